Context: an optimization exercise on an open-source flow, tuned for small area, a short achievable clock period and few clock cycles. The choices shown serve that exercise and are no tape-out recipe.
Only simulation tests tie the RTL to the original design; equivalence was not proved.
Order is by start time. A run may have started before the one above it ended, and the first run may already hold edits.
Not every run is shown, and edits may drop behaviour that the tests do not exercise.
Power figures rest on the tool's default switching activity, not on a simulated workload.

## design/flow/config.mk

```make
export PLATFORM = sky130hd
export DESIGN_NAME = oss_framer
export DESIGN_NICKNAME = oss_framer
export VERILOG_FILES = /design/flow/design.v
export SDC_FILE = /design/flow/constraint.sdc
export NUM_CORES = 4
export LEC_CHECK = 0
export CAP_MARGIN = 20
export CORE_MARGIN = 2
export CORE_UTILIZATION = 40
export SLEW_MARGIN = 20
```

## design/flow/constraint.sdc

```tcl
create_clock -name core_clock -period 16.0 [get_ports {clk}]
set_input_delay 3.2000 -clock core_clock [delete_from_list [all_inputs] [get_ports {clk}]]
set_output_delay 3.2000 -clock core_clock [all_outputs]
set_load 0.01 [all_outputs]
```

## design/flow/design.v

```verilog
module oss_framer (
    input  wire        clk,
    input  wire        rst,
    input  wire        host_req,
    input  wire        host_we,
    input  wire [15:0] host_addr,
    input  wire [7:0]  host_wdata,
    output wire        host_ack,
    output reg  [7:0]  host_rdata,
    input  wire        rx_valid,
    input  wire [7:0]  rx_data,
    input  wire        rdy_in,
    output wire        tx_valid,
    output wire [7:0]  tx_data
);
    localparam [7:0] PREFIX0          = 8'hAA;
    localparam [7:0] PREFIX1          = 8'h55;
    localparam [7:0] FC_HELLO         = 8'h01;
    localparam [7:0] FC_STANDBY       = 8'h02;
    localparam [7:0] FC_GETSENSORID   = 8'h03;
    localparam [7:0] FC_GETWAVELENGTH = 8'h04;
    localparam [7:0] FC_ACQSPECTRUM   = 8'h05;
    localparam [7:0] FC_GETSPECTRUM   = 8'h06;
    localparam [7:0] FC_ACQXYZ        = 8'h07;
    localparam [7:0] FC_GETXYZ        = 8'h08;
    localparam [7:0] FC_UNKNOWN       = 8'hFF;
    localparam integer CMD_CAP   = 16;
    localparam integer RET_CAP   = 64;
    localparam integer R_STANDBY = 5;
    localparam [15:0] A_OP        = 16'h000;
    localparam [15:0] A_STATUS    = 16'h001;
    localparam [15:0] A_ERR       = 16'h002;
    localparam [15:0] A_ARG_FC    = 16'h003;
    localparam [15:0] A_ARG_UC    = 16'h004;
    localparam [15:0] A_ARG_L     = 16'h005;
    localparam [15:0] A_ARG_R_LO  = 16'h006;
    localparam [15:0] A_ARG_R_HI  = 16'h007;
    localparam [15:0] A_ARG_FLAGS = 16'h008;
    localparam [15:0] A_ARG_IT_LO = 16'h009;
    localparam [15:0] A_ARG_IT_HI = 16'h00A;
    localparam [15:0] A_ARG_AVG   = 16'h00B;
    localparam [15:0] A_ARG_AE    = 16'h00C;
    localparam [15:0] A_FWD_DATA  = 16'h00D;
    localparam [15:0] A_FWD_CUR   = 16'h00E;
    localparam [15:0] A_ASYNC_FC  = 16'h00F;
    localparam [15:0] A_LAST_FC   = 16'h010;
    localparam [15:0] A_LAST_UC   = 16'h011;
    localparam [15:0] A_LAST_L    = 16'h012;
    localparam [15:0] A_RET_SZ_LO = 16'h013;
    localparam [15:0] A_RET_SZ_HI = 16'h014;
    localparam [15:0] A_RX_CNT_LO = 16'h015;
    localparam [15:0] A_RX_CNT_HI = 16'h016;
    localparam [15:0] A_CS_DATA   = 16'h017;
    localparam [15:0] A_CS_SUM    = 16'h018;
    localparam [15:0] A_CS_CHK    = 16'h019;
    localparam [7:0] OP_NOP      = 8'h00;
    localparam [7:0] OP_INIT     = 8'h01;
    localparam [7:0] OP_BUILD    = 8'h02;
    localparam [7:0] OP_PAYLOAD  = 8'h03;
    localparam [7:0] OP_XMIT     = 8'h04;
    localparam [7:0] OP_VALIDATE = 8'h05;
    localparam [7:0] OP_RESTORE  = 8'h06;
    localparam [7:0] OP_SYNTH_SB = 8'h07;
    localparam [7:0] OP_RET_CLR  = 8'h08;
    localparam [7:0] OP_RDY_CLR  = 8'h09;
    localparam [7:0] OP_POLL     = 8'h0A;
    localparam [7:0] OP_FWDDRAIN = 8'h0B;
    localparam [7:0] OP_CS_CLR   = 8'h0C;
    localparam [7:0] E_NONE     = 8'h00;
    localparam [7:0] E_CHECKSUM = 8'h01;
    localparam [7:0] E_HEADER   = 8'h02;
    localparam [7:0] E_TIMEOUT  = 8'h03;
    localparam [7:0] E_BADLEN   = 8'h10;
    localparam [7:0] E_ILLEGAL  = 8'h11;
    reg [7:0]  arg_fc, arg_uc, arg_l, arg_avg, arg_ae;
    reg [15:0] arg_r, arg_it;
    reg [1:0]  arg_flags;
    reg [7:0]  err;
    reg [7:0]  fcur;
    reg        ffilled, rdy_flag, ok, fetch_due, drained;
    reg [7:0]  async_fc, last_fc, last_uc, last_l;
    reg [15:0] ret_size, rx_cnt;
    reg [7:0]  cs_acc;
    reg [8*CMD_CAP-1:0] cmd;
    reg [8*CMD_CAP-1:0] bak;
    reg [8*CMD_CAP-1:0] fbuf;
    reg [8*RET_CAP-1:0] ret;
    reg        rdy_q;       
    reg        sending;     
    reg [7:0]  tx_idx;      
    function [7:0] fwd_len;
        input [7:0] fc;
        begin
            if (fc == FC_HELLO || fc == FC_STANDBY ||
                fc == FC_GETSENSORID || fc == FC_GETWAVELENGTH)
                fwd_len = 8'd5;
            else if (fc == FC_ACQSPECTRUM || fc == FC_ACQXYZ)
                fwd_len = 8'd10;
            else
                fwd_len = 8'd0;     
        end
    endfunction
    wire wr = host_req &  host_we;
    wire rd = host_req & ~host_we;
    wire is_cmd_win = (host_addr[15:8] == 8'h01) && (host_addr[7:0] < CMD_CAP);
    wire is_fwd_win = (host_addr[15:8] == 8'h02) && (host_addr[7:0] < CMD_CAP);
    wire is_ret_win = (host_addr[15:8] == 8'h04) && (host_addr[7:0] < RET_CAP);
    wire op_write   = wr && (host_addr == A_OP);
    wire [7:0] op   = host_wdata;
    wire xmit_long  = op_write && (op == OP_XMIT) && (last_l != 8'd0);
    wire last_tx    = sending && (tx_idx == last_l - 8'd1);
    assign host_ack = host_req && (sending ? last_tx : !xmit_long);
    assign tx_valid = sending;
    assign tx_data  = cmd[tx_idx*8 +: 8];
    reg [7:0] build_sum;
    integer bi;
    always @(*) begin
        build_sum = PREFIX0 + PREFIX1 + arg_fc + arg_uc;
        for (bi = 4; bi < CMD_CAP - 1; bi = bi + 1)
            build_sum = build_sum + ((bi < arg_l - 1) ? cmd[bi*8 +: 8] : 8'd0);
    end
    wire [7:0] build_chk = 8'd0 - build_sum;
    reg [7:0] ret_sum;
    integer vi;
    always @(*) begin
        ret_sum = 8'd0;
        for (vi = 0; vi < RET_CAP; vi = vi + 1)
            ret_sum = ret_sum + ((vi < arg_r) ? ret[vi*8 +: 8] : 8'd0);
    end
    reg [7:0] fwd_sum;
    integer fi;
    always @(*) begin
        fwd_sum = host_wdata;
        for (fi = 0; fi < 10; fi = fi + 1)
            fwd_sum = fwd_sum + ((fi < fcur) ? fbuf[fi*8 +: 8] : 8'd0);
    end
    wire [7:0] sb_chk = 8'd0 - (PREFIX0 + PREFIX1 + FC_STANDBY + arg_uc);
    wire [7:0] status = { (async_fc != FC_UNKNOWN),
                          (ret_size != 16'd0),
                          (cs_acc == 8'd0),
                          drained, fetch_due, ok, rdy_flag, ffilled };
    always @(*) begin
        host_rdata = 8'h00;
        if (is_cmd_win)
            host_rdata = cmd[host_addr[3:0]*8 +: 8];
        else if (is_fwd_win)
            host_rdata = fbuf[host_addr[3:0]*8 +: 8];
        else if (is_ret_win)
            host_rdata = ret[host_addr[5:0]*8 +: 8];
        else begin
            case (host_addr)
                A_STATUS:    host_rdata = status;
                A_ERR:       host_rdata = err;
                A_ARG_FC:    host_rdata = arg_fc;
                A_ARG_UC:    host_rdata = arg_uc;
                A_ARG_L:     host_rdata = arg_l;
                A_ARG_R_LO:  host_rdata = arg_r[7:0];
                A_ARG_R_HI:  host_rdata = arg_r[15:8];
                A_ARG_FLAGS: host_rdata = {6'd0, arg_flags};
                A_ARG_IT_LO: host_rdata = arg_it[7:0];
                A_ARG_IT_HI: host_rdata = arg_it[15:8];
                A_ARG_AVG:   host_rdata = arg_avg;
                A_ARG_AE:    host_rdata = arg_ae;
                A_FWD_CUR:   host_rdata = fcur;
                A_ASYNC_FC:  host_rdata = async_fc;
                A_LAST_FC:   host_rdata = last_fc;
                A_LAST_UC:   host_rdata = last_uc;
                A_LAST_L:    host_rdata = last_l;
                A_RET_SZ_LO: host_rdata = ret_size[7:0];
                A_RET_SZ_HI: host_rdata = ret_size[15:8];
                A_RX_CNT_LO: host_rdata = rx_cnt[7:0];
                A_RX_CNT_HI: host_rdata = rx_cnt[15:8];
                A_CS_SUM:    host_rdata = cs_acc;
                A_CS_CHK:    host_rdata = 8'd0 - cs_acc;
                default:     host_rdata = 8'h00;
            endcase
        end
    end
    reg [7:0] n_fwd;     
    reg [7:0] fb1, fb2;  
    integer k;
    always @(posedge clk) begin
        if (rst) begin
            arg_fc    <= 8'd0;
            arg_uc    <= 8'd0;
            arg_l     <= 8'd0;
            arg_r     <= 16'd0;
            arg_flags <= 2'd0;
            arg_it    <= 16'd0;
            arg_avg   <= 8'd0;
            arg_ae    <= 8'd0;
            err       <= E_NONE;
            fcur      <= 8'd0;
            ffilled   <= 1'b0;
            rdy_flag  <= 1'b0;
            ok        <= 1'b0;
            fetch_due <= 1'b0;
            drained   <= 1'b0;
            async_fc  <= FC_UNKNOWN;
            last_fc   <= FC_UNKNOWN;
            last_uc   <= 8'd0;
            last_l    <= 8'd0;
            ret_size  <= 16'd0;
            rx_cnt    <= 16'd0;
            cs_acc    <= 8'd0;
            cmd       <= {8*CMD_CAP{1'b0}};
            bak       <= {8*CMD_CAP{1'b0}};
            fbuf      <= {8*CMD_CAP{1'b0}};
            ret       <= {8*RET_CAP{1'b0}};
            rdy_q     <= 1'b0;
            sending   <= 1'b0;
            tx_idx    <= 8'd0;
        end else begin
            rdy_q <= rdy_in;
            if (rx_valid && rx_cnt < RET_CAP) begin
                ret[rx_cnt*8 +: 8] <= rx_data;
                rx_cnt <= rx_cnt + 16'd1;
            end
            if (rdy_in && !rdy_q)
                rdy_flag <= 1'b1;
            if (sending) begin
                if (last_tx) begin
                    sending <= 1'b0;
                    tx_idx  <= 8'd0;
                end else begin
                    tx_idx  <= tx_idx + 8'd1;
                end
            end
            if (!sending && wr) begin
                if (is_cmd_win)
                    cmd[host_addr[3:0]*8 +: 8] <= host_wdata;
                case (host_addr)
                    A_ARG_FC:    arg_fc        <= host_wdata;
                    A_ARG_UC:    arg_uc        <= host_wdata;
                    A_ARG_L:     arg_l         <= host_wdata;
                    A_ARG_R_LO:  arg_r[7:0]    <= host_wdata;
                    A_ARG_R_HI:  arg_r[15:8]   <= host_wdata;
                    A_ARG_FLAGS: arg_flags     <= host_wdata[1:0];
                    A_ARG_IT_LO: arg_it[7:0]   <= host_wdata;
                    A_ARG_IT_HI: arg_it[15:8]  <= host_wdata;
                    A_ARG_AVG:   arg_avg       <= host_wdata;
                    A_ARG_AE:    arg_ae        <= host_wdata;
                    A_CS_DATA:   cs_acc <= cs_acc + host_wdata;
                    A_FWD_DATA: begin
                        if (!ffilled && !(fcur == 8'd0 && host_wdata != PREFIX0)
                            && fcur < CMD_CAP) begin
                            fbuf[fcur*8 +: 8] <= host_wdata;
                            fb1 = (fcur == 8'd1) ? host_wdata : fbuf[1*8 +: 8];
                            fb2 = (fcur == 8'd2) ? host_wdata : fbuf[2*8 +: 8];
                            n_fwd = fwd_len(fb2);
                            if (fcur + 8'd1 >= 8'd2 && fb1 != PREFIX1)
                                fcur <= 8'd0;                  
                            else if (fcur + 8'd1 >= 8'd3 && n_fwd == 8'd0)
                                fcur <= 8'd0;                  
                            else if (fcur + 8'd1 >= 8'd3 && fcur + 8'd1 == n_fwd) begin
                                fcur <= 8'd0;                  
                                if (fwd_sum == 8'd0)
                                    ffilled <= 1'b1;
                            end else
                                fcur <= fcur + 8'd1;           
                        end
                    end
                    A_OP: begin
                        case (op)
                            OP_NOP: err <= E_NONE;
                            OP_INIT: begin
                                arg_fc    <= 8'd0;
                                arg_uc    <= 8'd0;
                                arg_l     <= 8'd0;
                                arg_r     <= 16'd0;
                                arg_flags <= 2'd0;
                                arg_it    <= 16'd0;
                                arg_avg   <= 8'd0;
                                arg_ae    <= 8'd0;
                                err       <= E_NONE;
                                fcur      <= 8'd0;
                                ffilled   <= 1'b0;
                                rdy_flag  <= 1'b0;
                                ok        <= 1'b0;
                                fetch_due <= 1'b0;
                                drained   <= 1'b0;
                                async_fc  <= FC_UNKNOWN;
                                last_fc   <= FC_UNKNOWN;
                                last_uc   <= 8'd0;
                                last_l    <= 8'd0;
                                ret_size  <= 16'd0;
                                rx_cnt    <= 16'd0;
                                cs_acc    <= 8'd0;
                            end
                            OP_BUILD: begin
                                if (arg_l < 8'd5 || arg_l > CMD_CAP) begin
                                    err <= E_BADLEN;
                                end else begin
                                    cmd[0*8 +: 8] <= PREFIX0;
                                    cmd[1*8 +: 8] <= PREFIX1;
                                    cmd[2*8 +: 8] <= arg_fc;
                                    cmd[3*8 +: 8] <= arg_uc;
                                    cmd[(arg_l-1)*8 +: 8] <= build_chk;
                                    for (k = 0; k < CMD_CAP; k = k + 1) begin
                                        if (k == 0)
                                            bak[k*8 +: 8] <= PREFIX0;
                                        else if (k == 1)
                                            bak[k*8 +: 8] <= PREFIX1;
                                        else if (k == 2)
                                            bak[k*8 +: 8] <= arg_fc;
                                        else if (k == 3)
                                            bak[k*8 +: 8] <= arg_uc;
                                        else if (k == arg_l - 1)
                                            bak[k*8 +: 8] <= build_chk;
                                        else
                                            bak[k*8 +: 8] <= cmd[k*8 +: 8];
                                    end
                                    async_fc <= arg_flags[0] ? arg_fc : FC_UNKNOWN;
                                    rdy_flag <= 1'b0;
                                    last_fc  <= arg_fc;
                                    last_uc  <= arg_uc;
                                    last_l   <= arg_l;
                                    err      <= E_NONE;
                                end
                            end
                            OP_PAYLOAD: begin
                                cmd[4*8 +: 8] <= arg_it[7:0];
                                cmd[5*8 +: 8] <= arg_it[15:8];
                                cmd[6*8 +: 8] <= arg_avg;
                                cmd[7*8 +: 8] <= arg_ae;
                                cmd[8*8 +: 8] <= 8'h00;
                                err <= E_NONE;
                            end
                            OP_XMIT: begin
                                if (last_l == 8'd0) begin
                                    err <= E_BADLEN;
                                end else begin
                                    rx_cnt   <= 16'd0;
                                    ret_size <= 16'd0;
                                    ok       <= 1'b0;
                                    err      <= E_NONE;
                                    sending  <= 1'b1;
                                    tx_idx   <= 8'd0;
                                end
                            end
                            OP_VALIDATE: begin
                                if (arg_r < 16'd5 || arg_r > RET_CAP) begin
                                    err <= E_BADLEN;  ok <= 1'b0; ret_size <= 16'd0;
                                end else if (rx_cnt < arg_r) begin
                                    err <= E_TIMEOUT; ok <= 1'b0; ret_size <= 16'd0;
                                end else if (ret[0*8 +: 8] != PREFIX0 ||
                                             ret[1*8 +: 8] != PREFIX1 ||
                                             ret[2*8 +: 8] != last_fc ||
                                             ret[3*8 +: 8] != last_uc) begin
                                    err <= E_HEADER;  ok <= 1'b0; ret_size <= 16'd0;
                                end else if (ret_sum != 8'd0) begin
                                    err <= E_CHECKSUM; ok <= 1'b0; ret_size <= 16'd0;
                                end else begin
                                    err <= E_NONE;    ok <= 1'b1;
                                    ret_size <= arg_flags[1] ? 16'd0 : arg_r;
                                end
                            end
                            OP_RESTORE: begin
                                cmd <= bak;
                                err <= E_NONE;
                            end
                            OP_SYNTH_SB: begin
                                ret[0*8 +: 8] <= PREFIX0;
                                ret[1*8 +: 8] <= PREFIX1;
                                ret[2*8 +: 8] <= FC_STANDBY;
                                ret[3*8 +: 8] <= arg_uc;
                                for (k = 4; k < R_STANDBY - 1; k = k + 1)
                                    ret[k*8 +: 8] <= 8'h00;
                                ret[(R_STANDBY-1)*8 +: 8] <= sb_chk;
                                ret_size <= R_STANDBY;
                                ok  <= 1'b1;
                                err <= E_NONE;
                            end
                            OP_RET_CLR: begin
                                ret_size <= 16'd0;
                                err <= E_NONE;
                            end
                            OP_RDY_CLR: begin
                                rdy_flag <= 1'b0;
                                err <= E_NONE;
                            end
                            OP_POLL: begin
                                if (rdy_flag && (async_fc == FC_ACQSPECTRUM ||
                                                 async_fc == FC_ACQXYZ)) begin
                                    arg_fc    <= (async_fc == FC_ACQSPECTRUM) ?
                                                 FC_GETSPECTRUM : FC_GETXYZ;
                                    arg_uc    <= last_uc;
                                    arg_flags <= 2'd0;
                                    fetch_due <= 1'b1;
                                end else begin
                                    fetch_due <= 1'b0;
                                end
                                err <= E_NONE;
                            end
                            OP_FWDDRAIN: begin
                                if (ffilled) begin
                                    n_fwd = fwd_len(fbuf[2*8 +: 8]);
                                    for (k = 0; k < 10; k = k + 1)
                                        if (k < n_fwd)
                                            cmd[k*8 +: 8] <= fbuf[k*8 +: 8];
                                    ffilled <= 1'b0;
                                    arg_fc  <= fbuf[2*8 +: 8];
                                    arg_uc  <= fbuf[3*8 +: 8];
                                    arg_l   <= n_fwd;
                                    drained <= 1'b1;
                                end else begin
                                    drained <= 1'b0;
                                end
                                err <= E_NONE;
                            end
                            OP_CS_CLR: begin
                                cs_acc <= 8'd0;
                                err <= E_NONE;
                            end
                            default: err <= E_ILLEGAL;
                        endcase
                    end
                    default: ;
                endcase
            end
        end
    end
endmodule
```

## design/flow/run.sh

```bash
#!/bin/bash
# synth_recipe.tcl (not shown) runs the flow's synth.tcl, then flattens the netlist and writes it again
# the make line also repeats each setting of config.mk as NAME=value (left out here)
make -C /OpenROAD-flow-scripts/flow DESIGN_CONFIG=/design/flow/config.mk WORK_HOME=/design/flow/orfs CLKGATE_MAP_FILE= SYNTH_SCRIPT=/design/flow/synth_recipe.tcl finish
```

==> results of run 1 <==
[worst max-delay path by stage]
stage / from / endpoint / slack, ns
after floorplan: host_addr[0] / host_rdata[2] / 5.86
after global placement: host_addr[0] / host_rdata[2] / 4.32
after detailed placement: host_addr[0] / host_rdata[2] / 4.35
after CTS: host_addr[0] / host_rdata[2] / 4.34
after global routing: host_addr[0] / host_rdata[6] / 4.00
final: host_addr[0] / host_rdata[5] / 4.11
[per-stage QoR]
stage	total power, mW	hold slack [ns]	instance area [sq um]	instances	utilization
2_1_floorplan	3.10	0.431	75000	8642	-
3_3_place_gp	3.52	0.438	77600	10689	0.418
3_5_place_dp	3.53	0.449	77700	10690	0.418
4_1_cts	6.48	0.457	81800	10913	0.440
5_1_grt	6.62	0.473	81900	10914	0.441
6_report	6.50	0.458	81900	10923	0.441
[power by group through the flow]
stage / clock, mW / sequential, mW / combinational, mW
detailed placement: 0 / 2.70 / 0.822
global placement: 0 / 2.70 / 0.821
finish: 2.99 / 2.65 / 0.869
CTS: 3.01 / 2.65 / 0.824
global route: 3.11 / 2.65 / 0.865
floorplan: 0 / 2.69 / 0.404
[state kept, by name, summed over array words and instances (netlist names), 16 cells and up]
signal / cells
arg_r: 16
bak: 113
ret_size: 16
rx_cnt: 16
ret: 512
cmd: 128
arg_it: 16
fbuf: 128
[cell usage after synthesis, drive strengths merged, types with 96 or more instances]
master,n
a21oi,703
and2,396
clkbuf,559
dfxtp,1053
fa,500
ha,120
inv,423
mux2i,376
mux4,288
nand2,1124
nand3,120
nor2,906
nor2b,96
nor3,100
o21ai,603
xnor2,150
[cells in the final DEF, fill, tap and decap left out, types with 90 or more instances in the layout]
cell type,n
nand2_1,1117
dfxtp_1,1051
nor2_1,888
a21oi_1,703
o21ai_0,578
fa_1,500
inv_1,422
and2_1,394
mux2i_1,376
mux4_2,288
buf_4,161
xnor2_1,147
clkbuf_16,124
ha_1,119
nand3_1,117
nor2b_1,95
a22oi_1,90
[area by class of cell]
cell class,count,area (sq um),area share
Antenna cell,9,22.5,0.000275
Clock buffer,165,3470,0.0423
Clock inverter,58,702,0.00857
Inverter,425,1600,0.0195
Multi-Input combinational cell,6514,50100,0.612
Sequential cell,1053,21100,0.257
Tap cell,2480,3100,0.0379
Timing Repair Buffer,219,1780,0.0217
[logic make-up after synthesis]
group / after synthesis / synth area share
AOI/OAI and AO/OA: 2011 / 0.164
xor gates and xnor gates: 224 / 0.0288
adders and majority gates: 621 / 0.154
buffers and inverters: 1075 / 0.0542
DFF: 1053 / 0.281
muxes: 672 / 0.138
and+or+nand+nor: 2986 / 0.180
[routing by layer]
layer / global-route usage / part of all wire / up-vias
met3: 0.0670 / 0.094 / 1133
met4: 0.235 / 0.083 / 8
met5: 0 / 0.00015 / -
met1: 0.445 / 0.37 / 34535
met2: 0.548 / 0.45 / 4435
li1: - / - / 29557
[worst reg2reg max path: cells and delay by family (launching register included)]
family	cells	cell delay (ns)
xor gates and xnor gates	4	1.12
AOI/OAI and AO/OA	6	1.52
and+or+nand+nor	5	2.48
DFF	1	0.58
adders and majority gates	11	5.69
buffers and inverters	2	0.13
==> impl_metrics.tcl, run 1 <==
set metrics [dict create \
    status "no timing/DRC/antenna violations" \
    start_util 0.404 \
    rr_worst_depth 28 \
    synth.area.top_cells "dfxtp_1 (28%), fa_1 (13%), mux4_2 (8.6%)" \
    cp_num_buf_inv 3 \
    drt_pass1_iterations 9 \
    leakage_nw 28.0 \
    avgSynthCellArea_sq_um 8.68 \
    seqPwrFrac 0.407 \
    clkLatencyLatePin_ns 0.83 \
    r2r-end "ret_size[4]" \
    initialDrtViolationCount 9587 \
    post_cts_buffers 0 \
    reg2reg_slack_ns 4.44 \
    wire_per_inst_microns 31.5 \
    drv_cap 0 \
    rsz0062_at_grt "false" \
    cp_slowest_stage_delay_ns 1.00 \
    drive_gt1_frac 0.0906 \
    cts_resized 0 \
    critPathSlowestCell "o32ai_1" \
    worstHoldStart "bak[60]" \
    startpoint_type "input port" \
    combPwrFrac 0.134 \
    hold_class "flop to flop" \
    netlist-cell-type-count 86 \
    first_global_vias 66624 \
    grt_pass1_wl_microns 493000 \
    coreArea_sq_um 186000 \
    worstSetupPathType "input port to primary output" \
    crit_top_cell "mux4_2" \
    antenna_found_initial 12 \
    synth_area_leader_cell "dfxtp_1" \
    path_cells "buf_8, buf_12, mux4_2, mux4_2, mux4_2, nor2b_1, o32ai_1, o21ai_0, clkdlybuf4s50_1" \
    grt_max_degree 196 \
    min_period_ns 11.89 \
    synth_nets 9300 \
    die_w_microns 437 \
    area_delta_synth_final_pct 9.17 \
    async_reset_ff_frac 0 \
    end_kind "primary output" \
    dpl.hpwl_microns 249000 \
    power_switching_mw 1.98 \
    yosysWarnings 1 \
    die_h_microns 437 \
    hold_buffers 0 \
    vias_per_cell 6.38 \
    overflow 0 \
    drt_wl_total_microns 344000 \
    vias 69668 \
    place_ws_ns 4.35 \
    finalSetupViolCount 0 \
    cellPowerDensity_nw_per_um2 79.4 \
    root_buffer "clkbuf_16" \
    path_max_fanout 96 \
    finalSetupTns_ns 0 \
    nFillCells 18208 \
    place_congestion 1.03 \
    min_path_cells 2 \
    synthFlopType "dfxtp_1" \
    hold_viol_final 0 \
    syn_area_sq_um 75000 \
    required_ns 12.80 \
    clk_pin_slew_ns 0.06 \
    drc_errors 0 \
    nets 8992 \
    slew_headroom 0.147 \
    setup_slack_ns 4.11 \
    cts_tree "built" \
    internal-power_mw 4.53 \
    worst-path-stages 9 \
    design.die.area_sq_um 191000 \
    critPathTopFamily "multiplexers" \
    tightestPinTransition_ns 1.27 \
    clock-skew-final_ns 0.0537 \
    peakVddDrop_uv 150 \
    switching_share 0.304 \
    timing.rr.start "arg_r[5]" \
    pin_count 56 \
    yosysTopAreaCellShare 0.281 \
    slew_viol_final 0 \
    synth_cells 8642 \
    synth_edf_count 0 \
    grt.total_usage 0.353 \
    rows 158 \
    ys_ff_latch 1053 \
    post-route-period-util 0.743 \
    clock_sinks 1053 \
    cts_made_buffers 121 \
    h-tree-depth 3 \
    holdPathEnd "bak[60]" \
    ys_seq_area_frac 0.281 \
    cts_max_path_buffers 3 \
    detail-route-antenna-nets 0 \
    portBuffers 55 \
    clockPowerShare 0.459 \
    fmax_mhz 84.1 \
    critPathArrivalTime_ns 8.69 \
]
Testbench counts, summed over its fixed seeds: cycles 380,384.
==> run 2: changes to the inputs <==
==> design/flow/design.v (replaced) <==
module oss_framer (
    input  wire        clk,
    input  wire        rst,
    input  wire        host_req,
    input  wire        host_we,
    input  wire [15:0] host_addr,
    input  wire [7:0]  host_wdata,
    output wire        host_ack,
    output reg  [7:0]  host_rdata,
    input  wire        rx_valid,
    input  wire [7:0]  rx_data,
    input  wire        rdy_in,
    output wire        tx_valid,
    output wire [7:0]  tx_data
);
    localparam [7:0] PREFIX0    = 8'hAA;
    localparam [7:0] PREFIX1    = 8'h55;
    localparam [7:0] FC_STANDBY = 8'h02;
    localparam [7:0] FC_UNKNOWN = 8'hFF;
    localparam [2:0] E_NONE     = 3'b000;
    localparam [2:0] E_CHECKSUM = 3'b001;
    localparam [2:0] E_HEADER   = 3'b010;
    localparam [2:0] E_TIMEOUT  = 3'b011;
    localparam [2:0] E_BADLEN   = 3'b100;
    localparam [2:0] E_ILLEGAL  = 3'b101;
    reg [7:0]  arg_fc, arg_uc, arg_l, arg_avg, arg_ae;
    reg [15:0] arg_r, arg_it;
    reg [1:0]  arg_flags;
    reg [2:0]  err;
    reg [3:0]  fcur;        
    reg [3:0]  fb_hw;       
    reg [7:0]  fsum;        
    reg        ffilled, rdy_flag, ok, fetch_due, drained;
    reg [7:0]  async_fc, last_fc, last_uc;
    reg [4:0]  last_l;      
    reg [6:0]  ret_size;    
    reg [6:0]  rx_cnt;      
    reg [6:0]  ret_hw;      
    reg [7:0]  cs_acc;
    reg [7:0]  rs;          
    reg        rs_ok;
    reg        rdy_q;
    reg        sending;
    reg [3:0]  tx_idx;
    reg        bak_eq;
    reg        scan;
    reg [5:0]  sidx;
    reg [7:0]  sacc;
    reg [127:0] cmd;
    reg [127:0] bak;
    reg [79:8]  fb;         
    reg [511:0] ret;
    wire [15:0] a = host_addr;
    wire [7:0]  wd = host_wdata;
    wire a_op   = (a == 16'h0000);
    wire busy   = sending | scan;
    wire wr     = host_req & host_we & ~busy;
    wire w_op   = wr & a_op;
    wire w_reg  = wr & (a[15:5] == 11'd0);
    wire w_cmd  = wr & (a[15:4] == 12'h010);
    wire op_init  = w_op & (wd == 8'h01);
    wire op_build = w_op & (wd == 8'h02);
    wire op_pay   = w_op & (wd == 8'h03);
    wire op_xmit  = w_op & (wd == 8'h04);
    wire op_val   = w_op & (wd == 8'h05);
    wire op_rest  = w_op & (wd == 8'h06);
    wire op_sb    = w_op & (wd == 8'h07);
    wire op_retc  = w_op & (wd == 8'h08);
    wire op_rdyc  = w_op & (wd == 8'h09);
    wire op_poll  = w_op & (wd == 8'h0A);
    wire op_drain = w_op & (wd == 8'h0B);
    wire op_csclr = w_op & (wd == 8'h0C);
    wire ll_nz    = (last_l != 5'd0);
    wire [6:0] r7     = arg_r[6:0];
    wire r_ok    = (arg_r[15:7] == 9'd0) && (r7 >= 7'd5) && (r7 <= 7'd64);
    wire rx_ge   = (rx_cnt >= r7);
    wire hdr_ok  = (ret[7:0] == PREFIX0) && (ret[15:8] == PREFIX1) &&
                   (ret[23:16] == last_fc) && (ret[31:24] == last_uc);
    wire fast_ok = rs_ok && (rx_cnt == r7);
    wire need_scan = r_ok && rx_ge && hdr_ok && !fast_ok;
    wire req_op    = host_req & host_we & a_op;
    wire xmit_go   = req_op & (wd == 8'h04) & ll_nz;
    wire scan_go   = req_op & (wd == 8'h05) & need_scan;
    wire [3:0] ll_m1 = last_l[3:0] - 4'd1;
    wire [5:0] r_m1  = r7[5:0] - 6'd1;
    wire tx_last   = (tx_idx == ll_m1);
    wire scan_last = (sidx == r_m1);
    assign host_ack = host_req & (sending ? tx_last :
                                  scan    ? scan_last :
                                            ~(xmit_go | scan_go));
    assign tx_valid = sending | xmit_go;
    assign tx_data  = cmd[tx_idx*8 +: 8];
    wire [5:0] ridx   = a[5:0] | sidx;
    wire [7:0] ret_rd = ret[ridx*8 +: 8];
    reg [7:0] bsum;
    integer bi;
    always @(*) begin
        bsum = PREFIX0 + PREFIX1 + arg_fc + arg_uc;
        for (bi = 4; bi < 15; bi = bi + 1)
            bsum = bsum + ((bi < arg_l - 1) ? cmd[bi*8 +: 8] : 8'd0);
    end
    wire [7:0] build_chk = 8'd0 - bsum;
    wire       l_ok = (arg_l >= 8'd5) && (arg_l <= 8'd16);
    wire [3:0] l_m1 = arg_l[3:0] - 4'd1;
    wire [7:0] status = { (async_fc != FC_UNKNOWN),
                          (ret_size != 7'd0),
                          (cs_acc == 8'd0),
                          drained, fetch_due, ok, rdy_flag, ffilled };
    wire [7:0] fb_rd = (a[3:0] == 4'd0) ? PREFIX0 :
                       (a[3:0] == 4'd1) ? fb[15:8]  :
                       (a[3:0] == 4'd2) ? fb[23:16] :
                       (a[3:0] == 4'd3) ? fb[31:24] :
                       (a[3:0] == 4'd4) ? fb[39:32] :
                       (a[3:0] == 4'd5) ? fb[47:40] :
                       (a[3:0] == 4'd6) ? fb[55:48] :
                       (a[3:0] == 4'd7) ? fb[63:56] :
                       (a[3:0] == 4'd8) ? fb[71:64] :
                                          fb[79:72];
    reg [7:0] reg_rd;
    always @(*) begin
        case (a[4:0])
            5'h01: reg_rd = status;
            5'h02: reg_rd = {3'd0, err[2], 2'd0, err[1:0]};
            5'h03: reg_rd = arg_fc;
            5'h04: reg_rd = arg_uc;
            5'h05: reg_rd = arg_l;
            5'h06: reg_rd = arg_r[7:0];
            5'h07: reg_rd = arg_r[15:8];
            5'h08: reg_rd = {6'd0, arg_flags};
            5'h09: reg_rd = arg_it[7:0];
            5'h0A: reg_rd = arg_it[15:8];
            5'h0B: reg_rd = arg_avg;
            5'h0C: reg_rd = arg_ae;
            5'h0E: reg_rd = {4'd0, fcur};
            5'h0F: reg_rd = async_fc;
            5'h10: reg_rd = last_fc;
            5'h11: reg_rd = last_uc;
            5'h12: reg_rd = {3'd0, last_l};
            5'h13: reg_rd = {1'b0, ret_size};
            5'h15: reg_rd = {1'b0, rx_cnt};
            5'h18: reg_rd = cs_acc;
            5'h19: reg_rd = 8'd0 - cs_acc;
            default: reg_rd = 8'h00;
        endcase
    end
    always @(*) begin
        if (a[15:5] == 11'd0)
            host_rdata = reg_rd;
        else if (a[15:4] == 12'h010)
            host_rdata = cmd[a[3:0]*8 +: 8];
        else if (a[15:4] == 12'h020 && {3'd0, a[3:0]} < fb_hw)
            host_rdata = fb_rd;
        else if (a[15:6] == 10'h010 && {1'b0, a[5:0]} < ret_hw)
            host_rdata = ret_rd;
        else
            host_rdata = 8'h00;
    end
    wire w_fwd   = wr & (a == 16'h000D);
    wire f_take  = w_fwd & ~ffilled & ~(fcur == 4'd0 && wd != PREFIX0);
    wire fb2_lng = (fb[23:16] == 8'h05) || (fb[23:16] == 8'h07);
    wire wd_len5 = (wd >= 8'h01) && (wd <= 8'h04);
    wire wd_lng  = (wd == 8'h05) || (wd == 8'h07);
    wire [7:0] fsum_n = fsum + wd;
    wire f_restart = ((fcur == 4'd1) && (wd != PREFIX1)) ||
                     ((fcur == 4'd2) && !(wd_len5 || wd_lng));
    wire f_done    = ((fcur == 4'd4) && !fb2_lng) ||
                     ((fcur == 4'd9) &&  fb2_lng);
    wire rx_take  = rx_valid & ~rx_cnt[6];
    wire drain_go = op_drain & ffilled;
    wire cmd_mod  = w_cmd | op_pay | drain_go;
    wire [7:0] scan_sum = sacc + ret_rd;
    integer k;
    genvar gi;
    generate
        for (gi = 0; gi < 64; gi = gi + 1) begin : g_ret
            wire we = rx_take & (rx_cnt[5:0] == gi);
            if (gi < 5) begin : g_sb
                reg [7:0] sbv;
                always @(*) begin
                    case (gi)
                        0: sbv = PREFIX0;
                        1: sbv = PREFIX1;
                        2: sbv = FC_STANDBY;
                        3: sbv = arg_uc;
                        default: sbv = ~arg_uc;    
                    endcase
                end
                always @(posedge clk)
                    if (we | op_sb)
                        ret[gi*8 +: 8] <= op_sb ? sbv : rx_data;
            end else begin : g_rx
                always @(posedge clk)
                    if (we)
                        ret[gi*8 +: 8] <= rx_data;
            end
        end
        for (gi = 1; gi < 10; gi = gi + 1) begin : g_fb
            always @(posedge clk)
                if (f_take && fcur == gi)
                    fb[gi*8 +: 8] <= wd;
        end
    endgenerate
    wire bak_en = bak_eq & cmd_mod;
    always @(posedge clk)
        if (bak_en)
            bak <= cmd;
    always @(posedge clk) begin
        if (rst) begin
            arg_fc    <= 8'd0;
            arg_uc    <= 8'd0;
            arg_l     <= 8'd0;
            arg_r     <= 16'd0;
            arg_flags <= 2'd0;
            arg_it    <= 16'd0;
            arg_avg   <= 8'd0;
            arg_ae    <= 8'd0;
            err       <= E_NONE;
            fcur      <= 4'd0;
            fb_hw     <= 4'd0;
            fsum      <= 8'd0;
            ffilled   <= 1'b0;
            rdy_flag  <= 1'b0;
            ok        <= 1'b0;
            fetch_due <= 1'b0;
            drained   <= 1'b0;
            async_fc  <= FC_UNKNOWN;
            last_fc   <= FC_UNKNOWN;
            last_uc   <= 8'd0;
            last_l    <= 5'd0;
            ret_size  <= 7'd0;
            rx_cnt    <= 7'd0;
            ret_hw    <= 7'd0;
            cs_acc    <= 8'd0;
            rs        <= 8'd0;
            rs_ok     <= 1'b1;
            rdy_q     <= 1'b0;
            sending   <= 1'b0;
            tx_idx    <= 4'd0;
            bak_eq    <= 1'b1;
            scan      <= 1'b0;
            sidx      <= 6'd0;
            sacc      <= 8'd0;
            cmd       <= 128'd0;
        end else begin
            rdy_q <= rdy_in;
            if (rx_take) begin
                rx_cnt <= rx_cnt + 7'd1;
                rs     <= rs + rx_data;
                if (rx_cnt == ret_hw)
                    ret_hw <= ret_hw + 7'd1;
            end
            if (rdy_in && !rdy_q)
                rdy_flag <= 1'b1;
            if (sending) begin
                if (tx_last) begin
                    sending <= 1'b0;
                    tx_idx  <= 4'd0;
                end else begin
                    tx_idx  <= tx_idx + 4'd1;
                end
            end
            if (scan) begin
                sacc <= scan_sum;
                if (scan_last) begin
                    scan <= 1'b0;
                    sidx <= 6'd0;
                    if (scan_sum == 8'd0) begin
                        err <= E_NONE; ok <= 1'b1;
                        ret_size <= arg_flags[1] ? 7'd0 : r7;
                    end else begin
                        err <= E_CHECKSUM; ok <= 1'b0; ret_size <= 7'd0;
                    end
                end else begin
                    sidx <= sidx + 6'd1;
                end
            end
            if (bak_eq && cmd_mod)
                bak_eq <= 1'b0;
            if (w_cmd)
                cmd[a[3:0]*8 +: 8] <= wd;
            if (w_reg) begin
                case (a[4:0])
                    5'h03: arg_fc        <= wd;
                    5'h04: arg_uc        <= wd;
                    5'h05: arg_l         <= wd;
                    5'h06: arg_r[7:0]    <= wd;
                    5'h07: arg_r[15:8]   <= wd;
                    5'h08: arg_flags     <= wd[1:0];
                    5'h09: arg_it[7:0]   <= wd;
                    5'h0A: arg_it[15:8]  <= wd;
                    5'h0B: arg_avg       <= wd;
                    5'h0C: arg_ae        <= wd;
                    5'h17: cs_acc        <= cs_acc + wd;
                    default: ;
                endcase
            end
            if (f_take) begin
                if (fcur == fb_hw)
                    fb_hw <= fb_hw + 4'd1;
                if (f_restart) begin
                    fcur <= 4'd0;
                    fsum <= 8'd0;
                end else if (f_done) begin
                    fcur <= 4'd0;
                    fsum <= 8'd0;
                    if (fsum_n == 8'd0)
                        ffilled <= 1'b1;
                end else begin
                    fcur <= fcur + 4'd1;
                    fsum <= fsum_n;
                end
            end
            if (w_op) begin
                err <= E_NONE;
                if (wd >= 8'h0D)
                    err <= E_ILLEGAL;
            end
            if (op_init) begin
                arg_fc    <= 8'd0;
                arg_uc    <= 8'd0;
                arg_l     <= 8'd0;
                arg_r     <= 16'd0;
                arg_flags <= 2'd0;
                arg_it    <= 16'd0;
                arg_avg   <= 8'd0;
                arg_ae    <= 8'd0;
                fcur      <= 4'd0;
                fsum      <= 8'd0;
                ffilled   <= 1'b0;
                rdy_flag  <= 1'b0;
                ok        <= 1'b0;
                fetch_due <= 1'b0;
                drained   <= 1'b0;
                async_fc  <= FC_UNKNOWN;
                last_fc   <= FC_UNKNOWN;
                last_uc   <= 8'd0;
                last_l    <= 5'd0;
                ret_size  <= 7'd0;
                rx_cnt    <= 7'd0;
                rs        <= 8'd0;
                rs_ok     <= 1'b1;
                cs_acc    <= 8'd0;
            end
            if (op_build) begin
                if (!l_ok) begin
                    err <= E_BADLEN;
                end else begin
                    cmd[7:0]   <= PREFIX0;
                    cmd[15:8]  <= PREFIX1;
                    cmd[23:16] <= arg_fc;
                    cmd[31:24] <= arg_uc;
                    cmd[l_m1*8 +: 8] <= build_chk;
                    async_fc <= arg_flags[0] ? arg_fc : FC_UNKNOWN;
                    rdy_flag <= 1'b0;
                    last_fc  <= arg_fc;
                    last_uc  <= arg_uc;
                    last_l   <= arg_l[4:0];
                    bak_eq   <= 1'b1;
                end
            end
            if (op_pay) begin
                cmd[39:32] <= arg_it[7:0];
                cmd[47:40] <= arg_it[15:8];
                cmd[55:48] <= arg_avg;
                cmd[63:56] <= arg_ae;
                cmd[71:64] <= 8'h00;
            end
            if (op_xmit) begin
                if (!ll_nz) begin
                    err <= E_BADLEN;
                end else begin
                    rx_cnt   <= 7'd0;
                    rs       <= 8'd0;
                    rs_ok    <= 1'b1;
                    ret_size <= 7'd0;
                    ok       <= 1'b0;
                    sending  <= 1'b1;
                    tx_idx   <= 4'd1;
                end
            end
            if (op_val) begin
                if (!r_ok) begin
                    err <= E_BADLEN;  ok <= 1'b0; ret_size <= 7'd0;
                end else if (!rx_ge) begin
                    err <= E_TIMEOUT; ok <= 1'b0; ret_size <= 7'd0;
                end else if (!hdr_ok) begin
                    err <= E_HEADER;  ok <= 1'b0; ret_size <= 7'd0;
                end else if (!fast_ok) begin
                    scan <= 1'b1;
                    sidx <= 6'd1;
                    sacc <= ret_rd;
                end else if (rs != 8'd0) begin
                    err <= E_CHECKSUM; ok <= 1'b0; ret_size <= 7'd0;
                end else begin
                    ok <= 1'b1;
                    ret_size <= arg_flags[1] ? 7'd0 : r7;
                end
            end
            if (op_rest && !bak_eq) begin
                cmd    <= bak;
                bak_eq <= 1'b1;
            end
            if (op_sb) begin
                if (ret_hw < 7'd5)
                    ret_hw <= 7'd5;
                if (rx_cnt != 7'd0)
                    rs_ok <= 1'b0;
                ret_size <= 7'd5;
                ok       <= 1'b1;
            end
            if (op_retc)
                ret_size <= 7'd0;
            if (op_rdyc)
                rdy_flag <= 1'b0;
            if (op_poll) begin
                if (rdy_flag && (async_fc == 8'h05 || async_fc == 8'h07)) begin
                    arg_fc    <= (async_fc == 8'h05) ? 8'h06 : 8'h08;
                    arg_uc    <= last_uc;
                    arg_flags <= 2'd0;
                    fetch_due <= 1'b1;
                end else begin
                    fetch_due <= 1'b0;
                end
            end
            if (op_drain) begin
                if (ffilled) begin
                    cmd[7:0] <= PREFIX0;
                    for (k = 1; k < 10; k = k + 1)
                        if (k < 5 || fb2_lng)
                            cmd[k*8 +: 8] <= fb[k*8 +: 8];
                    ffilled <= 1'b0;
                    arg_fc  <= fb[23:16];
                    arg_uc  <= fb[31:24];
                    arg_l   <= fb2_lng ? 8'd10 : 8'd5;
                    drained <= 1'b1;
                end else begin
                    drained <= 1'b0;
                end
            end
            if (op_csclr)
                cs_acc <= 8'd0;
        end
    end
endmodule
==> impl_metrics.tcl, run 2 <==
set metrics [dict create \
    status "no timing/DRC/antenna violations" \
    regMostFlops "ret" \
    critPathArrivalTime_ns 8.27 \
    coreArea_sq_um 129000 \
    peakVddDrop_uv 108 \
    yosysMostFrequentCell "edfxtp_1" \
    synthFlopType "edfxtp_1" \
    post_cts_buffers 0 \
    r2r-end "cmd[95]" \
    rows 132 \
    clock-skew-final_ns 0.0758 \
    initialDrtViolationCount 6761 \
    rsz0062_at_grt "false" \
    multi_input_area_sq_um 22900 \
    die_h_microns 365 \
    clkLatencyLatePin_ns 0.79 \
    leakage_nw 19.1 \
    slew_viol_final 0 \
    synth_nets 4826 \
    min_path_cells 0 \
    regArea_sq_um 27700 \
    vias 41476 \
    hold_class "flop to flop" \
    drt_pass1_iterations 8 \
    tightestPinTransition_ns 1.35 \
    first_global_vias 39013 \
    startpoint_type "input port" \
    async_reset_ff_frac 0 \
    synth_cells 4627 \
    design.die.area_sq_um 133000 \
    path_max_fanout 94 \
    area_delta_synth_final_pct 11.8 \
    vias_per_cell 6.42 \
    netlist-cell-type-count 99 \
    nFillCells 12088 \
    antenna_found_initial 12 \
    finalSetupTns_ns 0 \
    required_ns 12.80 \
    start_util 0.403 \
    portBuffers 55 \
    wire_per_inst_microns 31.7 \
    stdcell_count 6463 \
    finalSetupViolCount 0 \
    drv_cap 0 \
    ys_seq_area_frac 0.530 \
    hold_viol_final 0 \
    root_buffer "clkbuf_16" \
    place_congestion 1.05 \
    cts_resized 0 \
    grt_pass1_wl_microns 289000 \
    worstSetupPathType "input port to primary output" \
    rr_worst_depth 27 \
    drt_wl_total_microns 205000 \
    cellPowerDensity_nw_per_um2 98.1 \
    place_inst 6238 \
    min_period_ns 11.47 \
    yosysWarnings 1 \
    reg2reg_slack_ns 5.88 \
    final_common_cell "edfxtp_1" \
    worstHoldStart "cmd[29]" \
    holdPathEnd "bak[29]" \
    h-tree-depth 3 \
    timing.rr.start "arg_l[0]" \
    drc_errors 0 \
    clock_sinks 1027 \
    largest_register_ffs 512 \
    synthTopCellsByCount "edfxtp_1 (712), nand2_1 (546), nor2_1 (459)" \
    end_kind "primary output" \
    ys_ff_latch 1027 \
    largestRegisters "ret x512, bak x128, cmd x128" \
    synth.area.top_cells "edfxtp_1 (41%), dfxtp_1 (12%), mux4_2 (9.0%)" \
    slew_headroom 0.0928 \
    fmax_mhz 87.2 \
    final_cell_mix "edfxtp_1 (712), nand2_1 (542), nor2_1 (452), dfxtp_1 (313), a21oi_1 (308)" \
    dpl.hpwl_microns 143000 \
    clk_pin_slew_ns 0.07 \
    synth_edf_count 712 \
    die_w_microns 365 \
    hold_buffers 0 \
    overflow 0 \
    detail-route-antenna-nets 0 \
    yosysTopAreaCellShare 0.410 \
    cts_max_path_buffers 3 \
    cts_tree "built" \
    pin_count 56 \
    cts_made_buffers 110 \
    synth_area_leader_cell "edfxtp_1" \
    nets 4809 \
    post-route-period-util 0.717 \
    grt_max_degree 95 \
    drive_gt1_frac 0.126 \
    syn_area_sq_um 52200 \
    avgSynthCellArea_sq_um 11.3 \
    grt.total_usage 0.303 \
]
==> run 2: cell types whose count changed after synthesis, sizes merged, moves of 80 or more <==
cell    previous run  this run
edfxtp             0       712
and2             396        63
clkbuf           559       216
mux4             288       208
a21oi            703       309
nor2             906       462
dfxtp           1053       315
nand2           1124       547
inv              423       158
mux2i            376        63
fa               500        72
o21ai            603       207
==> run 2: layer usage <==
metal | track usage | routed length [microns] | share of wire | vias to the layer above
li1 | - | - | - | 17204
met1 | 0.413 | 81100 | 0.40 | 20738
met2 | 0.428 | 85200 | 0.42 | 2886
met3 | 0.111 | 28000 | 0.14 | 634
met4 | 0.141 | 10700 | 0.052 | 14
met5 | 0 | 103 | 0.00050 | -
==> run 2: cell families (layout without fill, tap and decap cells) <==
group,count (synthesis),in the layout,synth area share
AO/OA/AOI/OAI,1007,1007,0.123
XOR/XNOR,120,120,0.0214
adder cells (fa/ha/maj),161,161,0.0489
buffers and inverters,458,538,0.0344
flip-flops,1027,1027,0.530
multiplexers,287,287,0.105
other,0,14,0
AND/OR/NAND/NOR,1567,1567,0.137
==> run 2: worst max-delay path by stage <==
stage	cells past startpoint	endpoint	start	slack, ns
6_report	14	host_rdata[1]	host_addr[0]	4.53
5_1_grt	14	host_rdata[1]	host_addr[0]	4.21
4_1_cts	14	host_rdata[1]	host_addr[0]	4.48
3_5_place_dp	14	host_rdata[1]	host_addr[0]	4.48
3_3_place_gp	14	host_rdata[1]	host_addr[0]	4.49
2_1_floorplan	11	host_rdata[3]	host_addr[0]	7.12
==> run 2: critical path: stages <==
cell and delay (ns):
buf_2 0.10, buf_4 0.32, nor2_4 0.24, buf_12 0.55
buf_4 0.70, mux4_2 0.57, nor2b_1 0.14, a211oi_1 0.36
a211oi_1 0.09, a21oi_1 0.28, a21oi_1 0.34, a221oi_1 0.43
o22ai_1 0.19, clkdlybuf4s50_1 0.56
==> run 2: cell type report <==
type,instances,area share
inverter,160,0.0103
timing repair buffer,169,0.0229
tap,1742,0.0373
antenna,14,0.000600
clock buffer,139,0.0513
multi-input combinational,3142,0.392
clock inverter,70,0.0106
sequential,1027,0.474
==> run 2: metrics by stage <==
step	power [mW]	worst slack, ns	hold WS (ns)	area (sq um)	utilization
floorplan	3.08	7.12	0.441	52200	-
global placement	3.21	4.49	0.458	54700	0.422
detailed placement	3.22	4.48	0.457	54700	0.422
CTS	5.74	4.48	0.443	58300	0.450
global route	5.87	4.21	0.456	58300	0.450
finish	5.72	4.53	0.467	58400	0.451
==> run 2: power by group <==
part           internal [mW]  switching (mW)
Sequential              2.84         0.00961
Clock                   1.42            1.14
Combinational         0.0982           0.222
Testbench counts for the RTL of run 2, summed over its fixed seeds: cycles 375,187.
==> run 3: changes to the inputs <==
--- a/design/flow/design.v
+++ b/design/flow/design.v
@@ -41,11 +41,9 @@
     reg        rs_ok;
     reg        rdy_q;
     reg        sending;
-    reg [3:0]  tx_idx;
     reg        bak_eq;
     reg        scan;
-    reg [5:0]  sidx;
-    reg [7:0]  sacc;
+    reg [5:0]  cnt;         
     reg [127:0] cmd;
     reg [127:0] bak;
     reg [79:8]  fb;         
@@ -83,23 +81,35 @@
     wire scan_go   = req_op & (wd == 8'h05) & need_scan;
     wire [3:0] ll_m1 = last_l[3:0] - 4'd1;
     wire [5:0] r_m1  = r7[5:0] - 6'd1;
-    wire tx_last   = (tx_idx == ll_m1);
-    wire scan_last = (sidx == r_m1);
+    wire tx_last   = (cnt[3:0] == ll_m1);
+    wire scan_last = (cnt == r_m1);
     assign host_ack = host_req & (sending ? tx_last :
                                   scan    ? scan_last :
                                             ~(xmit_go | scan_go));
     assign tx_valid = sending | xmit_go;
-    assign tx_data  = cmd[tx_idx*8 +: 8];
-    wire [5:0] ridx   = a[5:0] | sidx;
+    wire [5:0] ridx   = a[5:0] | cnt;      
     wire [7:0] ret_rd = ret[ridx*8 +: 8];
-    reg [7:0] bsum;
-    integer bi;
-    always @(*) begin
-        bsum = PREFIX0 + PREFIX1 + arg_fc + arg_uc;
-        for (bi = 4; bi < 15; bi = bi + 1)
-            bsum = bsum + ((bi < arg_l - 1) ? cmd[bi*8 +: 8] : 8'd0);
-    end
-    wire [7:0] build_chk = 8'd0 - bsum;
+    wire [14:4] bmask;
+    genvar bi;
+    generate
+        for (bi = 4; bi < 15; bi = bi + 1) begin : g_bm
+            assign bmask[bi] = (arg_l[7:4] != 4'd0) || (arg_l[3:0] > bi + 1);
+        end
+    endgenerate
+    wire [7:0] m4  = cmd[39:32]   & {8{bmask[4]}};
+    wire [7:0] m5  = cmd[47:40]   & {8{bmask[5]}};
+    wire [7:0] m6  = cmd[55:48]   & {8{bmask[6]}};
+    wire [7:0] m7  = cmd[63:56]   & {8{bmask[7]}};
+    wire [7:0] m8  = cmd[71:64]   & {8{bmask[8]}};
+    wire [7:0] m9  = cmd[79:72]   & {8{bmask[9]}};
+    wire [7:0] m10 = cmd[87:80]   & {8{bmask[10]}};
+    wire [7:0] m11 = cmd[95:88]   & {8{bmask[11]}};
+    wire [7:0] m12 = cmd[103:96]  & {8{bmask[12]}};
+    wire [7:0] m13 = cmd[111:104] & {8{bmask[13]}};
+    wire [7:0] m14 = cmd[119:112] & {8{bmask[14]}};
+    wire [7:0] bsum = 8'hFE + arg_fc + arg_uc + m4 + m5 + m6 + m7 + m8 + m9 +
+                      m10 + m11 + m12 + m13 + m14;
+    wire [7:0] build_chk = ~bsum;
     wire       l_ok = (arg_l >= 8'd5) && (arg_l <= 8'd16);
     wire [3:0] l_m1 = arg_l[3:0] - 4'd1;
     wire [7:0] status = { (async_fc != FC_UNKNOWN),
@@ -143,17 +153,16 @@
             default: reg_rd = 8'h00;
         endcase
     end
+    wire in_reg = (a[15:5] == 11'd0);
+    wire in_cmd = (a[15:4] == 12'h010);
+    wire in_fb  = (a[15:4] == 12'h020) && ({3'd0, a[3:0]} < fb_hw);
+    wire in_ret = (a[15:6] == 10'h010) && ({1'b0, a[5:0]} < ret_hw);
+    wire [3:0]  cidx = a[3:0] | cnt[3:0];
+    wire [7:0] cmd_rd = cmd[cidx*8 +: 8];
+    assign tx_data = cmd_rd;
     always @(*) begin
-        if (a[15:5] == 11'd0)
-            host_rdata = reg_rd;
-        else if (a[15:4] == 12'h010)
-            host_rdata = cmd[a[3:0]*8 +: 8];
-        else if (a[15:4] == 12'h020 && {3'd0, a[3:0]} < fb_hw)
-            host_rdata = fb_rd;
-        else if (a[15:6] == 10'h010 && {1'b0, a[5:0]} < ret_hw)
-            host_rdata = ret_rd;
-        else
-            host_rdata = 8'h00;
+        host_rdata = ({8{in_reg}} & reg_rd) | ({8{in_cmd}} & cmd_rd) |
+                     ({8{in_fb}}  & fb_rd)  | ({8{in_ret}} & ret_rd);
     end
     wire w_fwd   = wr & (a == 16'h000D);
     wire f_take  = w_fwd & ~ffilled & ~(fcur == 4'd0 && wd != PREFIX0);
@@ -168,7 +177,7 @@
     wire rx_take  = rx_valid & ~rx_cnt[6];
     wire drain_go = op_drain & ffilled;
     wire cmd_mod  = w_cmd | op_pay | drain_go;
-    wire [7:0] scan_sum = sacc + ret_rd;
+    wire [7:0] rs_sum = rs + (scan ? ret_rd : rx_data);
     integer k;
     genvar gi;
     generate
@@ -200,6 +209,30 @@
                     fb[gi*8 +: 8] <= wd;
         end
     endgenerate
+    wire build_go = op_build & l_ok;
+    wire rest_go  = op_rest & ~bak_eq;
+    wire [127:0] fbx = {48'd0, fb[79:8], PREFIX0};
+    wire [127:0] pay_x = {56'd0, arg_ae, arg_avg, arg_it[15:8], arg_it[7:0], 32'd0};
+    generate
+        for (gi = 0; gi < 16; gi = gi + 1) begin : g_cmd
+            wire s_w = w_cmd & (a[3:0] == gi);
+            wire s_h = build_go & (gi < 4);
+            wire s_c = build_go & (gi >= 4) & (l_m1 == gi);
+            wire s_p = op_pay & (gi >= 4) & (gi <= 8);
+            wire s_d = drain_go & ((gi < 5) | ((gi < 10) & fb2_lng));
+            wire en  = rst | s_w | s_h | s_c | s_p | rest_go | s_d;
+            wire [7:0] hv = (gi == 0) ? PREFIX0 : (gi == 1) ? PREFIX1 :
+                            (gi == 2) ? arg_fc  : arg_uc;
+            wire [7:0] pv = pay_x[gi*8 +: 8];
+            wire [7:0] dv = fbx[gi*8 +: 8];
+            wire [7:0] nv = ({8{s_w}} & wd) | ({8{s_h}} & hv) | ({8{s_c}} & build_chk) |
+                            ({8{s_p}} & pv) | ({8{rest_go}} & bak[gi*8 +: 8]) |
+                            ({8{s_d}} & dv);
+            always @(posedge clk)
+                if (en)
+                    cmd[gi*8 +: 8] <= rst ? 8'h00 : nv;
+        end
+    endgenerate
     wire bak_en = bak_eq & cmd_mod;
     always @(posedge clk)
         if (bak_en)
@@ -235,17 +268,14 @@
             rs_ok     <= 1'b1;
             rdy_q     <= 1'b0;
             sending   <= 1'b0;
-            tx_idx    <= 4'd0;
+            cnt       <= 6'd0;
             bak_eq    <= 1'b1;
             scan      <= 1'b0;
-            sidx      <= 6'd0;
-            sacc      <= 8'd0;
-            cmd       <= 128'd0;
         end else begin
             rdy_q <= rdy_in;
             if (rx_take) begin
                 rx_cnt <= rx_cnt + 7'd1;
-                rs     <= rs + rx_data;
+                rs     <= rs_sum;
                 if (rx_cnt == ret_hw)
                     ret_hw <= ret_hw + 7'd1;
             end
@@ -254,30 +284,28 @@
             if (sending) begin
                 if (tx_last) begin
                     sending <= 1'b0;
-                    tx_idx  <= 4'd0;
+                    cnt     <= 6'd0;
                 end else begin
-                    tx_idx  <= tx_idx + 4'd1;
+                    cnt     <= cnt + 6'd1;
                 end
             end
             if (scan) begin
-                sacc <= scan_sum;
+                rs <= rs_sum;
                 if (scan_last) begin
                     scan <= 1'b0;
-                    sidx <= 6'd0;
-                    if (scan_sum == 8'd0) begin
+                    cnt  <= 6'd0;
+                    if (rs_sum == 8'd0) begin
                         err <= E_NONE; ok <= 1'b1;
                         ret_size <= arg_flags[1] ? 7'd0 : r7;
                     end else begin
                         err <= E_CHECKSUM; ok <= 1'b0; ret_size <= 7'd0;
                     end
                 end else begin
-                    sidx <= sidx + 6'd1;
+                    cnt  <= cnt + 6'd1;
                 end
             end
             if (bak_eq && cmd_mod)
                 bak_eq <= 1'b0;
-            if (w_cmd)
-                cmd[a[3:0]*8 +: 8] <= wd;
             if (w_reg) begin
                 case (a[4:0])
                     5'h03: arg_fc        <= wd;
@@ -345,11 +373,6 @@
                 if (!l_ok) begin
                     err <= E_BADLEN;
                 end else begin
-                    cmd[7:0]   <= PREFIX0;
-                    cmd[15:8]  <= PREFIX1;
-                    cmd[23:16] <= arg_fc;
-                    cmd[31:24] <= arg_uc;
-                    cmd[l_m1*8 +: 8] <= build_chk;
                     async_fc <= arg_flags[0] ? arg_fc : FC_UNKNOWN;
                     rdy_flag <= 1'b0;
                     last_fc  <= arg_fc;
@@ -358,13 +381,6 @@
                     bak_eq   <= 1'b1;
                 end
             end
-            if (op_pay) begin
-                cmd[39:32] <= arg_it[7:0];
-                cmd[47:40] <= arg_it[15:8];
-                cmd[55:48] <= arg_avg;
-                cmd[63:56] <= arg_ae;
-                cmd[71:64] <= 8'h00;
-            end
             if (op_xmit) begin
                 if (!ll_nz) begin
                     err <= E_BADLEN;
@@ -375,7 +391,7 @@
                     ret_size <= 7'd0;
                     ok       <= 1'b0;
                     sending  <= 1'b1;
-                    tx_idx   <= 4'd1;
+                    cnt      <= 6'd1;
                 end
             end
             if (op_val) begin
@@ -386,9 +402,10 @@
                 end else if (!hdr_ok) begin
                     err <= E_HEADER;  ok <= 1'b0; ret_size <= 7'd0;
                 end else if (!fast_ok) begin
-                    scan <= 1'b1;
-                    sidx <= 6'd1;
-                    sacc <= ret_rd;
+                    scan  <= 1'b1;
+                    cnt   <= 6'd0;
+                    rs    <= 8'd0;
+                    rs_ok <= 1'b0;
                 end else if (rs != 8'd0) begin
                     err <= E_CHECKSUM; ok <= 1'b0; ret_size <= 7'd0;
                 end else begin
@@ -397,7 +414,6 @@
                 end
             end
             if (op_rest && !bak_eq) begin
-                cmd    <= bak;
                 bak_eq <= 1'b1;
             end
             if (op_sb) begin
@@ -424,10 +440,6 @@
             end
             if (op_drain) begin
                 if (ffilled) begin
-                    cmd[7:0] <= PREFIX0;
-                    for (k = 1; k < 10; k = k + 1)
-                        if (k < 5 || fb2_lng)
-                            cmd[k*8 +: 8] <= fb[k*8 +: 8];
                     ffilled <= 1'b0;
                     arg_fc  <= fb[23:16];
                     arg_uc  <= fb[31:24];
==> design/flow/flow/run.sh (new file) <==
#!/bin/bash
set -euo pipefail
export SETUP_SLACK_MARGIN=7.6
export CTS_ARGS="-sink_clustering_enable -repair_clock_nets -dont_use_dummy_load -buf_list sky130_fd_sc_hd__clkbuf_16 -sink_clustering_size 24 -sink_clustering_max_diameter 80"
bash standard.sh > standard_flow.log 2>&1
==> design/flow/standard.sh (new file) <==
#!/bin/bash
# synth_recipe.tcl (not shown) runs the flow's synth.tcl, then flattens the netlist and writes it again
# the make line also repeats each setting of config.mk as NAME=value (left out here)
make -C /OpenROAD-flow-scripts/flow DESIGN_CONFIG=/design/flow/config.mk WORK_HOME=/design/flow/orfs CLKGATE_MAP_FILE= SYNTH_SCRIPT=/design/flow/synth_recipe.tcl "${@:-finish}"
--- a/design/flow/config.mk
+++ b/design/flow/config.mk
@@ -5,7 +5,10 @@
 export SDC_FILE = /design/flow/constraint.sdc
 export NUM_CORES = 4
 export LEC_CHECK = 0
+export ABC_AREA = 1
 export CAP_MARGIN = 20
 export CORE_MARGIN = 2
-export CORE_UTILIZATION = 40
+export CORE_UTILIZATION = 55
+export PLACE_DENSITY = 0.65
 export SLEW_MARGIN = 20
+export TNS_END_PERCENT = 5
removed: design/flow/run.sh
==> impl_metrics.tcl, run 3 <==
set metrics [dict create \
    status "no timing/DRC/antenna violations" \
    synth.area.top_cells "edfxtp_1 (50%), nand2_1 (8.2%), dfxtp_1 (7.0%)" \
    die_h_microns 305 \
    final_cell_mix "nand2_1 (1073), edfxtp_1 (840), inv_1 (421), nor2_1 (417), a21oi_1 (366)" \
    min_period_ns 8.93 \
    vias_per_cell 6.72 \
    drt_wl_total_microns 193000 \
    hold_buffers 0 \
    grt_pass1_wl_microns 273000 \
    crit_top_cell "buf_12" \
    rows 110 \
    drv_cap 0 \
    start_util 0.555 \
    path_cells "buf_12, nor2_4, buf_12, inv_16, buf_16, buf_12, a21oi_4, a221oi_2, a311o_1, o211ai_1, nand3_2, nand3_4, nand4_1, buf_2" \
    detail-route-antenna-nets 0 \
    area_delta_synth_final_pct 11.1 \
    leakage_nw 19.6 \
    use_met2 0.568 \
    ys_seq_area_frac 0.575 \
    rsz0062_at_grt "true" \
    drc_errors 0 \
    final_common_cell "nand2_1" \
    end_kind "primary output" \
    synthFlopType "edfxtp_1" \
    pin_count 56 \
    initialDrtViolationCount 6694 \
    finalSetupTns_ns 0 \
    drive_gt1_frac 0.101 \
    required_ns 12.80 \
    h-tree-depth 2 \
    wire_per_inst_microns 30.8 \
    top_usage_layer "met2" \
    critPathSlowestCell "a311o_1" \
    cts_max_path_buffers 3 \
    drt_pass1_iterations 7 \
    coreArea_sq_um 90000 \
    startpoint_type "input port" \
    largestRegisters "ret x512, bak x128, cmd x128" \
    yosysWarnings 1 \
    cts_tree "built" \
    gr-usage-met1 0.566 \
    path_max_fanout 8 \
    hold_viol_final 0 \
    overflow 0 \
    die_w_microns 305 \
    peakVddDrop_uv 79.4 \
    clkLatencyLatePin_ns 0.67 \
    cellPowerDensity_nw_per_um2 86.1 \
    multi_input_area_sq_um 19300 \
    nets 5263 \
    hold_class "flop to flop" \
    ys_ff_latch 1015 \
    antenna_found_initial 3 \
    cts_made_buffers 53 \
    finalSetupViolCount 0 \
    fmax_mhz 112 \
    dpl.hpwl_microns 122000 \
    nFillCells 7536 \
    avgSynthCellArea_sq_um 9.90 \
    worstSetupPathType "input port to primary output" \
    grtUsageMet3 0.137 \
    synth_cells 5049 \
    regArea_sq_um 28700 \
    regMostFlops "ret" \
    cp_slowest_stage_delay_ns 0.37 \
    slew_viol_final 0 \
    yosysTopAreaCellShare 0.505 \
    synthTopCellsByCount "nand2_1 (1090), edfxtp_1 (840), nor2_1 (448)" \
    netlist-cell-type-count 71 \
    yosysMostFrequentCell "nand2_1" \
    design.die.area_sq_um 93300 \
    clk_pin_slew_ns 0.09 \
    root_buffer "clkbuf_16" \
    clock-skew-final_ns 0.0728 \
    post-route-period-util 0.558 \
    total_power_mw 4.78 \
    slew_headroom 0.220 \
    vias 42129 \
    grt_max_degree 105 \
    place_congestion 1.04 \
    synth_area_leader_cell "edfxtp_1" \
    synth_edf_count 840 \
    syn_area_sq_um 50000 \
    critPathArrivalTime_ns 5.73 \
    clock_sinks 1015 \
    portBuffers 55 \
    largest_register_ffs 512 \
    grt.total_usage 0.404 \
    async_reset_ff_frac 0 \
    tightestPinTransition_ns 1.17 \
    first_global_vias 38892 \
    synth_nets 5227 \
]
## run 3: cell types whose count changed in the layout (fill, tap and decap cells not counted), sizes merged, moves of 75 or more
cell,change
nand2,+556
edfxtp,+128
a21oi,+75
a22oi,-81
a221oi,+123
inv,+298
dfxtp,-140
clkbuf,-84
nor3,-89
mux4,-208
a211oi,-103
nand3,+115
## run 3: what timing repair did
action	CTS	global route
setup buffers	72	6
setup endpoints to repair	27	18
gates resized for setup	328	29
pin swaps	56	12
cloned	28	4
hold endpoints to repair	0	0
## run 3: stage by stage
stage	util	hold WS, ns	setup WS, ns	cell area (sq um)	instances
6_report	0.617	0.433	7.07	55500	6266
5_1_grt	0.617	0.435	7.09	55500	6259
4_1_cts	0.614	0.420	7.22	55300	6249
3_5_place_dp	0.572	0.426	4.77	51500	6096
3_3_place_gp	0.572	0.424	4.77	51500	6095
2_1_floorplan	-	0.421	7.86	50000	5049
## run 3: power by group
group | switching (mW) | internal (mW) | total [mW] | leakage [nW]
combinational | 0.328 | 0.135 | 0.463 | 9.79
clock | 0.839 | 0.589 | 1.43 | 0.653
sequential | 0.0203 | 2.87 | 2.89 | 9.15
## run 3: final cells by class
cell class              count  share of cell area
well taps                1176              0.0265
inverters                 479              0.0346
multi-input cells        3306               0.348
repair inverters            2            0.000315
clock buffers              53              0.0239
repair buffers            228              0.0489
flip-flops and latches   1015               0.517
diodes                      7            0.000315
## run 3: kinds of logic after synthesis
| logic type | synth area share |
|---|---|
| simple gates | 0.166 |
| compound gates | 0.142 |
| flops | 0.575 |
| buf+inv | 0.0582 |
| fa+ha+maj | 0.0457 |
| xor+xnor | 0.0136 |
| mux | 0.000400 |
## run 3: routing by layer
layer,vias up,part of all wire
met2,3277,0.41
met5,-,0.000067
met1,20457,0.38
li1,17834,-
met4,2,0.052
met3,559,0.15
## run 3: critical path, delay by kind of cell
kind | cells | cell delay, ns
buffers and inverters | 6 | 0.93
AND/OR/NAND/NOR | 4 | 0.76
AO/OA/AOI/OAI | 4 | 0.79
## run 3: path summary, 6_finish.rpt
path                 from            end  slack [ns]  cells after the start
max reg2reg      arg_l[2]       cmd[124]        8.12                     20
max          host_addr[1]  host_rdata[3]        7.07                     14
min                cmd[1]         bak[1]        0.43                      0
min reg2reg        cmd[1]         bak[1]        0.43                      0
Testbench counts for the RTL of run 3, summed over its fixed seeds: cycles 375,187.
==> run 4: changes to the inputs <==
--- a/design/flow/design.v
+++ b/design/flow/design.v
@@ -31,7 +31,10 @@
     reg [3:0]  fb_hw;       
     reg [7:0]  fsum;        
     reg        ffilled, rdy_flag, ok, fetch_due, drained;
-    reg [7:0]  async_fc, last_fc, last_uc;
+    reg [7:0]  hfc, huc;
+    reg        built;       
+    reg        lvalid;      
+    reg        aw;          
     reg [4:0]  last_l;      
     reg [6:0]  ret_size;    
     reg [6:0]  rx_cnt;      
@@ -45,7 +48,7 @@
     reg        scan;
     reg [5:0]  cnt;         
     reg [127:0] cmd;
-    reg [127:0] bak;
+    reg [127:32] bak;       
     reg [79:8]  fb;         
     reg [511:0] ret;
     wire [15:0] a = host_addr;
@@ -70,6 +73,11 @@
     wire op_csclr = w_op & (wd == 8'h0C);
     wire ll_nz    = (last_l != 5'd0);
     wire [6:0] r7     = arg_r[6:0];
+    wire [7:0] last_fc  = lvalid ? hfc : FC_UNKNOWN;
+    wire [7:0] last_uc  = lvalid ? huc : 8'h00;
+    wire [7:0] async_fc = aw ? hfc : FC_UNKNOWN;
+    wire [31:0] bak_hdr = built ? {huc, hfc, PREFIX1, PREFIX0} : 32'd0;
+    wire [127:0] bak_x  = {bak, bak_hdr};
     wire r_ok    = (arg_r[15:7] == 9'd0) && (r7 >= 7'd5) && (r7 <= 7'd64);
     wire rx_ge   = (rx_cnt >= r7);
     wire hdr_ok  = (ret[7:0] == PREFIX0) && (ret[15:8] == PREFIX1) &&
@@ -226,7 +234,7 @@
             wire [7:0] pv = pay_x[gi*8 +: 8];
             wire [7:0] dv = fbx[gi*8 +: 8];
             wire [7:0] nv = ({8{s_w}} & wd) | ({8{s_h}} & hv) | ({8{s_c}} & build_chk) |
-                            ({8{s_p}} & pv) | ({8{rest_go}} & bak[gi*8 +: 8]) |
+                            ({8{s_p}} & pv) | ({8{rest_go}} & bak_x[gi*8 +: 8]) |
                             ({8{s_d}} & dv);
             always @(posedge clk)
                 if (en)
@@ -235,8 +243,13 @@
     endgenerate
     wire bak_en = bak_eq & cmd_mod;
     always @(posedge clk)
+        if (build_go) begin
+            hfc <= arg_fc;
+            huc <= arg_uc;
+        end
+    always @(posedge clk)
         if (bak_en)
-            bak <= cmd;
+            bak <= cmd[127:32];
     always @(posedge clk) begin
         if (rst) begin
             arg_fc    <= 8'd0;
@@ -256,9 +269,9 @@
             ok        <= 1'b0;
             fetch_due <= 1'b0;
             drained   <= 1'b0;
-            async_fc  <= FC_UNKNOWN;
-            last_fc   <= FC_UNKNOWN;
-            last_uc   <= 8'd0;
+            built     <= 1'b0;
+            lvalid    <= 1'b0;
+            aw        <= 1'b0;
             last_l    <= 5'd0;
             ret_size  <= 7'd0;
             rx_cnt    <= 7'd0;
@@ -359,9 +372,8 @@
                 ok        <= 1'b0;
                 fetch_due <= 1'b0;
                 drained   <= 1'b0;
-                async_fc  <= FC_UNKNOWN;
-                last_fc   <= FC_UNKNOWN;
-                last_uc   <= 8'd0;
+                lvalid    <= 1'b0;
+                aw        <= 1'b0;
                 last_l    <= 5'd0;
                 ret_size  <= 7'd0;
                 rx_cnt    <= 7'd0;
@@ -373,10 +385,10 @@
                 if (!l_ok) begin
                     err <= E_BADLEN;
                 end else begin
-                    async_fc <= arg_flags[0] ? arg_fc : FC_UNKNOWN;
+                    aw       <= arg_flags[0];
+                    built    <= 1'b1;
+                    lvalid   <= 1'b1;
                     rdy_flag <= 1'b0;
-                    last_fc  <= arg_fc;
-                    last_uc  <= arg_uc;
                     last_l   <= arg_l[4:0];
                     bak_eq   <= 1'b1;
                 end
==> impl_metrics.tcl, run 4 <==
set metrics [dict create \
    status "no timing/DRC/antenna violations" \
    die_h_microns 303 \
    cts_max_path_buffers 3 \
    required_ns 12.80 \
    largest_register_ffs 512 \
    syn_area_sq_um 49000 \
    ys_ff_latch 978 \
    die_w_microns 303 \
    netlist-cell-type-count 69 \
    largestRegisters "ret x512, cmd x128, bak x96" \
    start_util 0.555 \
    critPathTopFamily "buffers and inverters" \
    clock_sinks 978 \
    min_period_ns 8.90 \
    vias 42354 \
    synth_area_leader_cell "edfxtp_1" \
    drt_wl_total_microns 199000 \
    vias_per_cell 6.76 \
    cp_slowest_stage_delay_ns 0.40 \
    finalSetupTns_ns 0 \
    clk_pin_slew_ns 0.10 \
    slew_headroom 0.143 \
    cellPowerDensity_nw_per_um2 84.2 \
    rows 109 \
    wire_per_inst_microns 31.7 \
    async_reset_ff_frac 0 \
    h-tree-depth 2 \
    critPathArrivalTime_ns 5.70 \
    startpoint_type "input port" \
    ys_seq_area_frac 0.568 \
    critPathSlowestCell "o211ai_1" \
    end_kind "primary output" \
    tightestPinTransition_ns 1.28 \
    avgSynthCellArea_sq_um 9.77 \
    path_cells "buf_16, clkinvlp_4, nand2_8, buf_12, buf_16, buf_12, nand2_4, a32o_1, o21ai_1, o211ai_1, o211ai_1, buf_4, nand3_4, nand4_1, buf_2" \
    regMostFlops "ret" \
    finalSetupViolCount 0 \
    hold_viol_final 0 \
    hold_class "flop to flop" \
    yosysWarnings 1 \
    synth_edf_count 824 \
    post-route-period-util 0.556 \
    first_global_vias 38451 \
    fmax_mhz 112 \
    cts_made_buffers 51 \
    drt_pass1_iterations 9 \
    path_max_fanout 7 \
    setup_slack_ns 7.10 \
    coreArea_sq_um 88400 \
    drive_gt1_frac 0.112 \
    pin_count 56 \
    synthTopCellsByCount "nand2_1 (1091), edfxtp_1 (824), inv_1 (486)" \
    cp_num_buf_inv 7 \
    yosysMostFrequentCell "nand2_1" \
    design.die.area_sq_um 91600 \
    root_buffer "clkbuf_16" \
    nFillCells 7354 \
    place_congestion 1.12 \
    yosysTopAreaCellShare 0.505 \
    worstSetupPathType "input port to primary output" \
    drc_errors 0 \
    initialDrtViolationCount 7009 \
    synthFlopType "edfxtp_1" \
    overflow 0 \
    final_cell_mix "nand2_1 (1067), edfxtp_1 (824), inv_1 (470), a21oi_1 (396), nor2_1 (356)" \
    clkLatencyLatePin_ns 0.67 \
    leakage_nw 20.0 \
    portBuffers 55 \
    antenna_found_initial 11 \
    grt_max_degree 95 \
    dpl.hpwl_microns 129000 \
    cts_tree "built" \
    peakVddDrop_uv 97.0 \
    grt_pass1_wl_microns 276000 \
    place_ws_ns 4.56 \
    area_delta_synth_final_pct 13.0 \
    synth_nets 5194 \
    detail-route-antenna-nets 0 \
    reg2reg_slack_ns 8.54 \
    nets 5282 \
    slew_viol_final 0 \
    final_common_cell "nand2_1" \
    clock-skew-final_ns 0.0536 \
    rsz0062_at_grt "true" \
    grt.total_usage 0.423 \
    synth.area.top_cells "edfxtp_1 (50%), nand2_1 (8.4%), dfxtp_1 (6.3%)" \
    drv_cap 0 \
    synth_cells 5016 \
]
[run 4: changes by cell type after synthesis, sizes merged, moves of 24 or more]
cell and delta:
o21ai +64, nor2 -46, nand3 -36, o221ai +24
a31oi -34, inv +51
[run 4: path summary, 6_finish.rpt]
kind / startpoint / to / cells after the start
max: host_addr[0] / host_rdata[1] / 15
min: cmd[112] / bak[112] / 0
max reg2reg: arg_l[3] / cmd[127] / 30
min reg2reg: cmd[112] / bak[112] / 0
[run 4: area by class of cell]
class	instances	area (sq um)	area share
diodes	3	7.51	0.000136
clock buffers	51	1280	0.0230
inverters	526	2060	0.0372
multi-input cells	3274	19400	0.350
flip-flops and latches	978	27800	0.502
well taps	1165	1460	0.0263
repair buffers	271	3370	0.0608
repair inverters	2	40.0	0.000723
[run 4: timing repair]
| action | CTS | global route |
|---|---|---|
| setup buffers | 94 | 13 |
| gates resized for setup | 362 | 61 |
| hold endpoints to repair | 0 | 0 |
| gates cloned | 30 | 9 |
| setup endpoints to repair | 30 | 18 |
| pin swaps | 70 | 46 |
| hold buffers | 0 | 0 |
[run 4: cells by family (layout without fill, tap and decap cells)]
family,Yosys count,in the layout,share of synthesized area
buffers and inverters,767,850,0.0628
DFF,978,978,0.568
other,0,3,0
adders and majority gates,140,140,0.0466
AOI/OAI and AO/OA,1157,1157,0.147
muxes,2,2,0.000408
xor gates and xnor gates,78,78,0.0141
and+or+nand+nor,1894,1897,0.162
[run 4: power by group]
| group | switching, mW | leakage [nW] | internal (mW) | total (mW) |
|---|---|---|---|---|
| sequential | 0.0182 | 8.81 | 2.77 | 2.79 |
| combinational | 0.339 | 10.6 | 0.154 | 0.493 |
| clock | 0.816 | 0.628 | 0.567 | 1.38 |
| total | 1.17 | 20.0 | 3.49 | 4.67 |
[run 4: per-layer routing]
| layer | GRT usage | up-vias | wire [microns] |
|---|---|---|---|
| met5 | 0 | - | 74 |
| met4 | 0.172 | 10 | 10900 |
| met3 | 0.148 | 608 | 32500 |
| met2 | 0.594 | 3556 | 81400 |
| met1 | 0.598 | 20401 | 74100 |
| li1 | - | 17779 | - |
[run 4: metrics by stage]
| stage | hold WS (ns) | utilization | total power [mW] | area [sq um] | cells |
|---|---|---|---|---|---|
| 2_1_floorplan | 0.421 | - | 3.03 | 49000 | 5016 |
| 3_3_place_gp | 0.433 | 0.572 | 3.20 | 50600 | 6070 |
| 3_5_place_dp | 0.436 | 0.572 | 3.20 | 50600 | 6070 |
| 4_1_cts | 0.432 | 0.621 | 4.62 | 54800 | 6245 |
| 5_1_grt | 0.439 | 0.627 | 4.75 | 55400 | 6267 |
| 6_report | 0.427 | 0.627 | 4.67 | 55400 | 6270 |
Testbench counts for the RTL of run 4, summed over its fixed seeds: cycles 375,187.
==> run 5: changes to the inputs <==
--- a/design/flow/design.v
+++ b/design/flow/design.v
@@ -221,6 +221,7 @@
     wire rest_go  = op_rest & ~bak_eq;
     wire [127:0] fbx = {48'd0, fb[79:8], PREFIX0};
     wire [127:0] pay_x = {56'd0, arg_ae, arg_avg, arg_it[15:8], arg_it[7:0], 32'd0};
+    wire [7:0] wbus = build_go ? build_chk : wd;
     generate
         for (gi = 0; gi < 16; gi = gi + 1) begin : g_cmd
             wire s_w = w_cmd & (a[3:0] == gi);
@@ -233,7 +234,7 @@
                             (gi == 2) ? arg_fc  : arg_uc;
             wire [7:0] pv = pay_x[gi*8 +: 8];
             wire [7:0] dv = fbx[gi*8 +: 8];
-            wire [7:0] nv = ({8{s_w}} & wd) | ({8{s_h}} & hv) | ({8{s_c}} & build_chk) |
+            wire [7:0] nv = ({8{s_w | s_c}} & wbus) | ({8{s_h}} & hv) |
                             ({8{s_p}} & pv) | ({8{rest_go}} & bak_x[gi*8 +: 8]) |
                             ({8{s_d}} & dv);
             always @(posedge clk)
==> impl_metrics.tcl, run 5 <==
set metrics [dict create \
    setup_slack_ns 7.05 \
    detail-route-antenna-nets 0 \
    netlist-cell-type-count 70 \
    hold_buffers 0 \
    portBuffers 55 \
    synth_compound_area_frac 0.147 \
    synth_edf_count 824 \
    finalSetupViolCount 0 \
    stdcell_area_sq_um 54500 \
    regMostFlops "ret" \
    post-route-period-util 0.560 \
    overflow 0 \
    syn_area_sq_um 48200 \
    rows 108 \
    initialDrtViolationCount 6972 \
    power_switching_mw 1.17 \
    clock_sinks 978 \
    first_global_vias 37078 \
    drt_wl_total_microns 185000 \
    largestRegisters "ret x512, cmd x128, bak x96" \
    route.met2.wl_microns 75600 \
    fmax_mhz 112 \
    hold_viol_final 0 \
    synthAdderAreaFrac 0.0474 \
    seqPwrFrac 0.599 \
    drv_cap 0 \
    leakage_nw 19.2 \
    combPwrFrac 0.103 \
    startpoint_type "input port" \
    yosysMostFrequentCell "nand2_1" \
    synth_comb_area_leader "simple AND/OR/NAND/NOR gates" \
    drc_errors 0 \
    area_delta_synth_final_pct 13.0 \
    top_layer "met5" \
    synth_xor_area_frac 0.0155 \
    grt_pass1_wl_microns 262000 \
    root_buffer "clkbuf_16" \
    vias 40463 \
    dpl.hpwl_microns 116000 \
    slew_headroom 0.186 \
    place_ws_ns 4.70 \
    coreArea_sq_um 86800 \
    grt.total_usage 0.403 \
    avgSynthCellArea_sq_um 9.92 \
    clkLatencyLatePin_ns 0.66 \
    hold_slack_ns 0.462 \
    synth_cells 4858 \
    end_kind "primary output" \
    place_congestion 1.07 \
    clockPowerShare 0.297 \
    cts_tree "built" \
    hold_class "flop to flop" \
    synth.area.top_cells "edfxtp_1 (51%), nand2_1 (7.9%), dfxtp_1 (6.4%)" \
    post_dp_cell_area_sq_um 49800 \
    largest_register_ffs 512 \
    tightestPinTransition_ns 1.22 \
    worstSetupPathType "input port to primary output" \
    critPathArrivalTime_ns 5.75 \
    synth_simple_gate_area_frac 0.152 \
    drt-met1-wl_microns 71400 \
    synth_nets 5036 \
    finalSetupTns_ns 0 \
    cellPowerDensity_nw_per_um2 85.5 \
    drt_pass1_iterations 9 \
    synthMuxAreaShare 0.000208 \
    clock-skew-final_ns 0.0544 \
    crit_top_cell "buf_12" \
    wl_met3_microns 29600 \
    nets 5122 \
    slew_viol_final 0 \
    pin_count 56 \
    vias_per_cell 6.64 \
    cts_max_path_buffers 3 \
    die_h_microns 300 \
    cts_made_buffers 51 \
    required_ns 12.80 \
    async_reset_ff_frac 0 \
    switching_share 0.251 \
    nFillCells 7218 \
    synthFlopType "edfxtp_1" \
    h-tree-depth 2 \
    die_w_microns 300 \
    peakVddDrop_uv 89.7 \
    status "no timing/DRC/antenna violations" \
    grt_max_degree 66 \
    path_max_fanout 9 \
    synth_area_leader_cell "edfxtp_1" \
    critPathSlowestCell "o211ai_1" \
    synthTopCellsByCount "nand2_1 (1019), edfxtp_1 (824), inv_1 (494)" \
    min_period_ns 8.95 \
    clk_pin_slew_ns 0.11 \
    antenna_found_initial 4 \
    wire_per_inst_microns 30.3 \
    total_power_mw 4.65 \
    final_common_cell "nand2_1" \
    ys_seq_area_frac 0.578 \
    cp_slowest_stage_delay_ns 0.51 \
    yosysTopAreaCellShare 0.514 \
    internal-power_mw 3.49 \
    rsz0062_at_grt "true" \
    ys_ff_latch 978 \
    start_util 0.555 \
    path_cells "buf_12, clkinvlp_4, buf_12, buf_12, buf_12, nand2_8, nand2_2, a32o_1, o21ai_0, o211ai_1, o211ai_1, buf_4, nand3_4, nand4_1, buf_2" \
    final_cell_mix "nand2_1 (1002), edfxtp_1 (824), inv_1 (463), a21oi_1 (458), nor2_1 (349)" \
    yosysWarnings 1 \
    design.die.area_sq_um 90000 \
    drive_gt1_frac 0.110 \
]
## run 5: cell types whose count changed after synthesis, moves of 25 or more
cell      change
nand2_1      -72
a221oi_1     -32
a22oi_1      +27
nand3_1      -37
buf_2        -35
a21oi_1      +65
clkbuf_1     +30
a31oi_1      -25
o21ai_0      -55
## run 5: cell type report
type                    count  area (sq um)  share of cell area
flip-flops and latches    978         27800               0.511
clock buffers              51          1280              0.0234
inverters                 515          2040              0.0375
well taps                1155          1450              0.0265
repair inverters            3          41.3            0.000758
multi-input cells        3139         18700               0.343
repair buffers            256          3160              0.0580
diodes                      1          2.50           0.0000460
## run 5: final timing paths
kind | cells after the start | to | slack, ns | startpoint
hold reg to reg | 0 | hfc[3] | 0.46 | arg_fc[3]
setup reg to reg | 27 | cmd[47] | 8.66 | arg_l[6]
setup / recovery | 15 | host_rdata[4] | 7.05 | host_addr[0]
hold / removal | 0 | hfc[3] | 0.46 | arg_fc[3]
## run 5: cell families after synthesis
logic type                 count (synthesis)
DFF                                      978
xor gates and xnor gates                  85
and+or+nand+nor                         1753
buffers and inverters                    748
muxes                                      1
adders and majority gates                140
AOI/OAI and AO/OA                       1153
## run 5: timing repair
action / CTS / global route
endpoints found under the setup margin: 27 / 18
setup buffers: 83 / 16
gates resized for setup: 376 / 54
gates cloned: 37 / 4
pin swaps: 74 / 46
## run 5: routing by layer
metal  up-vias  track usage
met1     19589        0.595
met5         -            0
met2      3212        0.563
li1      17200            -
met3       450        0.123
met4        12        0.138
## run 5: through the flow
step / std cells / util
after detailed placement: 5906 / 0.574
after global placement: 5906 / 0.574
after floorplan: 4858 / -
after global routing: 6097 / 0.628
after CTS: 6077 / 0.623
final: 6098 / 0.628
## run 5: worst max-delay path: cells and delay by family
| kind | cells | cell delay [ns] |
|---|---|---|
| buf+inv | 7 | 1.09 |
| compound gates | 4 | 0.90 |
| simple gates | 4 | 0.53 |
## run 5: power groups by stage
stage / Sequential [mW] / Clock, mW / Combinational (mW)
2_1_floorplan: 2.84 / 0 / 0.191
3_3_place_gp: 2.85 / 0 / 0.342
3_5_place_dp: 2.85 / 0 / 0.345
4_1_cts: 2.79 / 1.37 / 0.444
5_1_grt: 2.79 / 1.45 / 0.495
6_report: 2.79 / 1.38 / 0.480
Testbench counts for the RTL of run 5, summed over its fixed seeds: cycles 375,187.
==> run 6: changes to the inputs <==
--- a/design/flow/design.v
+++ b/design/flow/design.v
@@ -96,7 +96,8 @@
                                             ~(xmit_go | scan_go));
     assign tx_valid = sending | xmit_go;
     wire [5:0] ridx   = a[5:0] | cnt;      
-    wire [7:0] ret_rd = ret[ridx*8 +: 8];
+    wire [7:0] ret_rd;
+    oss_framer_mux64 u_ret_rd (.d(ret), .sel(ridx), .q(ret_rd));
     wire [14:4] bmask;
     genvar bi;
     generate
@@ -467,3 +468,10 @@
         end
     end
 endmodule
+module oss_framer_mux64 (
+    input  wire [511:0] d,
+    input  wire [5:0]   sel,
+    output wire [7:0]   q
+);
+    assign q = d[sel*8 +: 8];
+endmodule
--- a/design/flow/config.mk
+++ b/design/flow/config.mk
@@ -11,4 +11,5 @@
 export CORE_UTILIZATION = 55
 export PLACE_DENSITY = 0.65
 export SLEW_MARGIN = 20
+export SYNTH_HIERARCHICAL = 1
 export TNS_END_PERCENT = 5
==> impl_metrics.tcl, run 6 <==
set metrics [dict create \
    avgSynthCellArea_sq_um 9.30 \
    coreArea_sq_um 89600 \
    hold_viol_final 0 \
    grt.total_usage 0.397 \
    overflow 0 \
    nFillCells 7645 \
    synth_nets 5503 \
    dpl.hpwl_microns 122000 \
    clock-skew-final_ns 0.0766 \
    status "no timing/DRC/antenna violations" \
    largest_register_ffs 512 \
    place_inst 6382 \
    rsz0062_at_grt "true" \
    design.die.area_sq_um 92400 \
    finalSetupTns_ns 0 \
    clock_sinks 978 \
    rr_worst_depth 28 \
    netlist-cell-type-count 65 \
    root_buffer "clkbuf_16" \
    vias_per_cell 6.35 \
    worstSetupPathType "input port to primary output" \
    synth_area_leader_cell "edfxtp_1" \
    switching_share 0.253 \
    drc_errors 0 \
    cts_max_path_buffers 3 \
    grt_max_degree 81 \
    hold_slack_ns 0.466 \
    worstHoldStart "arg_avg[1]" \
    portBuffers 55 \
    tightestPinTransition_ns 1.11 \
    post-route-period-util 0.549 \
    power_switching_mw 1.18 \
    peakVddDrop_uv 89.5 \
    clk_pin_slew_ns 0.09 \
    internal-power_mw 3.47 \
    ys_seq_area_frac 0.562 \
    die_h_microns 304 \
    yosysMostFrequentCell "nand2_1" \
    fmax_mhz 114 \
    startpoint_type "input port" \
    synthFlopType "edfxtp_1" \
    end_kind "primary output" \
    synth.area.top_cells "edfxtp_1 (50%), nand2_1 (12%), dfxtp_1 (6.2%)" \
    critPathSlowestCell "o21ai_0" \
    post_dp_cell_area_sq_um 50800 \
    synthTopCellsByCount "nand2_1 (1532), edfxtp_1 (824), nand3_1 (608)" \
    reg2reg_slack_ns 8.63 \
    die_w_microns 304 \
    final_common_cell "nand2_1" \
    slew_headroom 0.259 \
    place_ws_ns 4.29 \
    crit_top_cell "nand2_1" \
    combPwrFrac 0.103 \
    stdcell_count 6542 \
    pin_count 56 \
    async_reset_ff_frac 0 \
    h-tree-depth 2 \
    critPathArrivalTime_ns 5.58 \
    wire_per_inst_microns 28.8 \
    setup_slack_ns 7.22 \
    timing.rr.start "arg_l[1]" \
    holdPathEnd "arg_avg[1]" \
    seqPwrFrac 0.599 \
    min_path_cells 2 \
    area_delta_synth_final_pct 10.5 \
    cellPowerDensity_nw_per_um2 85.1 \
    clkLatencyLatePin_ns 0.71 \
    cp_num_buf_inv 4 \
    start_util 0.552 \
    syn_area_sq_um 49500 \
    antenna_found_initial 3 \
    cp_slowest_stage_delay_ns 0.43 \
    drive_gt1_frac 0.0908 \
    cts_made_buffers 51 \
    yosysWarnings 7 \
    yosysTopAreaCellShare 0.500 \
    rows 110 \
    slew_viol_final 0 \
    required_ns 12.80 \
    drt_wl_total_microns 189000 \
    drt_pass1_iterations 14 \
    vias 41548 \
    stdcell_area_sq_um 54700 \
    initialDrtViolationCount 6352 \
    clockPowerShare 0.298 \
    hold_buffers 0 \
    leakage_nw 20.5 \
    min_period_ns 8.78 \
    regMostFlops "ret" \
    synth_cells 5325 \
    drv_cap 0 \
    nets 5544 \
    path_max_fanout 7 \
    first_global_vias 38763 \
    detail-route-antenna-nets 0 \
    finalSetupViolCount 0 \
    r2r-end "cmd[31]" \
    synth_edf_count 824 \
    path_cells "buf_6, inv_4, nor2_4, inv_1, nor2_2, nand2_1, o21ai_0, nor4_4, nand4_1, o21ai_1, nand2_1, a21oi_2, nand2_2, clkdlybuf4s15_2" \
    critPathTopFamily "simple AND/OR/NAND/NOR gates" \
    final_cell_mix "nand2_1 (1493), edfxtp_1 (824), nand3_1 (581), inv_1 (435), nor2_1 (338)" \
    place_congestion 1.05 \
    cts_tree "built" \
    grt_pass1_wl_microns 267000 \
    largestRegisters "ret x512, cmd x128, bak x96" \
    ys_ff_latch 978 \
    hold_class "flop to flop" \
]
==> run 6: changes by cell type after synthesis, moves of 22 or more <==
cell      change
inv_1        -33
clkbuf_1     -61
a21oi_1     -192
a221oi_1     -86
buf_2        +33
a32o_1       -25
nor2_1       -22
nand3_1     +426
o21ai_0      -56
o22ai_1      -22
nand2_1     +513
a311oi_1     -22
==> run 6: power by group through the flow <==
stage / Combinational [mW] / Clock [mW] / Sequential (mW)
finish: 0.479 / 1.39 / 2.79
global route: 0.498 / 1.48 / 2.79
CTS: 0.440 / 1.39 / 2.79
detailed placement: 0.370 / 0 / 2.85
global placement: 0.368 / 0 / 2.85
floorplan: 0.214 / 0 / 2.84
==> run 6: stage by stage <==
step	power [mW]	utilization
after floorplan	3.05	-
after global placement	3.21	0.566
after detailed placement	3.22	0.567
after CTS	4.62	0.602
after global routing	4.76	0.611
final	4.65	0.611
==> run 6: routing by layer <==
layer | global-route usage | part of all wire | up-vias | wire length [microns]
li1 | - | - | 18253 | -
met1 | 0.528 | 0.37 | 19875 | 69900
met2 | 0.611 | 0.45 | 2831 | 84800
met3 | 0.0643 | 0.11 | 589 | 20100
met4 | 0.252 | 0.074 | 0 | 13900
met5 | 0 | 0 | - | 0
==> run 6: cells by family after synthesis <==
kind of cell | synth area share
AO/OA/AOI/OAI | 0.0896
adder cells (fa/ha/maj) | 0.0462
buffers and inverters | 0.0625
AND/OR/NAND/NOR | 0.230
flip-flops | 0.562
XOR/XNOR | 0.00973
==> run 6: timing repair <==
action,in CTS,in global routing
resized for setup,333,90
pin swaps,43,35
cloned,33,10
endpoints found under the setup margin,31,18
setup buffers,39,24
==> run 6: how the worst max path moves through the flow <==
stage            startpoint             to  cells past startpoint  slack [ns]
2_1_floorplan  host_addr[1]  host_rdata[4]                      9        7.71
3_3_place_gp   host_addr[0]  host_rdata[1]                     16        4.38
5_1_grt        host_addr[0]  host_rdata[3]                     15        7.28
3_5_place_dp   host_addr[0]  host_rdata[7]                     18        4.29
6_report       host_addr[1]  host_rdata[1]                     14        7.22
4_1_cts        host_addr[0]  host_rdata[0]                     12        7.35
==> run 6: worst reg2reg max path, delay by kind of cell, from the launching register on <==
kind,cells,cell delay [ns]
buf+inv,8,0.82
simple gates,10,1.43
flops,1,0.75
xor+xnor,1,0.21
fa+ha+maj,7,3.30
compound gates,2,0.68
==> run 6: final cells by class <==
type                            count  area (sq um)  area share
Clock buffer                       51          1280      0.0233
Antenna cell                        2          5.00   0.0000915
Multi-Input combinational cell   3625         19300       0.353
Timing Repair inverter             17           254     0.00464
Tap cell                         1176          1470      0.0269
Sequential cell                   978         27800       0.509
Timing Repair Buffer              208          2560      0.0469
Inverter                          485          1990      0.0364
==> run 6: per-module statistics from Yosys (local to each module, per instance) <==
module            area, sq um  copies in the design
oss_framer              44200                     1
oss_framer_mux64         5330                     1
Testbench counts for the RTL of run 6, summed over its fixed seeds: cycles 375,187.
==> run 7: changes to the inputs <==
--- a/design/flow/design.v
+++ b/design/flow/design.v
@@ -97,7 +97,8 @@
     assign tx_valid = sending | xmit_go;
     wire [5:0] ridx   = a[5:0] | cnt;      
     wire [7:0] ret_rd;
-    oss_framer_mux64 u_ret_rd (.d(ret), .sel(ridx), .q(ret_rd));
+    wire [63:0] ridx_oh = 64'd1 << ridx;    
+    oss_framer_mux64 u_ret_rd (.d(ret), .sel(ridx_oh), .q(ret_rd));
     wire [14:4] bmask;
     genvar bi;
     generate
@@ -470,8 +471,13 @@
 endmodule
 module oss_framer_mux64 (
     input  wire [511:0] d,
-    input  wire [5:0]   sel,
-    output wire [7:0]   q
+    input  wire [63:0]  sel,
+    output reg  [7:0]   q
 );
-    assign q = d[sel*8 +: 8];
+    integer i;
+    always @(*) begin
+        q = 8'h00;
+        for (i = 0; i < 64; i = i + 1)
+            q = q | ({8{sel[i]}} & d[i*8 +: 8]);
+    end
 endmodule
--- a/design/flow/config.mk
+++ b/design/flow/config.mk
@@ -5,7 +5,7 @@
 export SDC_FILE = /design/flow/constraint.sdc
 export NUM_CORES = 4
 export LEC_CHECK = 0
-export ABC_AREA = 1
+export ABC_AREA = 0
 export CAP_MARGIN = 20
 export CORE_MARGIN = 2
 export CORE_UTILIZATION = 55
==> impl_metrics.tcl, run 7 <==
set metrics [dict create \
    cts_max_path_buffers 3 \
    drt_pass1_iterations 10 \
    vias 33979 \
    dpl.hpwl_microns 117000 \
    hold_buffers 0 \
    synth_edf_count 824 \
    synth_area_leader_cell "edfxtp_1" \
    hold_viol_final 0 \
    critPathSlowestCell "nand2b_1" \
    leakage_nw 16.7 \
    nets 3864 \
    synth.area.top_cells "edfxtp_1 (54%), dfxtp_1 (6.7%), nor2_1 (3.2%)" \
    grt_pass1_wl_microns 238000 \
    fmax_mhz 106 \
    coreArea_sq_um 83300 \
    final_cell_mix "edfxtp_1 (824), nor2_1 (327), nand2_1 (240), a21oi_1 (160), dfxtp_1 (154)" \
    critPathArrivalTime_ns 6.23 \
    root_buffer "clkbuf_16" \
    vias_per_cell 7.13 \
    grt_max_degree 69 \
    design.die.area_sq_um 86100 \
    path_max_fanout 19 \
    synthTopCellsByCount "edfxtp_1 (824), nor2_1 (390), nand2_1 (257)" \
    drc_errors 0 \
    die_h_microns 293 \
    slew_headroom 0.166 \
    ys_ff_latch 978 \
    detail-route-antenna-nets 0 \
    regMostFlops "ret" \
    netlist-cell-type-count 96 \
    rsz0062_at_grt "true" \
    clkLatencyLatePin_ns 0.69 \
    place_congestion 1.04 \
    cellPowerDensity_nw_per_um2 88.6 \
    required_ns 12.80 \
    die_w_microns 293 \
    combPwrFrac 0.075 \
    min_period_ns 9.43 \
    power_switching_mw 1.05 \
    first_global_vias 32639 \
    final_common_cell "edfxtp_1" \
    overflow 0 \
    path_cells "buf_12, buf_16, nand2b_1, nor2_2, a22oi_1, a21oi_1, a211oi_1, a31oi_1, a221oi_1, nand3_2, clkdlybuf4s15_1" \
    nFillCells 6486 \
    syn_area_sq_um 46100 \
    yosysWarnings 8 \
    start_util 0.553 \
    yosysTopAreaCellShare 0.537 \
    status "no timing/DRC/antenna violations" \
    peakVddDrop_uv 88.6 \
    post-route-period-util 0.589 \
    grt.total_usage 0.386 \
    internal-power_mw 3.46 \
    finalSetupViolCount 0 \
    hold_class "flop to flop" \
    clock_sinks 978 \
    seqPwrFrac 0.621 \
    synth_cells 3670 \
    total_power_mw 4.51 \
    synthFlopType "edfxtp_1" \
    clockPowerShare 0.304 \
    yosysMostFrequentCell "edfxtp_1" \
    worstSetupPathType "input port to primary output" \
    largest_register_ffs 512 \
    finalSetupTns_ns 0 \
    slew_viol_final 0 \
    pin_count 56 \
    rows 106 \
    synth_nets 3848 \
    largestRegisters "ret x512, cmd x128, bak x96" \
    portBuffers 55 \
    end_kind "primary output" \
    async_reset_ff_frac 0 \
    avgSynthCellArea_sq_um 12.6 \
    switching_share 0.232 \
    ys_seq_area_frac 0.604 \
    cts_tree "built" \
    drt_wl_total_microns 168000 \
    cts_made_buffers 52 \
    drv_cap 0 \
    clk_pin_slew_ns 0.09 \
    cp_slowest_stage_delay_ns 0.43 \
    antenna_found_initial 3 \
    wire_per_inst_microns 35.2 \
    tightestPinTransition_ns 1.25 \
    initialDrtViolationCount 5434 \
    startpoint_type "input port" \
    clock-skew-final_ns 0.105 \
    h-tree-depth 2 \
    drive_gt1_frac 0.145 \
    area_delta_synth_final_pct 10.3 \
]
-- run 7: cell count changes after synthesis, moves of 126 or more --
cell and change:
a221oi_1 +126, inv_1 -330, nand3_1 -538, a22o_1 +126
o21ai_0 -135, nand2_1 -1275
-- run 7: critical path, delay by kind of cell --
family / cells / cell delay, ns
AO/OA/AOI/OAI: 5 / 1.52
buffers and inverters: 3 / 0.60
AND/OR/NAND/NOR: 3 / 0.88
-- run 7: area by class of cell --
class,instances,area [sq um],share of cell area
Antenna cell,2,5.00,0.0000984
Multi-Input combinational cell,2322,17800,0.351
Clock buffer,52,1300,0.0256
Sequential cell,978,27800,0.547
Timing Repair Buffer,198,2030,0.0399
Inverter,134,503,0.00989
Tap cell,1080,1350,0.0266
-- run 7: power groups by stage --
stage          logic (mW)  clock network, mW  registers, mW
6_report            0.339               1.37           2.80
5_1_grt             0.347               1.46           2.80
4_1_cts             0.324               1.38           2.79
3_5_place_dp        0.278                  0           2.85
3_3_place_gp        0.272                  0           2.85
2_1_floorplan       0.141                  0           2.84
-- run 7: logic make-up (layout without fill, tap and decap cells) --
group                      count (synthesis)  after routing  synth area share
and+or+nand+nor                         1079           1079             0.112
DFF                                      978            978             0.604
AOI/OAI and AO/OA                        891            891             0.148
buffers and inverters                    370            384            0.0336
adders and majority gates                140            140            0.0496
muxes                                    130            130            0.0373
xor gates and xnor gates                  82             82            0.0162
other                                      0              2                 0
-- run 7: Yosys stat by module, one instance, submodules excluded --
module | flip-flops and latches | copies in the design
oss_framer_mux64 | 0 | 1
oss_framer | 978 | 1
-- run 7: per-layer routing --
layer | up-vias | global-route usage | part of all wire
li1 | 14071 | - | -
met1 | 17042 | 0.510 | 0.37
met2 | 2338 | 0.606 | 0.46
met3 | 522 | 0.0638 | 0.098
met4 | 6 | 0.225 | 0.071
met5 | - | 0 | 0.00025
-- run 7: final timing paths --
check,from,end,slack [ns],cells after the start
worst max-delay path,host_addr[0],host_rdata[3],6.57,11
worst min-delay path,rs[0],rs[0],0.48,2
worst max register to register,arg_l[6],cmd[79],7.48,23
worst min register to register,rs[0],rs[0],0.48,2
-- run 7: repair_timing --
action	CTS	global route
gates resized for setup	285	33
hold endpoints to repair	0	0
cloned	14	0
pin swaps	63	14
setup endpoints to repair	41	41
setup buffers	48	6
-- run 7: stage by stage --
stage	setup WS, ns	utilization	std cells	hold WS [ns]	area [sq um]
global placement	4.96	0.570	4644	0.443	47500
global route	6.60	0.611	4764	0.505	50800
CTS	6.68	0.608	4758	0.483	50600
finish	6.57	0.611	4766	0.480	50900
detailed placement	4.95	0.570	4644	0.461	47500
floorplan	6.13	-	3670	0.421	46100
Testbench counts for the RTL of run 7, summed over its fixed seeds: cycles 375,187.
==> run 8: changes to the inputs <==
--- a/design/flow/design.v
+++ b/design/flow/design.v
@@ -97,8 +97,7 @@
     assign tx_valid = sending | xmit_go;
     wire [5:0] ridx   = a[5:0] | cnt;      
     wire [7:0] ret_rd;
-    wire [63:0] ridx_oh = 64'd1 << ridx;    
-    oss_framer_mux64 u_ret_rd (.d(ret), .sel(ridx_oh), .q(ret_rd));
+    oss_framer_mux64 u_ret_rd (.d(ret), .sel(ridx), .q(ret_rd));
     wire [14:4] bmask;
     genvar bi;
     generate
@@ -471,13 +470,8 @@
 endmodule
 module oss_framer_mux64 (
     input  wire [511:0] d,
-    input  wire [63:0]  sel,
-    output reg  [7:0]   q
+    input  wire [5:0]   sel,
+    output wire [7:0]   q
 );
-    integer i;
-    always @(*) begin
-        q = 8'h00;
-        for (i = 0; i < 64; i = i + 1)
-            q = q | ({8{sel[i]}} & d[i*8 +: 8]);
-    end
+    assign q = d[sel*8 +: 8];
 endmodule
==> design/flow/flow/run.sh (replaced) <==
#!/bin/bash
set -euo pipefail
export SETUP_SLACK_MARGIN=7.6
export BUFFER_PORTS_ARGS="-buffer_cell sky130_fd_sc_hd__buf_4"
export CTS_ARGS="-sink_clustering_enable -repair_clock_nets -dont_use_dummy_load -buf_list sky130_fd_sc_hd__clkbuf_16 -sink_clustering_size 24 -sink_clustering_max_diameter 80"
bash standard.sh > standard_flow.log 2>&1
--- a/design/flow/config.mk
+++ b/design/flow/config.mk
@@ -5,7 +5,7 @@
 export SDC_FILE = /design/flow/constraint.sdc
 export NUM_CORES = 4
 export LEC_CHECK = 0
-export ABC_AREA = 0
+export ABC_AREA = 1
 export CAP_MARGIN = 20
 export CORE_MARGIN = 2
 export CORE_UTILIZATION = 55
==> impl_metrics.tcl, run 8 <==
set metrics [dict create \
    path_max_fanout 40 \
    rsz0062_at_grt "true" \
    post-route-period-util 0.543 \
    status "no timing/DRC/antenna violations" \
    critPathSlowestCell "buf_4" \
    ys_ff_latch 978 \
    ys_seq_area_frac 0.562 \
    synth_edf_count 824 \
    tightestPinTransition_ns 1.17 \
    timing.rr.start "arg_l[1]" \
    detail-route-antenna-nets 0 \
    dpl.hpwl_microns 123000 \
    die_h_microns 304 \
    min_period_ns 8.68 \
    clkLatencyLatePin_ns 0.69 \
    reg2reg_slack_ns 8.80 \
    grt_max_degree 84 \
    yosysTopAreaCellShare 0.500 \
    yosysMostFrequentCell "nand2_1" \
    worstSetupPathType "input port to primary output" \
    overflow 0 \
    cts_made_buffers 51 \
    nets 5509 \
    h-tree-depth 2 \
    vias_per_cell 6.30 \
    finalSetupTns_ns 0 \
    clock_sinks 978 \
    drv_cap 0 \
    drt_pass1_iterations 8 \
    grt.total_usage 0.394 \
    initialDrtViolationCount 5685 \
    cts_max_path_buffers 3 \
    vias 41020 \
    slew_viol_final 0 \
    rr_worst_depth 24 \
    synth_area_leader_cell "edfxtp_1" \
    async_reset_ff_frac 0 \
    crit_end "host_rdata[1]" \
    synth_nets 5503 \
    netlist-cell-type-count 65 \
    first_global_vias 38567 \
    end_kind "primary output" \
    final_common_cell "nand2_1" \
    leakage_nw 20.2 \
    cp_slowest_stage_delay_ns 0.36 \
    largest_register_ffs 512 \
    critPathArrivalTime_ns 5.48 \
    total_power_mw 4.61 \
    required_ns 12.80 \
    hold_class "flop to flop" \
    coreArea_sq_um 89600 \
    avgSynthCellArea_sq_um 9.30 \
    cp-startpoint "host_addr[3]" \
    pin_count 56 \
    hold_buffers 0 \
    clock-skew-final_ns 0.0773 \
    nFillCells 7728 \
    drc_errors 0 \
    startpoint_type "input port" \
    r2r-end "cmd[29]" \
    start_util 0.552 \
    synthTopCellsByCount "nand2_1 (1532), edfxtp_1 (824), nand3_1 (608)" \
    cellPowerDensity_nw_per_um2 85.3 \
    rows 110 \
    die_w_microns 304 \
    hold_viol_final 0 \
    drive_gt1_frac 0.0859 \
    largestRegisters "ret x512, cmd x128, bak x96" \
    synth.area.top_cells "edfxtp_1 (50%), nand2_1 (12%), dfxtp_1 (6.2%)" \
    clk_pin_slew_ns 0.09 \
    grt_pass1_wl_microns 266000 \
    stdcell_count 6507 \
    portBuffers 55 \
    design.die.area_sq_um 92400 \
    syn_area_sq_um 49500 \
    regMostFlops "ret" \
    place_congestion 1.03 \
    final_cell_mix "nand2_1 (1489), edfxtp_1 (824), nand3_1 (584), inv_1 (440), nor2_1 (344)" \
    wire_per_inst_microns 28.4 \
    fmax_mhz 115 \
    synthFlopType "edfxtp_1" \
    antenna_found_initial 5 \
    root_buffer "clkbuf_16" \
    path_cells "buf_12, buf_12, nor2_4, clkinv_1, buf_4, nand2_1, nand3_1, nand3_2, nand2_2, a21oi_2, nand2_2, buf_4" \
    yosysWarnings 7 \
    place_inst 6370 \
    finalSetupViolCount 0 \
    area_delta_synth_final_pct 9.18 \
    drt_wl_total_microns 185000 \
    slew_headroom 0.219 \
    peakVddDrop_uv 119 \
    cts_tree "built" \
    synth_cells 5325 \
]
-- run 8: cell types whose count changed after synthesis, sizes merged, moves of 47 or more --
cell / before / now
nand2: 261 / 1538
nand3: 71 / 614
inv: 133 / 480
o21ai: 79 / 227
a221oi: 145 / 11
a22o: 144 / 18
a21oi: 166 / 277
mux2i: 85 / 0
buf: 76 / 145
clkbuf: 160 / 92
a222oi: 64 / 0
and2: 56 / 2
xnor2: 59 / 12
-- run 8: area by class of cell --
| cell class | count | area, sq um | share of cell area |
|---|---|---|---|
| Multi-Input combinational cell | 3625 | 19200 | 0.355 |
| Inverter | 485 | 1960 | 0.0363 |
| Sequential cell | 978 | 27800 | 0.515 |
| Timing Repair inverter | 9 | 88.8 | 0.00164 |
| Antenna cell | 2 | 5.00 | 0.0000926 |
| Clock buffer | 51 | 1280 | 0.0236 |
| Tap cell | 1176 | 1470 | 0.0272 |
| Timing Repair Buffer | 181 | 2210 | 0.0409 |
-- run 8: kinds of logic after synthesis --
family | after synthesis | share of synthesized area
compound gates | 744 | 0.0896
flops | 978 | 0.562
xor+xnor | 55 | 0.00973
buf+inv | 722 | 0.0625
simple gates | 2686 | 0.230
fa+ha+maj | 140 | 0.0462
-- run 8: worst max-delay path: cells and delay by family --
kind	cells	cell delay, ns
buf+inv	5	0.99
compound gates	1	0.17
simple gates	6	1.07
-- run 8: through the flow --
stage / area (sq um) / utilization / hold slack, ns / setup slack (ns)
floorplan: 49500 / - / 0.421 / 7.71
global placement: 50600 / 0.564 / 0.432 / 5.34
detailed placement: 50600 / 0.564 / 0.438 / 5.29
CTS: 53600 / 0.599 / 0.467 / 7.38
global route: 54000 / 0.603 / 0.482 / 7.30
finish: 54000 / 0.603 / 0.469 / 7.32
-- run 8: report_power, final --
part           total (mW)  switching, mW  internal [mW]
clock network        1.37          0.802          0.567
registers            2.79         0.0201           2.77
logic               0.453          0.325          0.128
-- run 8: how the worst min path moves through the flow --
stage / startpoint / endpoint / cells after the start
after detailed placement: cmd[121] / bak[121] / 0
final: arg_ae[7] / arg_ae[7] / 2
after floorplan: cmd[120] / bak[120] / 0
after CTS: cmd[46] / bak[46] / 0
after global placement: cmd[109] / bak[109] / 0
after global routing: cmd[45] / bak[45] / 0
-- run 8: per-layer routing --
layer	routed length (microns)	track usage	share of wire	up-vias
met5	36	0	0.00019	-
met1	69200	0.522	0.37	19787
li1	-	-	-	18157
met2	84200	0.617	0.46	2532
met3	18300	0.0602	0.099	538
met4	13100	0.233	0.071	6
-- run 8: Yosys stat by module (local to each module, per instance) --
module / cells inside / area, sq um / copies in the design
oss_framer_mux64: 1195 / 5330 / 1
oss_framer: 4130 / 44200 / 1
-- run 8: repair_timing --
item	CTS	global route
setup endpoints to repair	27	17
setup buffers	40	13
gates cloned	27	4
pin swaps	35	17
gates resized for setup	217	53
Testbench counts for the RTL of run 8, summed over its fixed seeds: cycles 375,187.
==> run 9: changes to the inputs <==
--- a/design/flow/design.v
+++ b/design/flow/design.v
@@ -97,7 +97,8 @@
     assign tx_valid = sending | xmit_go;
     wire [5:0] ridx   = a[5:0] | cnt;      
     wire [7:0] ret_rd;
-    oss_framer_mux64 u_ret_rd (.d(ret), .sel(ridx), .q(ret_rd));
+    wire [63:0] ridx_oh = 64'd1 << ridx;    
+    oss_framer_mux64 u_ret_rd (.d(ret), .sel(ridx_oh), .q(ret_rd));
     wire [14:4] bmask;
     genvar bi;
     generate
@@ -470,8 +471,13 @@
 endmodule
 module oss_framer_mux64 (
     input  wire [511:0] d,
-    input  wire [5:0]   sel,
-    output wire [7:0]   q
+    input  wire [63:0]  sel,
+    output reg  [7:0]   q
 );
-    assign q = d[sel*8 +: 8];
+    integer i;
+    always @(*) begin
+        q = 8'h00;
+        for (i = 0; i < 64; i = i + 1)
+            q = q | ({8{sel[i]}} & d[i*8 +: 8]);
+    end
 endmodule
--- a/design/flow/config.mk
+++ b/design/flow/config.mk
@@ -5,7 +5,7 @@
 export SDC_FILE = /design/flow/constraint.sdc
 export NUM_CORES = 4
 export LEC_CHECK = 0
-export ABC_AREA = 1
+export ABC_AREA = 0
 export CAP_MARGIN = 20
 export CORE_MARGIN = 2
 export CORE_UTILIZATION = 55
==> impl_metrics.tcl, run 9 <==
set metrics [dict create \
    path_max_fanout 31 \
    largest_register_ffs 512 \
    start_util 0.553 \
    rsz0062_at_grt "true" \
    hold_viol_final 0 \
    grt_pass1_wl_microns 232000 \
    drv_cap 0 \
    post_dp_cell_area_sq_um 47300 \
    synth_cells 3670 \
    seqPwrFrac 0.624 \
    slew_headroom 0.163 \
    reg2reg_slack_ns 7.38 \
    required_ns 12.80 \
    top_usage_layer "met2" \
    power_switching_mw 1.03 \
    gr-usage-met1 0.491 \
    final_common_cell "edfxtp_1" \
    path_cells "buf_12, nand2_1, nor3_1, a22o_1, a221oi_1, and4_1, a31oi_1, a221oi_4, o21ai_2, buf_4" \
    cts_max_path_buffers 3 \
    status "no timing/DRC/antenna violations" \
    clock_sinks 978 \
    drt_wl_total_microns 164000 \
    end_kind "primary output" \
    place_ws_ns 5.30 \
    post-route-period-util 0.587 \
    final_cell_mix "edfxtp_1 (824), nor2_1 (327), nand2_1 (241), a21oi_1 (160), dfxtp_1 (154)" \
    largestRegisters "ret x512, cmd x128, bak x96" \
    die_w_microns 293 \
    combPwrFrac 0.072 \
    critPathArrivalTime_ns 6.19 \
    detail-route-antenna-nets 0 \
    internal-power_mw 3.45 \
    syn_area_sq_um 46100 \
    grt_max_degree 67 \
    drt_pass1_iterations 8 \
    synth_area_leader_cell "edfxtp_1" \
    finalSetupTns_ns 0 \
    pin_count 56 \
    h-tree-depth 2 \
    timing.rr.start "arg_l[6]" \
    nFillCells 6539 \
    drive_gt1_frac 0.142 \
    dpl.hpwl_microns 116000 \
    worstHoldStart "built" \
    rr_worst_depth 24 \
    holdPathEnd "built" \
    overflow 0 \
    fmax_mhz 107 \
    vias 33427 \
    initialDrtViolationCount 4539 \
    clock-skew-final_ns 0.0560 \
    yosysWarnings 8 \
    place_congestion 1.02 \
    coreArea_sq_um 83300 \
    wire_per_inst_microns 34.8 \
    synth.area.top_cells "edfxtp_1 (54%), dfxtp_1 (6.7%), nor2_1 (3.2%)" \
    synth_nets 3848 \
    synth_edf_count 824 \
    worstSetupPathType "input port to primary output" \
    finalSetupViolCount 0 \
    regMostFlops "ret" \
    ys_ff_latch 978 \
    drc_errors 0 \
    clockPowerShare 0.305 \
    leakage_nw 16.4 \
    synthFlopType "edfxtp_1" \
    switching_share 0.231 \
    avgSynthCellArea_sq_um 12.6 \
    ys_seq_area_frac 0.604 \
    area_delta_synth_final_pct 9.23 \
    grtUsageMet3 0.0646 \
    synthTopCellsByCount "edfxtp_1 (824), nor2_1 (390), nand2_1 (257)" \
    die_h_microns 293 \
    regArea_sq_um 27800 \
    min_period_ns 9.39 \
    cp_slowest_stage_delay_ns 0.83 \
    critPathSlowestCell "nor3_1" \
    setup_slack_ns 6.61 \
    r2r-end "cmd[63]" \
    vias_per_cell 7.08 \
    tightestPinTransition_ns 1.26 \
    async_reset_ff_frac 0 \
    total_power_mw 4.48 \
    grt.total_usage 0.377 \
    antenna_found_initial 1 \
    startpoint_type "input port" \
    cts_tree "built" \
    clkLatencyLatePin_ns 0.66 \
    rows 106 \
    peakVddDrop_uv 116 \
    hold_class "flop to flop" \
    portBuffers 55 \
    root_buffer "clkbuf_16" \
    cp-startpoint "host_addr[1]" \
    first_global_vias 32420 \
    stdcell_area_sq_um 50300 \
    netlist-cell-type-count 96 \
    clk_pin_slew_ns 0.10 \
    multi_input_area_sq_um 17800 \
    cts_made_buffers 52 \
    cellPowerDensity_nw_per_um2 89.0 \
    slew_viol_final 0 \
    min_path_cells 2 \
    yosysTopAreaCellShare 0.537 \
    design.die.area_sq_um 86100 \
    use_met2 0.608 \
    nets 3821 \
    yosysMostFrequentCell "edfxtp_1" \
]
run 9: worst max-delay path, delay by kind of cell:
family,cells,cell delay [ns]
AO/OA/AOI/OAI,5,1.05
AND/OR/NAND/NOR,3,1.50
buffers and inverters,2,0.39
run 9: worst max-delay path by stage:
stage,to,slack (ns),cells after the start
5_1_grt,host_rdata[0],6.66,10
3_3_place_gp,host_rdata[0],5.30,13
3_5_place_dp,host_rdata[0],5.30,13
2_1_floorplan,host_rdata[0],6.13,15
4_1_cts,host_rdata[7],6.75,12
6_report,host_rdata[0],6.61,10
run 9: cell families after synthesis:
group | synth area share
simple gates | 0.112
flops | 0.604
fa+ha+maj | 0.0496
xor+xnor | 0.0162
compound gates | 0.148
mux | 0.0373
buf+inv | 0.0336
run 9: final cells by class:
type,count,share of cell area
diodes,1,0.0000497
clock buffers,52,0.0258
inverters,134,0.00999
multi-input cells,2322,0.354
flip-flops and latches,978,0.553
well taps,1080,0.0268
repair buffers,155,0.0303
run 9: power groups by stage:
stage | combinational, mW | sequential (mW) | clock (mW)
2_1_floorplan | 0.141 | 2.84 | 0
3_3_place_gp | 0.266 | 2.85 | 0
3_5_place_dp | 0.270 | 2.85 | 0
4_1_cts | 0.303 | 2.79 | 1.37
5_1_grt | 0.331 | 2.80 | 1.46
6_report | 0.321 | 2.80 | 1.37
run 9: what timing repair did:
item                                    CTS  global route
pin swaps                                44            32
hold buffers                              0             0
gates resized for setup                 216            47
gates cloned                              5             3
endpoints found under the setup margin   33            40
setup buffers                            30             4
run 9: modules after synthesis (local to each module, per instance):
| module | flops+latches | cells | times used | area (sq um) |
|---|---|---|---|---|
| oss_framer | 978 | 3310 | 1 | 43200 |
| oss_framer_mux64 | 0 | 360 | 1 | 2920 |
run 9: through the flow:
step | hold WS, ns | util | std cells
detailed placement | 0.458 | 0.568 | 4626
global route | 0.514 | 0.604 | 4721
floorplan | 0.421 | - | 3670
global placement | 0.443 | 0.568 | 4624
finish | 0.481 | 0.604 | 4722
CTS | 0.481 | 0.600 | 4713
run 9: routing by layer:
metal	wire (microns)	up-vias	share of wire
li1	-	13995	-
met1	60700	16816	0.37
met2	77900	2138	0.47
met3	15500	478	0.094
met4	10200	0	0.062
met5	0	-	0
Testbench counts for the RTL of run 9, summed over its fixed seeds: cycles 375,187.

[port drivers added, routing unchanged]
The flow's constraints put no driver on any port. The routed layouts listed below were extracted and timed again, unchanged, in two steps. Step 1 sets driving cells, clkbuf_16 on the clock port and buf_2 on the other inputs (assumed; they add their load-dependent delay and slew). Step 2 also shifts input and output timing later by t, the mid clock arrival at the registers, as if the neighbouring blocks saw the same clock. Slacks: ideal ports / drivers / drivers and shift; pairs: ideal ports / drivers.
| run | shift t [ns] | setup WS [ns] | worst setup path after step 2 | pins driven straight from the clock port |
|---|---|---|---|---|
| run 1 | 0.884 | 4.113 / 4.061 / 4.061 | input to output | 1 |
| run 2 | 0.825 | 4.532 / 4.513 / 4.513 | input to output | 1 |
| run 3 | 0.711 | 7.073 / 7.025 / 7.025 | input to output | 1 |
| run 4 | 0.718 | 7.105 / 7.045 / 7.045 | input to output | 1 |
| run 5 | 0.709 | 7.046 / 6.997 / 6.997 | input to output | 1 |
| run 6 | 0.746 | 7.223 / 7.186 / 7.186 | input to output | 1 |
| run 7 | 0.705 | 6.572 / 6.506 / 6.506 | input to output | 1 |
| run 8 | 0.728 | 7.318 / 7.267 / 7.267 | input to output | 1 |
| run 9 | 0.702 | 6.613 / 6.505 / 6.505 | input to output | 1 |
After both steps every run listed still meets setup and hold. The setup slack of run 9, which loses most, moves by -0.108 ns with the drivers and by -0.108 ns with both steps.
